Context: an optimization exercise on an open-source flow, tuned for small area, a short achievable clock period and few clock cycles. The choices shown serve that exercise and are no tape-out recipe. Only simulation tests tie the RTL to the original design; equivalence was not proved. Runs are listed by start time; runs that overlapped did not see each other's results, and the first one shown may already differ from the original design. Not every run is shown, and edits may drop behaviour that the tests do not exercise.

## flow/constraint.sdc

```tcl
create_clock -name core_clock -period 16.0 [get_ports {clk}]
set_input_delay 3.2000 -clock core_clock [delete_from_list [all_inputs] [get_ports {clk}]]
set_output_delay 3.2000 -clock core_clock [all_outputs]
set_load 0.01 [all_outputs]
```

## flow/design.v

```verilog
module l3d_render (
    input  wire         clk,
    input  wire         rst,           
    input  wire         cmd_valid,
    output wire         cmd_ready,
    input  wire [127:0] cmd_data,
    output reg          rsp_valid,
    output reg  [31:0]  rsp_data,
    output reg          disp_valid,
    output reg  [23:0]  disp_data
);
    localparam W = 20;                
    localparam [7:0] OP_SET    = 8'h20,
                     OP_GET    = 8'h21,
                     OP_FILL   = 8'h22,
                     OP_COMMIT = 8'h23,
                     OP_LINE   = 8'h30,
                     OP_SPHERE = 8'h31,
                     OP_SHELL  = 8'h32,
                     OP_CIRCLE = 8'h33,
                     OP_BKGD   = 8'h34;
    localparam [7:0] ST_OK = 8'h00, ST_OOR = 8'h01, ST_ILL = 8'h03;
    localparam [2:0] S_IDLE   = 3'd0,
                     S_LINE   = 3'd1,
                     S_SPHERE = 3'd2,
                     S_SLICE  = 3'd3,
                     S_SQRT   = 3'd4,
                     S_CIRCLE = 3'd5,
                     S_COMMIT = 3'd6,
                     S_DONE   = 3'd7;
    reg [23:0] grid [0:63];
    wire [7:0]  opc = cmd_data[127:120];
    wire [15:0] s0  = cmd_data[119:104];
    wire [15:0] s1  = cmd_data[103:88];
    wire [15:0] s2  = cmd_data[87:72];
    wire [15:0] s3  = cmd_data[71:56];
    wire [15:0] s4  = cmd_data[55:40];
    wire [15:0] s5  = cmd_data[39:24];
    wire [23:0] cc  = cmd_data[23:0];
    wire signed [W-1:0] a0 = {{(W-16){s0[15]}}, s0};
    wire signed [W-1:0] a1 = {{(W-16){s1[15]}}, s1};
    wire signed [W-1:0] a2 = {{(W-16){s2[15]}}, s2};
    wire signed [W-1:0] a3 = {{(W-16){s3[15]}}, s3};
    wire signed [W-1:0] a4 = {{(W-16){s4[15]}}, s4};
    wire signed [W-1:0] a5 = {{(W-16){s5[15]}}, s5};
    reg legal;
    always @(*) begin
        case (opc)
            OP_SET:    legal = (cmd_data[71:24] == 48'd0);
            OP_GET:    legal = (cmd_data[71:0] == 72'd0);
            OP_FILL,
            OP_BKGD:   legal = (cmd_data[119:24] == 96'd0);
            OP_COMMIT: legal = (cmd_data[119:0] == 120'd0);
            OP_LINE:   legal = 1'b1;
            OP_SPHERE,
            OP_SHELL,
            OP_CIRCLE: legal = (cmd_data[55:24] == 32'd0);
            default:   legal = 1'b0;
        endcase
    end
    function inr;
        input signed [W-1:0] v;
        inr = (v >= 0) && (v < 4);
    endfunction
    reg [2:0]  state;
    reg [23:0] color;
    reg        is_shell;
    reg signed [W-1:0] lx, ly, lz;
    reg signed [W-1:0] e1, e2;
    reg [W-1:0]        dm2, da2, db2;    
    reg [1:0]          axis;             
    reg                xneg, yneg, zneg;
    reg [16:0]         lcnt;
    reg signed [W-1:0] ccx, ccy, ccz;
    reg [15:0]         rad;
    reg [31:0]         rr;
    reg [5:0]          cidx;             
    reg [16:0]         si;
    reg [31:0]         sq_op;
    reg [31:0]         sq_one;
    reg [31:0]         sq_res;
    reg signed [W-1:0] sy;               
    reg signed [W-1:0] cdx, cdy, cerr;
    reg [2:0]          ph;
    assign cmd_ready = (state == S_IDLE);
    wire accept = cmd_valid && cmd_ready;
    wire signed [W-1:0] ldx = a3 - a0;
    wire signed [W-1:0] ldy = a4 - a1;
    wire signed [W-1:0] ldz = a5 - a2;
    wire [W-1:0] ll = ldx[W-1] ? -ldx : ldx;
    wire [W-1:0] lm = ldy[W-1] ? -ldy : ldy;
    wire [W-1:0] ln = ldz[W-1] ? -ldz : ldz;
    reg                 pv;
    reg signed [W-1:0]  px, py, pz;
    wire signed [W-1:0] sdx = $signed({{(W-2){1'b0}}, cidx[3:2]}) - ccx;
    wire signed [W-1:0] sdy = $signed({{(W-2){1'b0}}, cidx[1:0]}) - ccy;
    wire signed [W-1:0] sdz = $signed({{(W-2){1'b0}}, cidx[5:4]}) - ccz;
    wire signed [35:0] sqx = sdx * sdx;
    wire signed [35:0] sqy = sdy * sdy;
    wire signed [35:0] sqz = sdz * sdz;
    wire signed [35:0] sd2 = sqx + sqy + sqz;
    wire        sph_in = (sd2 <= $signed({4'd0, rr}));
    wire signed [W-1:0] slice_dy = $signed({{(W-17){1'b0}}, si}) - $signed({{(W-16){1'b0}}, rad});
    wire signed [W-1:0] slice_y  = ccy + slice_dy;
    wire [16:0]         two_r    = {rad, 1'b0};
    wire [31:0]         slice_v  = {15'd0, si} * ({15'd0, two_r} - {15'd0, si});
    always @(*) begin
        pv = 1'b0;
        px = lx;
        py = ly;
        pz = lz;
        case (state)
            S_LINE: begin
                pv = 1'b1;
            end
            S_SPHERE: begin
                pv = sph_in;
                px = {{(W-2){1'b0}}, cidx[3:2]};
                py = {{(W-2){1'b0}}, cidx[1:0]};
                pz = {{(W-2){1'b0}}, cidx[5:4]};
            end
            S_CIRCLE: begin
                pv = 1'b1;
                py = sy;
                case (ph)
                    3'd0: begin px = ccx + cdx; pz = ccz + cdy; end
                    3'd1: begin px = ccx + cdy; pz = ccz + cdx; end
                    3'd2: begin px = ccx - cdx; pz = ccz + cdy; end
                    3'd3: begin px = ccx - cdy; pz = ccz + cdx; end
                    3'd4: begin px = ccx - cdx; pz = ccz - cdy; end
                    3'd5: begin px = ccx - cdy; pz = ccz - cdx; end
                    3'd6: begin px = ccx + cdx; pz = ccz - cdy; end
                    default: begin px = ccx + cdy; pz = ccz - cdx; end
                endcase
            end
            default: ;
        endcase
    end
    wire       p_in  = pv && inr(px) && inr(py) && inr(pz);
    wire [5:0] p_idx = {pz[1:0], px[1:0], py[1:0]};
    wire       c_in  = inr(a0) && inr(a1) && inr(a2);
    wire [5:0] c_idx = {a2[1:0], a0[1:0], a1[1:0]};
    wire fill_now = accept && legal && (opc == OP_FILL || opc == OP_BKGD);
    wire set_now  = accept && legal && (opc == OP_SET) && c_in;
    integer k;
    always @(posedge clk) begin
        if (fill_now) begin
            for (k = 0; k < 64; k = k + 1)
                grid[k] <= cc;
        end else if (set_now) begin
            grid[c_idx] <= cc;
        end else if (p_in) begin
            grid[p_idx] <= color;
        end
    end
    wire signed [W-1:0] cdy_n  = cdy + 1;
    wire signed [W-1:0] cdx_n  = cerr[W-1] ? cdx : cdx - 1;
    wire signed [W-1:0] cerr_n = cerr[W-1] ? cerr + 2 * cdy_n + 1
                                           : cerr + 2 * (cdy_n - cdx_n + 1);
    wire signed [W-1:0] e1_n = e1 + $signed(da2) - (e1 > 0 ? $signed(dm2) : 0);
    wire signed [W-1:0] e2_n = e2 + $signed(db2) - (e2 > 0 ? $signed(dm2) : 0);
    wire signed [W-1:0] xs = xneg ? -1 : 1;
    wire signed [W-1:0] ys = yneg ? -1 : 1;
    wire signed [W-1:0] zs = zneg ? -1 : 1;
    wire [31:0] sq_trial = sq_res + sq_one;
    wire        sq_take  = (sq_op >= sq_trial);
    wire [31:0] sq_res_n = sq_take ? (sq_res >> 1) + sq_one : (sq_res >> 1);
    always @(posedge clk) begin
        if (rst) begin
            state      <= S_IDLE;
            rsp_valid  <= 1'b0;
            rsp_data   <= 32'd0;
            disp_valid <= 1'b0;
            disp_data  <= 24'd0;
        end else begin
            rsp_valid  <= 1'b0;
            disp_valid <= 1'b0;
            case (state)
                S_IDLE: begin
                    if (accept) begin
                        color    <= cc;
                        is_shell <= 1'b0;
                        if (!legal) begin
                            state    <= S_DONE;
                            rsp_data <= {ST_ILL, 24'd0};
                        end else begin
                            case (opc)
                                OP_SET, OP_FILL, OP_BKGD: begin
                                    state    <= S_DONE;
                                    rsp_data <= {ST_OK, 24'd0};
                                end
                                OP_GET: begin
                                    state    <= S_DONE;
                                    rsp_data <= c_in ? {ST_OK, grid[c_idx]} : {ST_OOR, 24'd0};
                                end
                                OP_COMMIT: begin
                                    state <= S_COMMIT;
                                    cidx  <= 6'd0;
                                end
                                OP_LINE: begin
                                    state <= S_LINE;
                                    lx <= a0; ly <= a1; lz <= a2;
                                    xneg <= ldx[W-1];
                                    yneg <= ldy[W-1];
                                    zneg <= ldz[W-1];
                                    if (ll >= lm && ll >= ln) begin
                                        axis <= 2'd0;
                                        dm2  <= ll << 1;
                                        da2  <= lm << 1;
                                        db2  <= ln << 1;
                                        e1   <= $signed(lm << 1) - $signed(ll);
                                        e2   <= $signed(ln << 1) - $signed(ll);
                                        lcnt <= ll[16:0];
                                    end else if (lm >= ll && lm >= ln) begin
                                        axis <= 2'd1;
                                        dm2  <= lm << 1;
                                        da2  <= ll << 1;
                                        db2  <= ln << 1;
                                        e1   <= $signed(ll << 1) - $signed(lm);
                                        e2   <= $signed(ln << 1) - $signed(lm);
                                        lcnt <= lm[16:0];
                                    end else begin
                                        axis <= 2'd2;
                                        dm2  <= ln << 1;
                                        da2  <= lm << 1;
                                        db2  <= ll << 1;
                                        e1   <= $signed(lm << 1) - $signed(ln);
                                        e2   <= $signed(ll << 1) - $signed(ln);
                                        lcnt <= ln[16:0];
                                    end
                                end
                                OP_SPHERE, OP_SHELL, OP_CIRCLE: begin
                                    ccx  <= a0;
                                    ccy  <= a1;
                                    ccz  <= a2;
                                    rad  <= s3;
                                    rr   <= s3 * s3;
                                    cidx <= 6'd0;
                                    si   <= 17'd0;
                                    if (opc == OP_SPHERE) begin
                                        state <= S_SPHERE;
                                    end else if (opc == OP_SHELL) begin
                                        state    <= S_SLICE;
                                        is_shell <= 1'b1;
                                    end else begin
                                        state <= S_CIRCLE;
                                        sy    <= a1;
                                        cdx   <= {{(W-16){1'b0}}, s3};
                                        cdy   <= 0;
                                        cerr  <= 1 - $signed({{(W-16){1'b0}}, s3});
                                        ph    <= 3'd0;
                                    end
                                end
                                default: begin
                                    state    <= S_DONE;
                                    rsp_data <= {ST_ILL, 24'd0};
                                end
                            endcase
                        end
                    end
                end
                S_DONE: begin
                    rsp_valid <= 1'b1;
                    state     <= S_IDLE;
                end
                S_LINE: begin
                    if (lcnt == 17'd0) begin
                        begin rsp_valid <= 1'b1; rsp_data <= {ST_OK, 24'd0}; state <= S_IDLE; end
                    end else begin
                        lcnt <= lcnt - 17'd1;
                        e1   <= e1_n;
                        e2   <= e2_n;
                        case (axis)
                            2'd0: begin
                                lx <= lx + xs;
                                if (e1 > 0) ly <= ly + ys;
                                if (e2 > 0) lz <= lz + zs;
                            end
                            2'd1: begin
                                ly <= ly + ys;
                                if (e1 > 0) lx <= lx + xs;
                                if (e2 > 0) lz <= lz + zs;
                            end
                            default: begin
                                lz <= lz + zs;
                                if (e1 > 0) ly <= ly + ys;
                                if (e2 > 0) lx <= lx + xs;
                            end
                        endcase
                    end
                end
                S_SPHERE: begin
                    cidx <= cidx + 6'd1;
                    if (cidx == 6'd63)
                        begin rsp_valid <= 1'b1; rsp_data <= {ST_OK, 24'd0}; state <= S_IDLE; end
                end
                S_SLICE: begin
                    if (inr(slice_y)) begin
                        sy     <= slice_y;
                        sq_op  <= slice_v;
                        sq_one <= 32'h4000_0000;
                        sq_res <= 32'd0;
                        state  <= S_SQRT;
                    end else if (si == two_r) begin
                        begin rsp_valid <= 1'b1; rsp_data <= {ST_OK, 24'd0}; state <= S_IDLE; end
                    end else begin
                        si <= si + 17'd1;
                    end
                end
                S_SQRT: begin
                    if (sq_take)
                        sq_op <= sq_op - sq_trial;
                    sq_res <= sq_res_n;
                    sq_one <= sq_one >> 2;
                    if (sq_one == 32'd1) begin
                        state <= S_CIRCLE;
                        cdx   <= {{(W-16){1'b0}}, sq_res_n[15:0]};
                        cdy   <= 0;
                        cerr  <= 1 - $signed({{(W-16){1'b0}}, sq_res_n[15:0]});
                        ph    <= 3'd0;
                    end
                end
                S_CIRCLE: begin
                    ph <= ph + 3'd1;
                    if (ph == 3'd7) begin
                        cdy  <= cdy_n;
                        cdx  <= cdx_n;
                        cerr <= cerr_n;
                        if (cdx_n < cdy_n) begin
                            if (!is_shell || si == two_r)
                                begin rsp_valid <= 1'b1; rsp_data <= {ST_OK, 24'd0}; state <= S_IDLE; end
                            else begin
                                si    <= si + 17'd1;
                                state <= S_SLICE;
                            end
                        end
                    end
                end
                S_COMMIT: begin
                    disp_valid <= 1'b1;
                    disp_data  <= grid[cidx];
                    cidx       <= cidx + 6'd1;
                    if (cidx == 6'd63)
                        begin rsp_valid <= 1'b1; rsp_data <= {ST_OK, 24'd0}; state <= S_IDLE; end
                end
                default: state <= S_IDLE;
            endcase
        end
    end
endmodule
```

## flow/config.mk

```make
export PLATFORM = sky130hd
export DESIGN_NAME = l3d_render
export DESIGN_NICKNAME = l3d_render
export VERILOG_FILES = /design/flow/design.v
export SDC_FILE = /design/flow/constraint.sdc
export NUM_CORES = 4
export LEC_CHECK = 0
export CAP_MARGIN = 20
export CORE_MARGIN = 2
export CORE_UTILIZATION = 40
export SLEW_MARGIN = 20
```

## flow/run.sh

```bash
#!/bin/bash
# synth_recipe.tcl (not shown) runs the flow's synth.tcl, then flattens the netlist and writes it again
# the make line also repeats each setting of config.mk as NAME=value (left out here)
make -C /OpenROAD-flow-scripts/flow DESIGN_CONFIG=/design/flow/config.mk WORK_HOME=/design/flow/orfs CLKGATE_MAP_FILE= SYNTH_SCRIPT=/design/flow/synth_recipe.tcl finish
```

==> reports/results.ini, run 1 <==
[outcome]
run_status=timing/DRC/antenna clean

[final_layout]
layout_commonest_cell=sky130_fd_sc_hd__inv_1
layout_common_cells=sky130_fd_sc_hd__inv_1, sky130_fd_sc_hd__edfxtp_1, sky130_fd_sc_hd__fa_1
area_delta_synth_final_pct=9.53
layoutNonFillerInstCount=22800
layout.nets=18700
finish.utilization_pct=43.9
layout-drive-gt1-share_pct=22.3

[cts]
cts_num_sinks=2073
cts.reportedPaths.clkPinSlew_ns=0.06
post_cts.resized_instances=0
clock_tree.htree_level_count=4
cts_hold_buf=0
postCtsSetupRepairBufs=0
max-clock-path-buffers=4
clkLatencyLatePin_ns=1.00
clk_root_buffer_cell=sky130_fd_sc_hd__clkbuf_16
tritoncts=done
cts_buffers=241

[yosys]
yosys-mux-area-fraction_pct=22.3
number_of_warning_messages_in_the_yosys_log=1
synth.distinct_cells=100
yosysSeqAreaShare_pct=32.2
ys_dominant_reg_cell=sky130_fd_sc_hd__edfxtp_1
synth_xor_area_share_pct=3.17
synth_compound_gate_area_share_pct=6.27
syn_avg_cell_area_um2=11.9
async_flop_share_pct=0
synth_fa_ha_area_share_pct=21.6
syn-cell-area_um2=192000
edff_count_synth=2018
synth-simple-area-share_pct=7.64
netlist_instances=16200
synth_comb_area_leader=multiplexers
synth.ff_latch_count=2073

[timing]
final_max_slew_viol_count=0
setup_violations=0
tightestPinTransition_ns=1.20
final.setup.tns_ns=0
finClkSkew_ns=0.0909
maxSlewHeadroom_pct=20.2
max_freq_mhz=65.9
finalCritPeriodShare_pct=94.9
fin_crit_ns=15.19
grt_setup_unrepaired=false
hold_viol_final=0

[die]
die_h_um=696
floorplan.io_pins=190
floorplan.rows=254
dieArea_um2=485000
die_w_um=696
initial_utilization_pct=40.1
fp.coreArea_um2=478000

[routing]
routed-via-count=132000
drt_wirelength_um=631000
antenna_left=0
avgViaCountPerCell=5.81
post-route-drc-count=0
length_of_the_first_detailed_routing_pass_in_iterations=10
drt_iter0_drc=14200
routed_wire_length_per_instance_um=27.7

[placed_design]
placedCellCount=22300
post-dp-hpwl_um=466000
globalplace.congestion=0.988
portBuffers=183

[critical_path]
setup.worst_path.start_class=flip-flop
cp_max_fo=64
worst_setup_path_end_kind=flip-flop
cp_common_cell=sky130_fd_sc_hd__fa_1
critical_path.slowest_cell=sky130_fd_sc_hd__xnor2_1
critical_path_arrival_ns=15.87
timing.critical_path.slowest_cell_delay_ns=0.72
critPathKind=reg -> reg
worst_ep_required_time_ns=16.68

[job]
max_cap_viol_count=0

[global_route]
grt_antenna_before_repair=31
globalRouteTotalUtil_pct=25.7
grt_pass1_vias=133000
gr_overflow_total=0
grt_pass1_wl_um=916000
grt_max_degree=122

[worst_hold_path]
hp-class=reg -> reg

[cell type report]
type / count / area, um2
Tap cell: 6400 / 8010
Fill cell: 44400 / 268000
Sequential cell: 2073 / 61700
Multi-Input combinational cell: 10900 / 118000
Clock buffer: 297 / 6320
Antenna cell: 27 / 67.6
Clock inverter: 151 / 1410
Timing Repair Buffer: 721 / 6510
Inverter: 2255 / 8480
[synthesized netlist by cell type, types with 28 or more instances]
| master | n | area [um2] |
|---|---|---|
| sky130_fd_sc_hd__a31o_2 | 34 | 298 |
| sky130_fd_sc_hd__nor4_1 | 100 | 626 |
| sky130_fd_sc_hd__ha_1 | 1012 | 12700 |
| sky130_fd_sc_hd__a21boi_0 | 28 | 210 |
| sky130_fd_sc_hd__nand2_2 | 32 | 200 |
| sky130_fd_sc_hd__and2_1 | 269 | 1680 |
| sky130_fd_sc_hd__mux2_1 | 129 | 1450 |
| sky130_fd_sc_hd__a211oi_1 | 98 | 736 |
| sky130_fd_sc_hd__buf_2 | 56 | 280 |
| sky130_fd_sc_hd__edfxtp_1 | 2018 | 60600 |
| sky130_fd_sc_hd__mux2i_1 | 57 | 571 |
| sky130_fd_sc_hd__dfxtp_1 | 55 | 1100 |
| sky130_fd_sc_hd__xor2_1 | 244 | 2140 |
| sky130_fd_sc_hd__o21bai_1 | 77 | 578 |
| sky130_fd_sc_hd__nand2_1 | 1031 | 3870 |
| sky130_fd_sc_hd__a21o_1 | 174 | 1310 |
| sky130_fd_sc_hd__o211ai_1 | 41 | 308 |
| sky130_fd_sc_hd__mux2_2 | 995 | 11200 |
| sky130_fd_sc_hd__buf_1 | 94 | 353 |
| sky130_fd_sc_hd__nand3_1 | 119 | 596 |
| sky130_fd_sc_hd__a21oi_1 | 565 | 2830 |
| sky130_fd_sc_hd__nand4_1 | 52 | 325 |
| sky130_fd_sc_hd__o21a_1 | 73 | 548 |
| sky130_fd_sc_hd__mux2_4 | 456 | 6850 |
| sky130_fd_sc_hd__and3_1 | 57 | 357 |
| sky130_fd_sc_hd__buf_6 | 55 | 619 |
| sky130_fd_sc_hd__a31oi_1 | 55 | 344 |
| sky130_fd_sc_hd__nor3_1 | 190 | 951 |
| sky130_fd_sc_hd__fa_1 | 1434 | 28700 |
| sky130_fd_sc_hd__clkbuf_1 | 759 | 2850 |
| sky130_fd_sc_hd__nand3b_1 | 45 | 338 |
| sky130_fd_sc_hd__inv_1 | 2219 | 8330 |
| sky130_fd_sc_hd__nor2_1 | 810 | 3040 |
| sky130_fd_sc_hd__buf_4 | 72 | 541 |
| sky130_fd_sc_hd__or2_2 | 31 | 194 |
| sky130_fd_sc_hd__o21ai_0 | 470 | 2350 |
| sky130_fd_sc_hd__nand2b_1 | 145 | 907 |
| sky130_fd_sc_hd__mux4_2 | 1008 | 22700 |
| sky130_fd_sc_hd__xnor2_1 | 445 | 3900 |
| sky130_fd_sc_hd__o31ai_1 | 52 | 390 |
| sky130_fd_sc_hd__or3_1 | 91 | 569 |
| sky130_fd_sc_hd__nor2b_1 | 73 | 457 |
[path summary, 6_finish.rpt]
check / cells after the start / startpoint / endpoint / slack (ns)
setup / recovery: 48 / cidx[2] / grid[39][18] / 0.81
hold reg to reg: 2 / disp_data[2] / disp_data[2] / 0.46
setup reg to reg: 48 / cidx[2] / grid[39][18] / 0.81
hold / removal: 2 / disp_data[2] / disp_data[2] / 0.46
[state kept, by name (all words and copies together) (netlist names), 24 cells and up]
signal and count:
grid 1536, sq_op 32, sq_res 32, rr 30, rsp_data 26, color 24, disp_data 24
[worst max-delay path: cells and delay by family, from the launching register on]
kind	cells	cell delay, ns
adder cells (fa/ha/maj)	13	5.56
buffers and inverters	10	1.90
multiplexers	2	0.86
XOR/XNOR	2	0.86
flip-flops	1	0.56
AND/OR/NAND/NOR	7	1.75
AO/OA/AOI/OAI	14	3.19
[through the flow]
stage	area (um2)	setup WS (ns)	hold slack [ns]
2_1_floorplan	192000	0.553	0.481
3_3_place_gp	202000	0.887	0.443
3_5_place_dp	202000	1.06	0.453
4_1_cts	210000	0.953	0.461
5_1_grt	210000	0.278	0.483
6_report	210000	0.814	0.462
[kinds of logic after synthesis]
family | Yosys count
compound gates | 1910
simple gates | 3108
buf+inv | 3291
fa+ha+maj | 2446
xor+xnor | 691
flops | 2073
mux | 2649
other cells | 2
[layer usage]
layer | up-vias | track usage [%] | share of wire, %
li1 | 57100 | - | -
met1 | 68100 | 34.0 | 40
met2 | 5948 | 39.5 | 45
met3 | 1131 | 6.36 | 10
met4 | 16 | 12.9 | 5.8
met5 | - | 0 | 0.021
Testbench counts, summed over its fixed seeds: cycles 116,256.
Power of run 1 is not shown: the default activity estimate is doubtful for this run.
==> run 2, diff against run 1 <==
==> flow/design.v (replaced) <==
module l3d_render (
    input  wire         clk,
    input  wire         rst,           
    input  wire         cmd_valid,
    output wire         cmd_ready,
    input  wire [127:0] cmd_data,
    output reg          rsp_valid,
    output reg  [31:0]  rsp_data,
    output reg          disp_valid,
    output reg  [23:0]  disp_data
);
    localparam [7:0] OP_SET    = 8'h20,
                     OP_GET    = 8'h21,
                     OP_FILL   = 8'h22,
                     OP_COMMIT = 8'h23,
                     OP_LINE   = 8'h30,
                     OP_SPHERE = 8'h31,
                     OP_SHELL  = 8'h32,
                     OP_CIRCLE = 8'h33,
                     OP_BKGD   = 8'h34;
    localparam [2:0] S_IDLE   = 3'd0,
                     S_COMMIT = 3'd1,
                     S_LSET   = 3'd2,
                     S_LSTEP  = 3'd3,
                     S_FAST   = 3'd4,
                     S_SLOW   = 3'd5;
    localparam [1:0] M_SPHERE = 2'd0, M_SHELL = 2'd1, M_CIRCLE = 2'd2;
    reg [127:0] cw;
    reg         cv;
    reg         rdy;
    reg [2:0]   state;
    reg [2:0]   state_n;
    assign cmd_ready = rdy;
    wire idle    = (state == S_IDLE);
    wire consume = cv & idle;
    always @(posedge clk) begin
        if (rdy) cw <= cmd_data;
        if (rst) begin
            cv  <= 1'b0;
            rdy <= 1'b1;
        end else begin
            cv  <= (cmd_valid & rdy) | (cv & ~consume);
            rdy <= ~((cmd_valid & rdy) | (cv & ~consume)) | (state_n == S_IDLE);
        end
    end
    wire [7:0]  opc = cw[127:120];
    wire [15:0] s0  = cw[119:104];
    wire [15:0] s1  = cw[103:88];
    wire [15:0] s2  = cw[87:72];
    wire [15:0] s3  = cw[71:56];
    wire [15:0] s4  = cw[55:40];
    wire [15:0] s5  = cw[39:24];
    wire [23:0] cc  = cw[23:0];
    reg legal;
    always @(*) begin
        case (opc)
            OP_SET:    legal = (cw[71:24] == 48'd0);
            OP_GET:    legal = (cw[71:0] == 72'd0);
            OP_FILL,
            OP_BKGD:   legal = (cw[119:24] == 96'd0);
            OP_COMMIT: legal = (cw[119:0] == 120'd0);
            OP_LINE:   legal = 1'b1;
            OP_SPHERE,
            OP_SHELL,
            OP_CIRCLE: legal = (cw[55:24] == 32'd0);
            default:   legal = 1'b0;
        endcase
    end
    wire is_set    = legal & (opc == OP_SET);
    wire is_get    = legal & (opc == OP_GET);
    wire is_fill   = legal & ((opc == OP_FILL) | (opc == OP_BKGD));
    wire is_commit = legal & (opc == OP_COMMIT);
    wire is_line   = legal & (opc == OP_LINE);
    wire is_round  = legal & ((opc == OP_SPHERE) | (opc == OP_SHELL) | (opc == OP_CIRCLE));
    wire [1:0] rmode = (opc == OP_SPHERE) ? M_SPHERE : (opc == OP_SHELL) ? M_SHELL : M_CIRCLE;
    wire r_small = (s3[15:5] == 11'd0);
    wire       c_in  = (s0[15:2] == 14'd0) & (s1[15:2] == 14'd0) & (s2[15:2] == 14'd0);
    wire [5:0] c_idx = {s2[1:0], s0[1:0], s1[1:0]};
    reg [23:0] grid [0:63];
    reg [63:0] wmask;
    reg [23:0] wcol;
    reg [63:0] wmask_n;
    reg [23:0] wcol_n;
    integer k;
    always @(posedge clk) begin
        for (k = 0; k < 64; k = k + 1)
            if (wmask[k]) grid[k] <= wcol;
    end
    reg  [5:0]  cidx;
    wire [5:0]  raddr = (state == S_COMMIT) ? cidx : c_idx;
    wire [23:0] rdata = wmask[raddr] ? wcol : grid[raddr];
    reg signed [15:0] lx, ly, lz;      
    reg [15:0]        la, lb, lc;      
    reg               xneg, yneg, zneg;
    reg               xmv, ymv, zmv;   
    reg [1:0]         axis;
    reg signed [18:0] e1, e2;
    reg [15:0]        lcnt;
    wire signed [16:0] ldx = $signed({s3[15], s3}) - $signed({s0[15], s0});
    wire signed [16:0] ldy = $signed({s4[15], s4}) - $signed({s1[15], s1});
    wire signed [16:0] ldz = $signed({s5[15], s5}) - $signed({s2[15], s2});
    wire [16:0] ladx = ldx[16] ? -ldx : ldx;
    wire [16:0] lady = ldy[16] ? -ldy : ldy;
    wire [16:0] ladz = ldz[16] ? -ldz : ldz;
    wire        p2_in  = (s3[15:2] == 14'd0) & (s4[15:2] == 14'd0) & (s5[15:2] == 14'd0);
    wire [5:0]  p2_idx = {s5[1:0], s3[1:0], s4[1:0]};
    wire ax_x = (la >= lb) & (la >= lc);
    wire ax_y = ~ax_x & (lb >= lc);
    wire [15:0] s_L  = ax_x ? la : ax_y ? lb : lc;
    wire [15:0] s_m1 = ax_x ? lb : ax_y ? la : lb;
    wire [15:0] s_m2 = ax_x ? lc : ax_y ? lc : la;
    function away;
        input signed [15:0] v;
        input neg, mv;
        away = (~v[15] & (v[15:2] != 14'd0) & (~neg | ~mv)) | (v[15] & (neg | ~mv));
    endfunction
    wire l_exit = away(lx, xneg, xmv) | away(ly, yneg, ymv) | away(lz, zneg, zmv);
    wire signed [18:0] lD  = {2'b00, la, 1'b0};
    wire signed [18:0] ld1 = {2'b00, lb, 1'b0};
    wire signed [18:0] ld2 = {2'b00, lc, 1'b0};
    wire signed [18:0] ld1D = ld1 - lD;
    wire signed [18:0] ld2D = ld2 - lD;
    wire i1a = ~e1[18] & (e1 != 19'd0);
    wire i2a = ~e2[18] & (e2 != 19'd0);
    wire signed [18:0] e1a = e1 + (i1a ? ld1D : ld1);
    wire signed [18:0] e2a = e2 + (i2a ? ld2D : ld2);
    wire i1b = ~e1a[18] & (e1a != 19'd0);
    wire i2b = ~e2a[18] & (e2a != 19'd0);
    wire signed [18:0] e1b = e1a + (i1b ? ld1D : ld1);
    wire signed [18:0] e2b = e2a + (i2b ? ld2D : ld2);
    function [15:0] stepv;
        input [15:0] v;
        input neg, en;
        stepv = en ? (neg ? v - 16'd1 : v + 16'd1) : v;
    endfunction
    wire ax0 = (axis == 2'd0), ax1 = (axis == 2'd1), ax2 = (axis == 2'd2);
    wire mxa = ax0 | (ax1 & i1a) | (ax2 & i2a);
    wire mya = ax1 | (ax0 & i1a) | (ax2 & i1a);
    wire mza = ax2 | (ax0 & i2a) | (ax1 & i2a);
    wire mxb = ax0 | (ax1 & i1b) | (ax2 & i2b);
    wire myb = ax1 | (ax0 & i1b) | (ax2 & i1b);
    wire mzb = ax2 | (ax0 & i2b) | (ax1 & i2b);
    wire [15:0] xa = stepv(lx, xneg, mxa);
    wire [15:0] ya = stepv(ly, yneg, mya);
    wire [15:0] za = stepv(lz, zneg, mza);
    wire [15:0] xb = stepv(xa, xneg, mxb);
    wire [15:0] yb = stepv(ya, yneg, myb);
    wire [15:0] zb = stepv(za, zneg, mzb);
    wire pa_in = (lx[15:2] == 14'd0) & (ly[15:2] == 14'd0) & (lz[15:2] == 14'd0);
    wire pb_in = (xa[15:2] == 14'd0) & (ya[15:2] == 14'd0) & (za[15:2] == 14'd0);
    wire [5:0] pa_idx = {lz[1:0], lx[1:0], ly[1:0]};
    wire [5:0] pb_idx = {za[1:0], xa[1:0], ya[1:0]};
    reg [5:0]  fp0, fp1, fp2, fp3;     
    reg [5:0]  fq0, fq1, fq2, fq3;     
    reg [9:0]  fT0, fT1, fT2, fT3;     
    reg [3:0]  fpend;                  
    reg [1:0]  fmode;
    reg [9:0]  fkc;                    
    reg        fpt;                    
    reg        shv;                    
    reg [1:0]  shy;
    reg [4:0]  shrho;
    function [5:0] dist6;              
        input [1:0] a;
        input [15:0] c;
        reg signed [16:0] d;
        reg [16:0] m;
        begin
            d = $signed({15'd0, a}) - $signed({c[15], c});
            m = d[16] ? -d : d;
            dist6 = (m[16:5] != 12'd0) ? 6'd32 : {1'b0, m[4:0]};
        end
    endfunction
    wire [4:0]  rr5  = s3[4:0];
    wire [9:0]  rsq  = rr5 * rr5;
    function [10:0] slice_t;           
        input [1:0] y;
        input [15:0] cy;
        input [4:0] r;
        input [9:0] r2;
        input circ;
        reg signed [16:0] t;
        reg [16:0] m;
        reg [9:0] t2;
        begin
            t = $signed({15'd0, y}) - $signed({cy[15], cy});
            m = t[16] ? -t : t;
            t2 = m[4:0] * m[4:0];
            if (circ)
                slice_t = {(t == 17'd0), 10'd0};
            else
                slice_t = {(m <= {12'd0, r}), r2 - t2};
        end
    endfunction
    wire [10:0] st0 = slice_t(2'd0, s1, rr5, rsq, opc == OP_CIRCLE);
    wire [10:0] st1 = slice_t(2'd1, s1, rr5, rsq, opc == OP_CIRCLE);
    wire [10:0] st2 = slice_t(2'd2, s1, rr5, rsq, opc == OP_CIRCLE);
    wire [10:0] st3 = slice_t(2'd3, s1, rr5, rsq, opc == OP_CIRCLE);
    wire [3:0]  spend = {st3[10], st2[10], st1[10], st0[10]};
    wire [1:0] fy = fpend[0] ? 2'd0 : fpend[1] ? 2'd1 : fpend[2] ? 2'd2 : 2'd3;
    wire [3:0] fpend_clr = fpend & ~(4'd1 << fy);
    wire [9:0] fTy = (fy == 2'd0) ? fT0 : (fy == 2'd1) ? fT1 : (fy == 2'd2) ? fT2 : fT3;
    function [4:0] isqrt10;
        input [9:0] v;
        reg [9:0] rem;
        reg [4:0] root;
        reg [9:0] trial;
        integer i;
        begin
            rem = v;
            root = 5'd0;
            for (i = 4; i >= 0; i = i - 1) begin
                trial = ({5'd0, root} << (i + 1)) + (10'd1 << (2 * i));
                if (rem >= trial) begin
                    rem = rem - trial;
                    root = root | (5'd1 << i);
                end
            end
            isqrt10 = root;
        end
    endfunction
    wire [4:0] sh_rho_n = isqrt10(fTy);
    wire       t_sh  = (fmode == M_SHELL);
    wire       t_v   = t_sh ? shv : 1'b1;
    wire [1:0] t_y   = t_sh ? shy : fy;
    wire [9:0] shk   = shrho * (shrho - 5'd1);
    wire [9:0] t_k   = (fmode == M_SPHERE) ? fTy : (fmode == M_CIRCLE) ? fkc : shk;
    wire       t_pt  = (fmode == M_SPHERE) ? 1'b0 : (fmode == M_CIRCLE) ? fpt : (shrho == 5'd0);
    function [10:0] sqA;               
        input [5:0] p;
        sqA = p[5] ? 11'd2047 : p[4:0] * p[4:0];
    endfunction
    function [10:0] sqB;               
        input [5:0] p;
        reg [4:0] q;
        begin
            q = p[4:0] - 5'd1;
            sqB = p[5] ? 11'd2047 : (p[4:0] == 5'd0) ? 11'd1 : q * q;
        end
    endfunction
    wire [5:0]  fpv [0:3];
    wire [5:0]  fqv [0:3];
    assign fpv[0] = fp0; assign fpv[1] = fp1; assign fpv[2] = fp2; assign fpv[3] = fp3;
    assign fqv[0] = fq0; assign fqv[1] = fq1; assign fqv[2] = fq2; assign fqv[3] = fq3;
    reg [15:0] hit16;                  
    integer ix, iz;
    reg signed [11:0] Uz, Vz, Ax, Bx;
    always @(*) begin
        hit16 = 16'd0;
        for (iz = 0; iz < 4; iz = iz + 1) begin
            Uz = $signed({2'b00, t_k}) - $signed({1'b0, sqA(fqv[iz])});
            Vz = $signed({2'b00, t_k}) - $signed({1'b0, sqB(fqv[iz])});
            for (ix = 0; ix < 4; ix = ix + 1) begin
                Ax = $signed({1'b0, sqA(fpv[ix])});
                Bx = $signed({1'b0, sqB(fpv[ix])});
                if (fmode == M_SPHERE)
                    hit16[4*iz+ix] = (Ax <= Uz);
                else if (t_pt)
                    hit16[4*iz+ix] = (fpv[ix] == 6'd0) & (fqv[iz] == 6'd0);
                else
                    hit16[4*iz+ix] = (Ax > Uz) &
                                     ((fpv[ix] >= fqv[iz]) ? (Bx <= Uz) : (Ax <= Vz));
            end
        end
    end
    reg [63:0] fmask;
    integer jx, jz;
    always @(*) begin
        fmask = 64'd0;
        for (jz = 0; jz < 4; jz = jz + 1)
            for (jx = 0; jx < 4; jx = jx + 1)
                fmask[16*jz + 4*jx + t_y] = hit16[4*jz+jx] & t_v;
    end
    localparam [3:0] W_SLICE = 4'd0,
                     W_SL2   = 4'd1,
                     W_SL3   = 4'd2,
                     W_SQRT  = 4'd3,
                     W_SLK   = 4'd4,
                     W_CELL  = 4'd5,
                     W_C2    = 4'd6,
                     W_C3    = 4'd7,
                     W_MAC   = 4'd8,
                     W_K2    = 4'd9;
    reg [3:0]         wst, wret;
    reg [1:0]         wy;
    reg [3:0]         wcell;           
    reg signed [35:0] acc;
    reg [31:0]        sh;
    reg [15:0]        mq;
    reg               mneg;
    reg signed [35:0] kw;
    reg               wpt;
    reg [3:0]         wcnt;
    wire signed [16:0] wt  = $signed({15'd0, wy}) - $signed({ly[15], ly});
    wire [16:0]        wtm = wt[16] ? -wt : wt;
    wire signed [16:0] wpd = $signed({15'd0, wcell[1:0]}) - $signed({lx[15], lx});
    wire signed [16:0] wqd = $signed({15'd0, wcell[3:2]}) - $signed({lz[15], lz});
    wire [16:0]        wp  = wpd[16] ? -wpd : wpd;
    wire [16:0]        wq  = wqd[16] ? -wqd : wqd;
    wire [16:0]        wM  = (wp >= wq) ? wp : wq;
    wire               wfar = (wp > {1'b0, la}) | (wq > {1'b0, la});
    wire [5:0]         widx = {wcell[3:2], wcell[1:0], wy};
    reg signed [35:0] adA, adB;
    reg               adSub;
    wire signed [35:0] acc_sum = adA + (adSub ? ~adB : adB) + {35'd0, adSub};
    wire [35:0]        sq_rem  = {acc[33:0], sh[31:30]};
    always @(*) begin
        adA = acc; adB = {4'd0, sh}; adSub = mneg;
        case (wst)
            W_SQRT: begin adA = sq_rem; adB = {18'd0, mq, 2'b01}; adSub = 1'b1; end
            W_SL2:  begin adA = acc; adB = {20'd0, la}; adSub = 1'b1; end
            W_SLK:  begin adA = 36'd0; adB = {20'd0, mq}; adSub = 1'b1; end
            W_CELL: begin adA = 36'd0; adB = kw; adSub = 1'b1; end
            W_C3:   begin adA = acc; adB = {18'd0, wM, 1'b0}; adSub = 1'b1; end
            default: ;
        endcase
    end
    reg        rsp_n;              
    reg [31:0] rspd_n;
    reg        w_done;             
    always @(*) begin
        state_n = state;
        case (state)
            S_IDLE: if (consume) begin
                if (is_commit) state_n = S_COMMIT;
                else if (is_line) state_n = S_LSET;
                else if (is_round) begin
                    if (~r_small) state_n = S_SLOW;
                    else if (spend != 4'd0) state_n = S_FAST;
                end
            end
            S_COMMIT: if (cidx == 6'd63) state_n = S_IDLE;
            S_LSET:   if ((s_L == 16'd0) | l_exit) state_n = S_IDLE; else state_n = S_LSTEP;
            S_LSTEP:  if (l_exit | (lcnt <= 16'd2)) state_n = S_IDLE;
            S_FAST:   if (t_sh ? (shv & (fpend == 4'd0)) : (fpend_clr == 4'd0)) state_n = S_IDLE;
            S_SLOW:   if (w_done) state_n = S_IDLE;
            default:  state_n = S_IDLE;
        endcase
    end
    always @(*) begin
        w_done = 1'b0;
        if (state == S_SLOW) begin
            if (wst == W_SLICE && wy == 2'd3 &&
                ((fmode == M_CIRCLE) ? (wt != 17'd0) : (wtm > {1'b0, la})))
                w_done = 1'b1;
            if ((wst == W_CELL && (wpt | wfar) || wst == W_C3) && wcell == 4'd15 && wy == 2'd3)
                w_done = 1'b1;
        end
    end
    always @(*) begin
        wmask_n = 64'd0;
        wcol_n  = wcol;
        case (state)
            S_IDLE: if (consume) begin
                wcol_n = cc;
                if (is_set & c_in) wmask_n = 64'd1 << c_idx;
                if (is_fill)       wmask_n = {64{1'b1}};
                if (is_line & p2_in) wmask_n = 64'd1 << p2_idx;
            end
            S_LSTEP: if (~l_exit) begin
                if (pa_in & (lcnt >= 16'd1)) wmask_n = wmask_n | (64'd1 << pa_idx);
                if (pb_in & (lcnt >= 16'd2)) wmask_n = wmask_n | (64'd1 << pb_idx);
            end
            S_FAST: wmask_n = fmask;
            S_SLOW: begin
                if (wst == W_CELL && wpt && ~wfar && wp == 17'd0 && wq == 17'd0)
                    wmask_n = 64'd1 << widx;
                if (wst == W_C3) begin
                    if (fmode == M_SPHERE) begin
                        if (acc[35] | (acc == 36'd0)) wmask_n = 64'd1 << widx;
                    end else begin
                        if (~acc[35] & (acc != 36'd0) & acc_sum[35]) wmask_n = 64'd1 << widx;
                    end
                end
            end
            default: ;
        endcase
    end
    always @(*) begin
        rsp_n  = 1'b0;
        rspd_n = 32'd0;
        case (state)
            S_IDLE: if (consume) begin
                if (~legal) begin rsp_n = 1'b1; rspd_n = 32'h03000000; end
                else if (is_get) begin
                    rsp_n = 1'b1;
                    rspd_n = c_in ? {8'h00, rdata} : 32'h01000000;
                end else if (is_set | is_fill) rsp_n = 1'b1;
                else if (is_round & r_small & (spend == 4'd0)) rsp_n = 1'b1;
            end
            S_COMMIT, S_LSET, S_LSTEP, S_FAST, S_SLOW:
                rsp_n = (state_n == S_IDLE);
            default: ;
        endcase
    end
    always @(posedge clk) begin
        wmask <= rst ? 64'd0 : wmask_n;
        wcol  <= wcol_n;
        if (rst) begin
            state      <= S_IDLE;
            rsp_valid  <= 1'b0;
            rsp_data   <= 32'd0;
            disp_valid <= 1'b0;
            disp_data  <= 24'd0;
        end else begin
            state      <= state_n;
            rsp_valid  <= rsp_n;
            if (rsp_n) rsp_data <= rspd_n;
            disp_valid <= 1'b0;
            if ((consume & is_commit) | (state == S_COMMIT)) begin
                disp_valid <= 1'b1;
                disp_data  <= rdata;
            end
        end
    end
    always @(posedge clk) begin
        case (state)
            S_IDLE: if (consume) begin
                cidx <= 6'd1;
                lx <= s0; ly <= s1; lz <= s2;
                la <= ladx[15:0]; lb <= lady[15:0]; lc <= ladz[15:0];
                xneg <= ldx[16]; yneg <= ldy[16]; zneg <= ldz[16];
                xmv <= (ldx != 17'd0); ymv <= (ldy != 17'd0); zmv <= (ldz != 17'd0);
                fmode <= rmode;
                if (is_round) begin
                    la <= s3;
                    fp0 <= dist6(2'd0, s0); fp1 <= dist6(2'd1, s0);
                    fp2 <= dist6(2'd2, s0); fp3 <= dist6(2'd3, s0);
                    fq0 <= dist6(2'd0, s2); fq1 <= dist6(2'd1, s2);
                    fq2 <= dist6(2'd2, s2); fq3 <= dist6(2'd3, s2);
                    fT0 <= st0[9:0]; fT1 <= st1[9:0]; fT2 <= st2[9:0]; fT3 <= st3[9:0];
                    fpend <= spend;
                    fkc <= rsq - {5'd0, rr5};
                    fpt <= (rr5 == 5'd0);
                    shv <= 1'b0;
                    wst <= W_SLICE;
                    wy  <= 2'd0;
                end
            end
            S_COMMIT: cidx <= cidx + 6'd1;
            S_LSET: begin
                axis <= ax_x ? 2'd0 : ax_y ? 2'd1 : 2'd2;
                la <= s_L; lb <= s_m1; lc <= s_m2;
                e1 <= $signed({2'b00, s_m1, 1'b0}) - $signed({3'b000, s_L});
                e2 <= $signed({2'b00, s_m2, 1'b0}) - $signed({3'b000, s_L});
                lcnt <= s_L;
            end
            S_LSTEP: begin
                lx <= xb; ly <= yb; lz <= zb;
                e1 <= e1b; e2 <= e2b;
                lcnt <= lcnt - 16'd2;
            end
            S_FAST: begin
                if (t_sh) begin
                    shv   <= (fpend != 4'd0);
                    shy   <= fy;
                    shrho <= sh_rho_n;
                    fpend <= fpend_clr;
                end else begin
                    fpend <= fpend_clr;
                end
            end
            S_SLOW: begin
                case (wst)
                    W_SLICE: begin
                        if ((fmode == M_CIRCLE) ? (wt != 17'd0) : (wtm > {1'b0, la})) begin
                            wy <= wy + 2'd1;
                        end else begin
                            acc <= 36'd0; sh <= {16'd0, la}; mq <= la; mneg <= 1'b0;
                            wst <= W_MAC; wret <= W_SL2;
                        end
                    end
                    W_SL2: begin
                        if (fmode == M_CIRCLE) begin
                            kw <= acc_sum; wpt <= 1'b0;
                            wcell <= 4'd0; wst <= W_CELL;
                        end else begin
                            sh <= {16'd0, wtm[15:0]}; mq <= wtm[15:0]; mneg <= 1'b1;
                            wst <= W_MAC; wret <= W_SL3;
                        end
                    end
                    W_SL3: begin
                        if (fmode == M_SPHERE) begin
                            kw <= acc; wpt <= 1'b0;
                            wcell <= 4'd0; wst <= W_CELL;
                        end else begin
                            sh <= acc[31:0]; acc <= 36'd0; mq <= 16'd0;
                            wcnt <= 4'd15; wst <= W_SQRT;
                        end
                    end
                    W_SQRT: begin
                        sh <= {sh[29:0], 2'b00};
                        if (~acc_sum[35]) begin
                            acc <= acc_sum; mq <= {mq[14:0], 1'b1};
                        end else begin
                            acc <= sq_rem; mq <= {mq[14:0], 1'b0};
                        end
                        wcnt <= wcnt - 4'd1;
                        if (wcnt == 4'd0) wst <= W_SLK;
                    end
                    W_SLK: begin
                        acc <= acc_sum; sh <= {16'd0, mq}; mneg <= 1'b0;
                        wpt <= (mq == 16'd0);
                        wst <= W_MAC; wret <= W_K2;
                    end
                    W_CELL: begin
                        if (wpt | wfar) begin
                            wcell <= wcell + 4'd1;
                            if (wcell == 4'd15) begin wy <= wy + 2'd1; wst <= W_SLICE; end
                        end else begin
                            acc <= acc_sum; sh <= {15'd0, wp}; mq <= wp[15:0]; mneg <= 1'b0;
                            wst <= W_MAC; wret <= W_C2;
                        end
                    end
                    W_C2: begin
                        sh <= {15'd0, wq}; mq <= wq[15:0]; mneg <= 1'b0;
                        wst <= W_MAC; wret <= W_C3;
                    end
                    W_K2: begin
                        kw <= acc; wcell <= 4'd0; wst <= W_CELL;
                    end
                    W_C3: begin
                        wcell <= wcell + 4'd1;
                        wst <= W_CELL;
                        if (wcell == 4'd15) begin wy <= wy + 2'd1; wst <= W_SLICE; end
                    end
                    W_MAC: begin
                        if (mq[0]) acc <= acc_sum;
                        sh <= {sh[30:0], 1'b0};
                        mq <= {1'b0, mq[15:1]};
                        if (mq[15:1] == 15'd0) wst <= wret;
                    end
                    default: wst <= W_SLICE;
                endcase
            end
            default: ;
        endcase
    end
endmodule
==> run 2 against run 1 <==
Against the previous run:
- worst setup slack gained 5.0 ns
- cell area shrank 21%
- still clean
- maximum frequency grew 48%
- global-route usage grew 6.9 points
- sequential cell count grew 146
- die area shrank 23%
- critical endpoint is now wmask[10]
- worst hold slack lost 0.0062 ns
- register-to-register slack gained 5.0 ns
- first-iteration DRC count grew 28%
- clock skew grew 0.054 ns
- area after synthesis shrank 23%
- final cell count shrank 14%
==> reports/results.ini, run 2 <==
[critical_path]
setup.worst_path.start_class=flip-flop
critical_register_to_register_path_endpoint=wmask[10]
reg2reg_setup_slack_ns=5.77  ; +4.96 ns
critical_path.slowest_cell=sky130_fd_sc_hd__mux2i_1
worst_setup_path_end_kind=flip-flop
critPathKind=reg -> reg
critical_path_arrival_ns=11.03  ; -4.84 ns
timing.critical_path.slowest_cell_delay_ns=0.87  ; +0.15 ns
r2r-start=lx[0]
critPathTopFamily=compound AO/OA/AOI/OAI gates
timing.critical_path.buf_inv=2  ; -8
worst_ep_required_time_ns=16.80  ; +0.12 ns
r2r.worst_path.cells=33  ; -31%
cp_common_cell=sky130_fd_sc_hd__a21oi_1
cp_max_fo=28  ; -56%

[yosys]
post_synth_main_area_contributors=sky130_fd_sc_hd__edfxtp_1, sky130_fd_sc_hd__ha_1, sky130_fd_sc_hd__a22oi_1
synth.ff_latch_count=2219  ; +7.0%
async_flop_share_pct=0  ; unchanged
synth_comb_area_leader=compound AO/OA/AOI/OAI gates
synth_most_common_cell=sky130_fd_sc_hd__edfxtp_1
synth-simple-area-share_pct=13.6  ; +5.9 points
synth_compound_gate_area_share_pct=18.7  ; +12 points
synth_common_cells=sky130_fd_sc_hd__edfxtp_1, sky130_fd_sc_hd__ha_1, sky130_fd_sc_hd__nor2_1
ys_dominant_reg_cell=sky130_fd_sc_hd__edfxtp_1
synth.distinct_cells=99  ; -1.0%
synth_fa_ha_area_share_pct=13.9  ; -7.7 points
yosys-mux-area-fraction_pct=1.11  ; -21 points
synth_xor_area_share_pct=5.21  ; +2.0 points
netlist_instances=14300  ; -11%
syn-cell-area_um2=148000  ; -23%
synth_area_leader_cell=sky130_fd_sc_hd__edfxtp_1
synth.top_cell.area_share_pct=42.6  ; +11 points
syn_avg_cell_area_um2=10.3  ; -13%
yosysSeqAreaShare_pct=44.3  ; +12 points
edff_count_synth=2098  ; +4.0%
number_of_warning_messages_in_the_yosys_log=2  ; +1

[global_route]
gr_overflow_total=0  ; unchanged
grt_max_degree=74  ; -39%
grt_antenna_before_repair=33  ; +6.5%
grt_pass1_vias=116000  ; -13%
globalRouteTotalUtil_pct=32.7  ; +6.9 points
grt_pass1_wl_um=877000  ; -4.3%

[die]
floorplan.io_pins=190  ; unchanged
die_w_um=612  ; -12%
floorplan.rows=223  ; -12%
fp.coreArea_um2=368000  ; -23%
die_h_um=612  ; -12%
dieArea_um2=374000  ; -23%
initial_utilization_pct=40.1  ; about the same

[final_layout]
area_delta_synth_final_pct=11.7
layout_common_cells=sky130_fd_sc_hd__edfxtp_1, sky130_fd_sc_hd__ha_1, sky130_fd_sc_hd__nor2_1
max_flop_register=grid
largest_registers=grid: 1536 flops, cw: 128 flops, wmask: 64 flops
largest_reg_flops=1536  ; unchanged
layout.nets=16200  ; -13%
layout_commonest_cell=sky130_fd_sc_hd__edfxtp_1
filler_cell_count=34600  ; -22%
layout-drive-gt1-share_pct=7.38  ; -15 points

[cts]
cts.reportedPaths.clkPinSlew_ns=0.06  ; about the same
cts_buffers=236  ; -2.1%
tritoncts=done
cts_hold_buf=0  ; unchanged
post_cts.resized_instances=0  ; unchanged
max-clock-path-buffers=4  ; unchanged
postCtsSetupRepairBufs=0  ; unchanged
clkLatencyLatePin_ns=1.07  ; +0.07 ns
clk_root_buffer_cell=sky130_fd_sc_hd__clkbuf_16
cts_num_sinks=2219  ; +7.0%
clock_tree.htree_level_count=4  ; unchanged

[timing]
grt_setup_unrepaired=false
maxSlewHeadroom_pct=14.3  ; -6.0 points
fin_crit_ns=10.23  ; -4.96 ns
final_max_slew_viol_count=0  ; unchanged
tightestPinTransition_ns=1.28  ; +0.0786 ns
hold_viol_final=0  ; unchanged
finClkSkew_ns=0.145  ; +0.0542 ns
setup_violations=0  ; unchanged
finalCritPeriodShare_pct=63.9  ; -31 points
final.setup.tns_ns=0  ; unchanged
max_freq_mhz=97.8  ; +48%

[worst_hold_path]
hold_path_depth=0  ; -2
hold_path_startpoint=cw[16]
timing.hold.worst_endpoint=wcol[16]
hp-class=reg -> reg

[routing]
routed-via-count=125000  ; -5.3%
drt_wirelength_um=632000  ; +0.17%
post-route-drc-count=0  ; unchanged
avgViaCountPerCell=6.39  ; +10%
routed_wire_length_per_instance_um=32.2  ; +16%
drt_iter0_drc=18200  ; +28%
antenna_left=0  ; unchanged
length_of_the_first_detailed_routing_pass_in_iterations=10  ; unchanged

[outcome]
run_status=timing/DRC/antenna clean

[placed_design]
post-dp-hpwl_um=424000  ; -9.0%
portBuffers=183  ; unchanged
globalplace.congestion=1.02  ; +3.5%

[job]
max_cap_viol_count=0  ; unchanged

[run 2: area by class of cell]
class	instances	area [um2]	share of cell area, %
Sequential cell	2219	65600	39.7
Clock inverter	154	1750	1.06
Tap cell	4837	6050	3.66
Multi-Input combinational cell	10900	78400	47.5
Timing Repair Buffer	568	4710	2.85
Clock buffer	277	6080	3.68
Antenna cell	18	45.0	0.0273
Inverter	679	2550	1.55
[run 2: metrics by stage]
stage          cell area, um2  setup WS, ns  std cells  utilization [%]  hold WS, ns
3_5_place_dp           157000          6.08      19200             42.7        0.437
5_1_grt                165000          5.25      19600             44.8        0.460
6_report               165000          5.77      19600             44.8        0.455
3_3_place_gp           157000          6.08      19200             42.7        0.437
2_1_floorplan          148000          7.47      14300                -        0.427
4_1_cts                165000          5.99      19600             44.8        0.454
[run 2: per-layer routing]
metal,track usage (%),part of all wire (%)
met5,0,0.022
met3,7.74,12
met1,41.8,38
met2,49.5,43
met4,20.8,7.8
[run 2: worst max-delay path by stage]
| stage | slack [ns] | from | cells after the start | end |
|---|---|---|---|---|
| 2_1_floorplan | 7.47 | lcnt[0] | 32 | e2[18] |
| 3_3_place_gp | 6.08 | lx[0] | 33 | wmask[10] |
| 3_5_place_dp | 6.08 | lx[0] | 33 | wmask[10] |
| 4_1_cts | 5.99 | lz[0] | 34 | wmask[10] |
| 5_1_grt | 5.25 | lz[0] | 33 | wmask[10] |
| 6_report | 5.77 | lx[0] | 33 | wmask[10] |
[run 2: worst reg2reg max path, delay by kind of cell (launching register included)]
family | cells | cell delay [ns]
DFF | 1 | 0.59
buffers and inverters | 2 | 0.31
and+or+nand+nor | 7 | 1.91
xor gates and xnor gates | 2 | 0.94
muxes | 1 | 0.87
adders and majority gates | 4 | 1.46
AOI/OAI and AO/OA | 17 | 4.03
[run 2: logic make-up after synthesis]
kind of cell,Yosys count
flops,2219
simple gates,4109
mux,159
buf+inv,1268
compound gates,4123
fa+ha+maj,1563
other cells,2
xor+xnor,878
Testbench counts for the RTL of run 2, summed over its fixed seeds: cycles 19,078.
Power of run 2 is not shown: the default activity estimate is doubtful for this run.
==> run 3, diff against run 2 <==
==> flow/design.v (replaced) <==
module l3d_render (
    input  wire         clk,
    input  wire         rst,           
    input  wire         cmd_valid,
    output wire         cmd_ready,
    input  wire [127:0] cmd_data,
    output reg          rsp_valid,
    output reg  [31:0]  rsp_data,
    output reg          disp_valid,
    output reg  [23:0]  disp_data
);
    localparam [7:0] OP_SET    = 8'h20,
                     OP_GET    = 8'h21,
                     OP_FILL   = 8'h22,
                     OP_COMMIT = 8'h23,
                     OP_LINE   = 8'h30,
                     OP_SPHERE = 8'h31,
                     OP_SHELL  = 8'h32,
                     OP_CIRCLE = 8'h33,
                     OP_BKGD   = 8'h34;
    localparam [2:0] S_IDLE   = 3'd0,
                     S_COMMIT = 3'd1,
                     S_LSET   = 3'd2,
                     S_LSTEP  = 3'd3,
                     S_FAST   = 3'd4,
                     S_SLOW   = 3'd5;
    localparam [1:0] M_SPHERE = 2'd0, M_SHELL = 2'd1, M_CIRCLE = 2'd2;
    function [11:0] ksadd12;
        input [11:0] x, y;
        input cin;
        reg [11:0] g, p, G, P, G2, P2;
        integer i, k;
        begin
            g = x & y; p = x ^ y;
            G = g; P = p;
            G[0] = g[0] | (p[0] & cin);
            for (k = 1; k < 12; k = k * 2) begin
                G2 = G; P2 = P;
                for (i = k; i < 12; i = i + 1) begin
                    G2[i] = G[i] | (P[i] & G[i-k]);
                    P2[i] = P[i] & P[i-k];
                end
                G = G2; P = P2;
            end
            ksadd12 = p ^ {G[10:0], cin};
        end
    endfunction
    function [15:0] ksadd16;
        input [15:0] x, y;
        input cin;
        reg [15:0] g, p, G, P, G2, P2;
        integer i, k;
        begin
            g = x & y; p = x ^ y;
            G = g; P = p;
            G[0] = g[0] | (p[0] & cin);
            for (k = 1; k < 16; k = k * 2) begin
                G2 = G; P2 = P;
                for (i = k; i < 16; i = i + 1) begin
                    G2[i] = G[i] | (P[i] & G[i-k]);
                    P2[i] = P[i] & P[i-k];
                end
                G = G2; P = P2;
            end
            ksadd16 = p ^ {G[14:0], cin};
        end
    endfunction
    function [16:0] ksadd17;
        input [16:0] x, y;
        input cin;
        reg [16:0] g, p, G, P, G2, P2;
        integer i, k;
        begin
            g = x & y; p = x ^ y;
            G = g; P = p;
            G[0] = g[0] | (p[0] & cin);
            for (k = 1; k < 17; k = k * 2) begin
                G2 = G; P2 = P;
                for (i = k; i < 17; i = i + 1) begin
                    G2[i] = G[i] | (P[i] & G[i-k]);
                    P2[i] = P[i] & P[i-k];
                end
                G = G2; P = P2;
            end
            ksadd17 = p ^ {G[15:0], cin};
        end
    endfunction
    function [18:0] ksadd19;
        input [18:0] x, y;
        input cin;
        reg [18:0] g, p, G, P, G2, P2;
        integer i, k;
        begin
            g = x & y; p = x ^ y;
            G = g; P = p;
            G[0] = g[0] | (p[0] & cin);
            for (k = 1; k < 19; k = k * 2) begin
                G2 = G; P2 = P;
                for (i = k; i < 19; i = i + 1) begin
                    G2[i] = G[i] | (P[i] & G[i-k]);
                    P2[i] = P[i] & P[i-k];
                end
                G = G2; P = P2;
            end
            ksadd19 = p ^ {G[17:0], cin};
        end
    endfunction
    function [35:0] ksadd36;
        input [35:0] x, y;
        input cin;
        reg [35:0] g, p, G, P, G2, P2;
        integer i, k;
        begin
            g = x & y; p = x ^ y;
            G = g; P = p;
            G[0] = g[0] | (p[0] & cin);
            for (k = 1; k < 36; k = k * 2) begin
                G2 = G; P2 = P;
                for (i = k; i < 36; i = i + 1) begin
                    G2[i] = G[i] | (P[i] & G[i-k]);
                    P2[i] = P[i] & P[i-k];
                end
                G = G2; P = P2;
            end
            ksadd36 = p ^ {G[34:0], cin};
        end
    endfunction
    function kslt16;
        input [15:0] x, y;
        reg [15:0] L, E, L2, E2;
        integer i, k;
        begin
            L = ~x & y; E = ~(x ^ y);
            for (k = 1; k < 16; k = k * 2) begin
                L2 = L; E2 = E;
                for (i = k; i < 16; i = i + 1) begin
                    L2[i] = L[i] | (E[i] & L[i-k]);
                    E2[i] = E[i] & E[i-k];
                end
                L = L2; E = E2;
            end
            kslt16 = L[15];
        end
    endfunction
    function kslt17;
        input [16:0] x, y;
        reg [16:0] L, E, L2, E2;
        integer i, k;
        begin
            L = ~x & y; E = ~(x ^ y);
            for (k = 1; k < 17; k = k * 2) begin
                L2 = L; E2 = E;
                for (i = k; i < 17; i = i + 1) begin
                    L2[i] = L[i] | (E[i] & L[i-k]);
                    E2[i] = E[i] & E[i-k];
                end
                L = L2; E = E2;
            end
            kslt17 = L[16];
        end
    endfunction
    function [15:0] incdec16;
        input [15:0] x;
        input dec;
        reg [15:0] t, C, C2;
        integer i, k;
        begin
            t = dec ? ~x : x;
            C = t;
            for (k = 1; k < 16; k = k * 2) begin
                C2 = C;
                for (i = k; i < 16; i = i + 1)
                    C2[i] = C[i] & C[i-k];
                C = C2;
            end
            incdec16 = x ^ {C[14:0], 1'b1};
        end
    endfunction
    reg [127:0] cw;
    reg         cv;
    reg         rdy;
    reg [2:0]   state;
    reg [2:0]   state_n;
    assign cmd_ready = rdy;
    wire idle    = (state == S_IDLE);
    wire consume = cv & idle;
    always @(posedge clk) begin
        if (rdy) cw <= cmd_data;
        if (rst) begin
            cv  <= 1'b0;
            rdy <= 1'b1;
        end else begin
            cv  <= (cmd_valid & rdy) | (cv & ~consume);
            rdy <= ~((cmd_valid & rdy) | (cv & ~consume)) | (state_n == S_IDLE);
        end
    end
    wire [7:0]  opc = cw[127:120];
    wire [15:0] s0  = cw[119:104];
    wire [15:0] s1  = cw[103:88];
    wire [15:0] s2  = cw[87:72];
    wire [15:0] s3  = cw[71:56];
    wire [15:0] s4  = cw[55:40];
    wire [15:0] s5  = cw[39:24];
    wire [23:0] cc  = cw[23:0];
    wire z_71_24  = (cw[71:24] == 48'd0);
    wire z_55_24  = (cw[55:24] == 32'd0);
    wire z_119_72 = (cw[119:72] == 48'd0);
    wire z_23_0   = (cw[23:0] == 24'd0);
    reg legal;
    always @(*) begin
        case (opc)
            OP_SET:    legal = z_71_24;
            OP_GET:    legal = z_71_24 & z_23_0;
            OP_FILL,
            OP_BKGD:   legal = z_119_72 & z_71_24;
            OP_COMMIT: legal = z_119_72 & z_71_24 & z_23_0;
            OP_LINE:   legal = 1'b1;
            OP_SPHERE,
            OP_SHELL,
            OP_CIRCLE: legal = z_55_24;
            default:   legal = 1'b0;
        endcase
    end
    wire is_set    = legal & (opc == OP_SET);
    wire is_get    = legal & (opc == OP_GET);
    wire is_fill   = legal & ((opc == OP_FILL) | (opc == OP_BKGD));
    wire is_commit = legal & (opc == OP_COMMIT);
    wire is_line   = legal & (opc == OP_LINE);
    wire is_round  = legal & ((opc == OP_SPHERE) | (opc == OP_SHELL) | (opc == OP_CIRCLE));
    wire [1:0] rmode = (opc == OP_SPHERE) ? M_SPHERE : (opc == OP_SHELL) ? M_SHELL : M_CIRCLE;
    wire r_small = (s3[15:5] == 11'd0);
    wire       c_in  = (s0[15:2] == 14'd0) & (s1[15:2] == 14'd0) & (s2[15:2] == 14'd0);
    wire [5:0] c_idx = {s2[1:0], s0[1:0], s1[1:0]};
    reg [23:0] grid [0:63];
    reg [63:0] wmask;
    reg [23:0] wcol;
    reg [63:0] wmask_n;
    reg [23:0] wcol_n;
    integer k;
    always @(posedge clk) begin
        for (k = 0; k < 64; k = k + 1)
            if (wmask[k]) grid[k] <= wcol;
    end
    reg  [5:0]  cidx;
    reg  [5:0]  raddr;                 
    wire        commit_n = (consume & is_commit) | ((state == S_COMMIT) & (cidx != 6'd63));
    wire [5:0]  in_idx = {cmd_data[73:72], cmd_data[105:104], cmd_data[89:88]};
    always @(posedge clk) begin
        if (commit_n)  raddr <= idle ? 6'd1 : cidx + 6'd1;
        else if (rdy)  raddr <= in_idx;
        else           raddr <= c_idx;
    end
    wire [23:0] rdata = wmask[raddr] ? wcol : grid[raddr];
    reg signed [15:0] lx, ly, lz;      
    reg [15:0]        la, lb, lc;      
    reg               xneg, yneg, zneg;
    reg               xmv, ymv, zmv;   
    reg [1:0]         axis;
    reg [37:0]        rE;              
    reg [15:0]        rC;              
    reg [47:0]        rP;              
    reg [39:0]        rT;              
    reg [1:0]         fmode;
    wire [16:0] ldx  = ksadd17({s3[15], s3}, ~{s0[15], s0}, 1'b1);
    wire [16:0] ldy  = ksadd17({s4[15], s4}, ~{s1[15], s1}, 1'b1);
    wire [16:0] ldz  = ksadd17({s5[15], s5}, ~{s2[15], s2}, 1'b1);
    wire [16:0] ndx  = ksadd17({s0[15], s0}, ~{s3[15], s3}, 1'b1);
    wire [16:0] ndy  = ksadd17({s1[15], s1}, ~{s4[15], s4}, 1'b1);
    wire [16:0] ndz  = ksadd17({s2[15], s2}, ~{s5[15], s5}, 1'b1);
    wire [16:0] ladx = ldx[16] ? ndx : ldx;
    wire [16:0] lady = ldy[16] ? ndy : ldy;
    wire [16:0] ladz = ldz[16] ? ndz : ldz;
    wire        p2_in  = (s3[15:2] == 14'd0) & (s4[15:2] == 14'd0) & (s5[15:2] == 14'd0);
    function [5:0] gdist;               
        input [15:0] v;
        begin
            if (v[15])
                gdist = ((v[15:6] == 10'h3ff) & (v[5:0] != 6'd0)) ? (~v[5:0] + 6'd1) : 6'd63;
            else if (v[15:6] != 10'd0)
                gdist = 6'd63;
            else
                gdist = (v[5:2] != 4'd0) ? v[5:0] - 6'd3 : 6'd0;
        end
    endfunction
    wire [7:0] gd1 = {2'b00, gdist(s0)} + {2'b00, gdist(s1)} + {2'b00, gdist(s2)};
    wire [7:0] gd2 = {2'b00, gdist(s3)} + {2'b00, gdist(s4)} + {2'b00, gdist(s5)};
    wire       c_back = (gd2 < gd1);
    reg        lback;
    wire [5:0]  p2_idx = {s5[1:0], s3[1:0], s4[1:0]};
    wire c_ax_x = ~kslt16(ladx[15:0], lady[15:0]) & ~kslt16(ladx[15:0], ladz[15:0]);
    wire c_ax_y = ~c_ax_x & ~kslt16(lady[15:0], ladz[15:0]);
    reg  ax_x, ax_y;
    wire [15:0] s_L  = ax_x ? la : ax_y ? lb : lc;
    wire [15:0] s_m1 = ax_x ? lb : ax_y ? la : lb;
    wire [15:0] s_m2 = ax_x ? lc : ax_y ? lc : la;
    function away;
        input [15:0] v;
        input neg, mv;
        away = (~v[15] & (v[15:2] != 14'd0) & (~neg | ~mv)) | (v[15] & (neg | ~mv));
    endfunction
    wire l_exit = away(lx, xneg, xmv) | away(ly, yneg, ymv) | away(lz, zneg, zmv);
    wire [18:0] f1 = rE[37:19];
    wire [18:0] f2 = rE[18:0];
    wire signed [18:0] ld1  = {2'b00, lb, 1'b0};
    wire signed [18:0] ld2  = {2'b00, lc, 1'b0};
    wire [18:0] ld1D = {2'b00, la, 1'b0};
    wire [18:0] ld2D = {2'b00, rP[15:0], 1'b0};
    wire i1a = ~f1[18];
    wire i2a = ~f2[18];
    wire [18:0] f1a = i1a ? ksadd19(f1, ~ld1D, 1'b1) : ksadd19(f1, ld1, 1'b0);
    wire [18:0] f2a = i2a ? ksadd19(f2, ~ld2D, 1'b1) : ksadd19(f2, ld2, 1'b0);
    wire i1b = ~f1a[18];
    wire i2b = ~f2a[18];
    wire [18:0] f1b = i1b ? ksadd19(f1a, ~ld1D, 1'b1) : ksadd19(f1a, ld1, 1'b0);
    wire [18:0] f2b = i2b ? ksadd19(f2a, ~ld2D, 1'b1) : ksadd19(f2a, ld2, 1'b0);
    function [15:0] stepv;
        input [15:0] v;
        input neg, en;
        stepv = en ? incdec16(v, neg) : v;
    endfunction
    wire ax0 = (axis == 2'd0), ax1 = (axis == 2'd1), ax2 = (axis == 2'd2);
    wire mxa = ax0 | (ax1 & i1a) | (ax2 & i2a);
    wire mya = ax1 | (ax0 & i1a) | (ax2 & i1a);
    wire mza = ax2 | (ax0 & i2a) | (ax1 & i2a);
    wire mxb = ax0 | (ax1 & i1b) | (ax2 & i2b);
    wire myb = ax1 | (ax0 & i1b) | (ax2 & i1b);
    wire mzb = ax2 | (ax0 & i2b) | (ax1 & i2b);
    wire [15:0] xa = stepv(lx, xneg, mxa);
    wire [15:0] ya = stepv(ly, yneg, mya);
    wire [15:0] za = stepv(lz, zneg, mza);
    wire [15:0] xb = stepv(xa, xneg, mxb);
    wire [15:0] yb = stepv(ya, yneg, myb);
    wire [15:0] zb = stepv(za, zneg, mzb);
    wire pa_in = (lx[15:2] == 14'd0) & (ly[15:2] == 14'd0) & (lz[15:2] == 14'd0);
    wire pb_in = (xa[15:2] == 14'd0) & (ya[15:2] == 14'd0) & (za[15:2] == 14'd0);
    wire [5:0] pa_idx = {lz[1:0], lx[1:0], ly[1:0]};
    wire [5:0] pb_idx = {za[1:0], xa[1:0], ya[1:0]};
    wire [15:0] lcnt = rC;
    reg [3:0]  fpend;                  
    reg [9:0]  kreg;
    reg [1:0]  ky;
    reg        kv;
    reg        kpt;
    wire cx_near = ($signed(s0) >= -16'sd32) & ($signed(s0) <= 16'sd35);
    wire cy_near = ($signed(s1) >= -16'sd32) & ($signed(s1) <= 16'sd35);
    wire cz_near = ($signed(s2) >= -16'sd32) & ($signed(s2) <= 16'sd35);
    function [5:0] dist6;
        input [1:0] a;
        input [6:0] c;                 
        input near;
        reg [7:0] d, e;
        reg [7:0] m;
        begin
            d = {6'd0, a} - {c[6], c};
            e = {c[6], c} - {6'd0, a};
            m = d[7] ? e : d;
            dist6 = (~near | (m[7:5] != 3'd0)) ? 6'd32 : {1'b0, m[4:0]};
        end
    endfunction
    function [9:0] sq5;
        input [4:0] v;
        case (v)
            5'd0: sq5 = 10'd0;
            5'd1: sq5 = 10'd1;
            5'd2: sq5 = 10'd4;
            5'd3: sq5 = 10'd9;
            5'd4: sq5 = 10'd16;
            5'd5: sq5 = 10'd25;
            5'd6: sq5 = 10'd36;
            5'd7: sq5 = 10'd49;
            5'd8: sq5 = 10'd64;
            5'd9: sq5 = 10'd81;
            5'd10: sq5 = 10'd100;
            5'd11: sq5 = 10'd121;
            5'd12: sq5 = 10'd144;
            5'd13: sq5 = 10'd169;
            5'd14: sq5 = 10'd196;
            5'd15: sq5 = 10'd225;
            5'd16: sq5 = 10'd256;
            5'd17: sq5 = 10'd289;
            5'd18: sq5 = 10'd324;
            5'd19: sq5 = 10'd361;
            5'd20: sq5 = 10'd400;
            5'd21: sq5 = 10'd441;
            5'd22: sq5 = 10'd484;
            5'd23: sq5 = 10'd529;
            5'd24: sq5 = 10'd576;
            5'd25: sq5 = 10'd625;
            5'd26: sq5 = 10'd676;
            5'd27: sq5 = 10'd729;
            5'd28: sq5 = 10'd784;
            5'd29: sq5 = 10'd841;
            5'd30: sq5 = 10'd900;
            5'd31: sq5 = 10'd961;
        endcase
    endfunction
    function [9:0] pr5;
        input [4:0] v;
        case (v)
            5'd0: pr5 = 10'd0;
            5'd1: pr5 = 10'd0;
            5'd2: pr5 = 10'd2;
            5'd3: pr5 = 10'd6;
            5'd4: pr5 = 10'd12;
            5'd5: pr5 = 10'd20;
            5'd6: pr5 = 10'd30;
            5'd7: pr5 = 10'd42;
            5'd8: pr5 = 10'd56;
            5'd9: pr5 = 10'd72;
            5'd10: pr5 = 10'd90;
            5'd11: pr5 = 10'd110;
            5'd12: pr5 = 10'd132;
            5'd13: pr5 = 10'd156;
            5'd14: pr5 = 10'd182;
            5'd15: pr5 = 10'd210;
            5'd16: pr5 = 10'd240;
            5'd17: pr5 = 10'd272;
            5'd18: pr5 = 10'd306;
            5'd19: pr5 = 10'd342;
            5'd20: pr5 = 10'd380;
            5'd21: pr5 = 10'd420;
            5'd22: pr5 = 10'd462;
            5'd23: pr5 = 10'd506;
            5'd24: pr5 = 10'd552;
            5'd25: pr5 = 10'd600;
            5'd26: pr5 = 10'd650;
            5'd27: pr5 = 10'd702;
            5'd28: pr5 = 10'd756;
            5'd29: pr5 = 10'd812;
            5'd30: pr5 = 10'd870;
            5'd31: pr5 = 10'd930;
        endcase
    endfunction
    wire [4:0]  rr5  = s3[4:0];
    wire [9:0]  rsq  = sq5(rr5);
    function [9:0] sqs6;
        input [5:0] t;
        sqs6 = sq5(t[5] ? (~t[4:0] + 5'd1) : t[4:0]);
    endfunction
    wire [9:0]  tq0 = sqs6(6'd0 - s1[5:0]);
    wire [9:0]  tq1 = sqs6(6'd1 - s1[5:0]);
    wire [9:0]  tq2 = sqs6(6'd2 - s1[5:0]);
    wire [9:0]  tq3 = sqs6(6'd3 - s1[5:0]);
    wire        circ = (opc == OP_CIRCLE);
    wire [9:0]  st0 = rsq - tq0;
    wire [9:0]  st1 = rsq - tq1;
    wire [9:0]  st2 = rsq - tq2;
    wire [9:0]  st3 = rsq - tq3;
    wire [16:0] cy_lo = ksadd17({s1[15], s1}, ~{12'd0, rr5}, 1'b1);
    wire [16:0] cy_hi = ksadd17({s1[15], s1}, {12'd0, rr5}, 1'b0);
    wire        lo_neg = cy_lo[16];
    wire        lo_sm  = (cy_lo[15:2] == 14'd0);
    wire        hi_big = ~cy_hi[16] & (cy_hi[15:2] != 14'd0);
    wire        hi_pos = ~cy_hi[16];
    wire        cy_sm  = (s1[15:2] == 14'd0);
    function reach;                    
        input [15:0] c;
        input [4:0] r;
        begin
            if (c[15])
                reach = (c[15:5] == 11'h7ff) & ({1'b0, r} >= (~c[5:0] + 6'd1));
            else
                reach = (c[15:6] == 10'd0) & (c[5:0] <= {1'b0, r} + 6'd3);
        end
    endfunction
    wire        xz_ok = reach(s0, rr5) & reach(s2, rr5);
    reg  [3:0]  spend0;
    wire [3:0]  spend = spend0 & {4{xz_ok}};
    integer     iy;
    always @(*) begin
        for (iy = 0; iy < 4; iy = iy + 1) begin
            if (circ)
                spend0[iy] = cy_sm & (s1[1:0] == iy);
            else
                spend0[iy] = (lo_neg | (lo_sm & (cy_lo[1:0] <= iy))) &
                             (hi_big | (hi_pos & (cy_hi[1:0] >= iy)));
        end
    end
    function [1:0] low4;               
        input [3:0] v;
        low4 = v[0] ? 2'd0 : v[1] ? 2'd1 : v[2] ? 2'd2 : 2'd3;
    endfunction
    reg  [1:0] fy;                     
    wire [3:0] fpend_clr = fpend & ~(4'd1 << fy);
    wire [9:0] fTy = (fy == 2'd0) ? rT[9:0] : (fy == 2'd1) ? rT[19:10] :
                     (fy == 2'd2) ? rT[29:20] : rT[39:30];
    function [9:0] shell_k;
        input [9:0] T;
        reg [32:1] t;
        reg [9:0] kk;
        integer i;
        begin
            for (i = 1; i <= 31; i = i + 1) t[i] = (T >= i * i);
            t[32] = 1'b0;
            kk = 10'd0;
            for (i = 2; i <= 31; i = i + 1)
                kk = kk | ({10{t[i] & ~t[i+1]}} & (i * (i - 1)));
            shell_k = kk;
        end
    endfunction
    wire [9:0] shk_n = shell_k(fTy);
    wire       t_sh  = (fmode == M_SHELL);
    wire [3:0] spend_clr = spend & ~(4'd1 << low4(spend));
    wire [9:0] st_first = (low4(spend) == 2'd0) ? st0 : (low4(spend) == 2'd1) ? st1 :
                          (low4(spend) == 2'd2) ? st2 : st3;
    wire       t_sp  = (fmode == M_SPHERE);
    wire       t_v   = kv;
    wire [1:0] t_y   = ky;
    wire [9:0] t_k   = kreg;
    wire       t_pt  = kpt;
    wire [5:0] fpv [0:3];
    wire [5:0] fqv [0:3];
    genvar g;
    generate
        for (g = 0; g < 4; g = g + 1) begin : g_pq
            assign fpv[g] = rP[6*g +: 6];
            assign fqv[g] = rP[24 + 6*g +: 6];
        end
    endgenerate
    reg [15:0] hit16;                  
    integer ix, iz;
    reg signed [11:0] E;
    reg [11:0] Cs, Cc;
    reg [9:0] Ax, Az;
    reg [5:0] Mx;
    always @(*) begin
        hit16 = 16'd0;
        for (iz = 0; iz < 4; iz = iz + 1) begin
            Az = sq5(fqv[iz][4:0]);
            for (ix = 0; ix < 4; ix = ix + 1) begin
                Ax = sq5(fpv[ix][4:0]);
                Cs = {2'b00, Ax} ^ {2'b00, Az} ^ ~{2'b00, t_k};
                Cc = ({2'b00, Ax} & {2'b00, Az}) | ({2'b00, Ax} & ~{2'b00, t_k}) |
                     ({2'b00, Az} & ~{2'b00, t_k});
                E  = ksadd12(Cs, {Cc[10:0], 1'b0}, 1'b1);
                Mx = (fpv[ix] >= fqv[iz]) ? {fpv[ix][4:0], 1'b0} : {fqv[iz][4:0], 1'b0};
                if (fpv[ix][5] | fqv[iz][5])
                    hit16[4*iz+ix] = 1'b0;
                else if (t_sp)
                    hit16[4*iz+ix] = E[11] | (E == 12'd0);
                else if (t_pt)
                    hit16[4*iz+ix] = (fpv[ix] == 6'd0) & (fqv[iz] == 6'd0);
                else
                    hit16[4*iz+ix] = ~E[11] & (E != 12'd0) & (E[11:6] == 6'd0) & (E[5:0] < Mx);
            end
        end
    end
    reg [63:0] fmask;
    integer jx, jz;
    always @(*) begin
        fmask = 64'd0;
        for (jz = 0; jz < 4; jz = jz + 1)
            for (jx = 0; jx < 4; jx = jx + 1)
                fmask[16*jz + 4*jx + t_y] = hit16[4*jz+jx] & t_v;
    end
    localparam [3:0] W_SLICE = 4'd0,
                     W_SL2   = 4'd1,
                     W_SL3   = 4'd2,
                     W_SQRT  = 4'd3,
                     W_SLK   = 4'd4,
                     W_CELL  = 4'd5,
                     W_C2    = 4'd6,
                     W_C3    = 4'd7,
                     W_MAC   = 4'd8,
                     W_K2    = 4'd9,
                     W_CELL2 = 4'd10,
                     W_DONE  = 4'd11,
                     W_SLB   = 4'd12,
                     W_CELLB = 4'd13,
                     W_AD    = 4'd14,
                     W_ADN   = 4'd15;
    localparam [3:0] W_SLA   = 4'd5,    
                     W_CA    = 4'd1;    
    reg [3:0]  wst, wret;
    reg        mneg;
    reg        wpt;
    reg        wfarr, wzero, wskr;
    wire signed [35:0] acc  = rE[35:0];
    wire signed [35:0] kw   = rT[35:0];
    wire [31:0]        sh   = rP[31:0];
    wire [15:0]        mq   = lb;
    wire [15:0]        wqr  = rP[47:32];
    wire [1:0]         wy   = rC[1:0];
    wire [3:0]         wcell = rC[5:2];
    wire [3:0]         wcnt = rC[9:6];
    reg  [1:0]         wsel;
    reg                wph;              
    wire [1:0]         wsa = (wsel == 2'd0) ? wy : (wsel == 2'd1) ? wcell[1:0] : wcell[3:2];
    wire [15:0]        wsc = (wsel == 2'd0) ? ly : (wsel == 2'd1) ? lx : lz;
    wire [5:0]         widx = {wcell[3:2], wcell[1:0], wy};
    wire               wlast = (wcell == 4'd15);
    reg signed [35:0] adA, adB;
    reg               adSub;
    wire signed [35:0] acc_sum = ksadd36(adA, adSub ? ~adB : adB, adSub);
    wire [35:0]        sq_rem  = {acc[33:0], sh[31:30]};
    always @(*) begin
        adA = acc; adB = {4'd0, sh}; adSub = mneg;
        case (wst)
            W_SQRT:  begin adA = sq_rem; adB = {18'd0, mq, 2'b01}; adSub = 1'b1; end
            W_SL2:   if (~wph) begin adA = acc; adB = {20'd0, la}; adSub = 1'b1; end
            W_SLK:   begin adA = 36'd0; adB = {20'd0, mq}; adSub = 1'b1; end
            W_CELL2: begin adA = 36'd0; adB = kw; adSub = 1'b1; end
            W_AD:    begin adA = {34'd0, wsa}; adB = {{20{wsc[15]}}, wsc}; adSub = 1'b1; end
            W_ADN:   begin adA = {{20{wsc[15]}}, wsc}; adB = {34'd0, wsa}; adSub = 1'b1; end
            default: ;
        endcase
    end
    reg        rsp_n;
    reg [31:0] rspd_n;
    reg        w_done;
    always @(*) begin
        state_n = state;
        case (state)
            S_IDLE: if (consume) begin
                if (is_commit) state_n = S_COMMIT;
                else if (is_line) state_n = S_LSET;
                else if (is_round) begin
                    if (~r_small) state_n = S_SLOW;
                    else if (spend != 4'd0) state_n = S_FAST;
                end
            end
            S_COMMIT: if (cidx == 6'd63) state_n = S_IDLE;
            S_LSET:   if ((s_L == 16'd0) | (l_exit & ~lback)) state_n = S_IDLE; else state_n = S_LSTEP;
            S_LSTEP:  if (l_exit | (lcnt <= 16'd2)) state_n = S_IDLE;
            S_FAST:   if (fpend == 4'd0) state_n = S_IDLE;
            S_SLOW:   if (w_done) state_n = S_IDLE;
            default:  state_n = S_IDLE;
        endcase
    end
    always @(*) w_done = (wst == W_DONE);
    always @(*) begin
        wmask_n = 64'd0;
        wcol_n  = wcol;
        case (state)
            S_IDLE: if (consume) begin
                wcol_n = cc;
                if (is_set & c_in) wmask_n = 64'd1 << c_idx;
                if (is_fill)       wmask_n = {64{1'b1}};
                if (is_line & p2_in) wmask_n = 64'd1 << p2_idx;
                if (is_line & c_in)  wmask_n = wmask_n | (64'd1 << c_idx);
            end
            S_LSTEP: if (~l_exit) begin
                if (pa_in) wmask_n = wmask_n | (64'd1 << pa_idx);
                if (pb_in & (lcnt >= 16'd2)) wmask_n = wmask_n | (64'd1 << pb_idx);
            end
            S_FAST: wmask_n = fmask;
            S_SLOW: begin
                if (wst == W_CELL2 && ~wfarr && wpt && wzero)
                    wmask_n = 64'd1 << widx;
                if (wst == W_C3) begin
                    if (fmode == M_SPHERE) begin
                        if (acc[35] | (acc == 36'd0)) wmask_n = 64'd1 << widx;
                    end else begin
                        if (~acc[35] & (acc != 36'd0) & (acc[35:17] == 19'd0) &
                            kslt17(acc[16:0], {lc, 1'b0})) wmask_n = 64'd1 << widx;
                    end
                end
            end
            default: ;
        endcase
    end
    always @(*) begin
        rsp_n  = 1'b0;
        rspd_n = 32'd0;
        case (state)
            S_IDLE: if (consume) begin
                if (~legal) begin rsp_n = 1'b1; rspd_n = 32'h03000000; end
                else if (is_get) begin
                    rsp_n = 1'b1;
                    rspd_n = c_in ? {8'h00, rdata} : 32'h01000000;
                end else if (is_set | is_fill) rsp_n = 1'b1;
                else if (is_round & r_small & (spend == 4'd0)) rsp_n = 1'b1;
            end
            S_COMMIT, S_LSET, S_LSTEP, S_FAST, S_SLOW:
                rsp_n = (state_n == S_IDLE);
            default: ;
        endcase
    end
    always @(posedge clk) begin
        wmask <= rst ? 64'd0 : wmask_n;
        wcol  <= wcol_n;
        if (rst) begin
            state      <= S_IDLE;
            rsp_valid  <= 1'b0;
            rsp_data   <= 32'd0;
            disp_valid <= 1'b0;
            disp_data  <= 24'd0;
        end else begin
            state      <= state_n;
            rsp_valid  <= rsp_n;
            rsp_data   <= rspd_n;
            disp_valid <= 1'b0;
            if ((consume & is_commit) | (state == S_COMMIT)) begin
                disp_valid <= 1'b1;
                disp_data  <= rdata;
            end
        end
    end
    always @(posedge clk) begin
        case (state)
            S_IDLE: if (consume) begin
                cidx <= 6'd1;
                fmode <= rmode;
                if (is_round) begin
                    lx <= s0; ly <= s1; lz <= s2; la <= s3;
                    rP[23:0]  <= {dist6(2'd3, s0[6:0], cx_near), dist6(2'd2, s0[6:0], cx_near),
                                  dist6(2'd1, s0[6:0], cx_near), dist6(2'd0, s0[6:0], cx_near)};
                    rP[47:24] <= {dist6(2'd3, s2[6:0], cz_near), dist6(2'd2, s2[6:0], cz_near),
                                  dist6(2'd1, s2[6:0], cz_near), dist6(2'd0, s2[6:0], cz_near)};
                    rT <= {st3[9:0], st2[9:0], st1[9:0], st0[9:0]};
                    fpend <= (rmode == M_SHELL) ? spend : (rmode == M_SPHERE) ? spend_clr : 4'd0;
                    kv    <= (rmode != M_SHELL);
                    ky    <= low4(spend);
                    kreg  <= (rmode == M_SPHERE) ? st_first : pr5(rr5);
                    kpt   <= (rmode == M_CIRCLE) & (rr5 == 5'd0);
                    fy    <= (rmode == M_SHELL) ? low4(spend) : low4(spend_clr);
                    wst <= W_SLICE;
                    rC  <= 16'd0;
                end else begin
                    lx <= s0; ly <= s1; lz <= s2;
                    lback <= c_back;
                    la <= ladx[15:0]; lb <= lady[15:0]; lc <= ladz[15:0];
                    xneg <= ldx[16]; yneg <= ldy[16]; zneg <= ldz[16];
                    xmv <= (ldx != 17'd0); ymv <= (ldy != 17'd0); zmv <= (ldz != 17'd0);
                    ax_x <= c_ax_x; ax_y <= c_ax_y;
                end
            end
            S_COMMIT: cidx <= cidx + 6'd1;
            S_LSET: begin
                axis <= ax_x ? 2'd0 : ax_y ? 2'd1 : 2'd2;
                la <= ksadd16(s_L, ~s_m1, 1'b1); rP[15:0] <= ksadd16(s_L, ~s_m2, 1'b1);
                lb <= s_m1; lc <= s_m2;
                if (lback) begin
                    lx <= ksadd16(lx, xneg ? ~la : la, xneg);
                    ly <= ksadd16(ly, yneg ? ~lb : lb, yneg);
                    lz <= ksadd16(lz, zneg ? ~lc : lc, zneg);
                    xneg <= ~xneg; yneg <= ~yneg; zneg <= ~zneg;
                end
                rE[37:19] <= ksadd19({2'b00, s_m1, 1'b0}, ~{3'b000, s_L}, lback);
                rE[18:0]  <= ksadd19({2'b00, s_m2, 1'b0}, ~{3'b000, s_L}, lback);
                rC <= s_L;
            end
            S_LSTEP: begin
                lx <= xb; ly <= yb; lz <= zb;
                rE <= {f1b, f2b};
                rC <= lcnt - 16'd2;
            end
            S_FAST: begin
                fpend <= fpend_clr;
                kv    <= (fpend != 4'd0);
                ky    <= fy;
                kreg  <= t_sh ? shk_n : fTy;
                kpt   <= t_sh & (fTy == 10'd0);
                fy    <= low4(fpend_clr);
            end
            S_SLOW: begin
                case (wst)
                    W_SLICE: begin
                        wph <= 1'b0; wsel <= 2'd0; wst <= W_AD; wret <= W_SLA;
                    end
                    W_AD: begin
                        rE[35:0] <= acc_sum; wst <= W_ADN;
                    end
                    W_ADN: begin
                        if (acc[35]) rE[35:0] <= acc_sum;
                        wst <= wret;
                    end
                    W_SLB: begin
                        if (wskr) begin
                            rC[1:0] <= wy + 2'd1;
                            wst <= (wy == 2'd3) ? W_DONE : W_SLICE;
                        end else begin
                            rE[35:0] <= 36'd0; rP[31:0] <= {16'd0, la}; lb <= la; mneg <= 1'b0;
                            wst <= W_MAC; wret <= W_SL2;
                        end
                    end
                    W_SL2: if (wph) begin
                        lc <= acc[15:0]; wfarr <= acc[16];
                        wsel <= 2'd2; wst <= W_AD; wret <= W_CELLB;
                    end else begin
                        if (fmode == M_CIRCLE) begin
                            rT[35:0] <= acc_sum; wpt <= 1'b0;
                            rC[5:2] <= 4'd0; wph <= 1'b1; wst <= W_CELL;
                        end else begin
                            rP[31:0] <= {16'd0, lc}; lb <= lc; mneg <= 1'b1;
                            wst <= W_MAC; wret <= W_SL3;
                        end
                    end
                    W_SL3: begin
                        if (fmode == M_SPHERE) begin
                            rT[35:0] <= acc; wpt <= 1'b0;
                            rC[5:2] <= 4'd0; wph <= 1'b1; wst <= W_CELL;
                        end else begin
                            rP[31:0] <= acc[31:0]; rE[35:0] <= 36'd0; lb <= 16'd0;
                            rC[9:6] <= 4'd15; wst <= W_SQRT;
                        end
                    end
                    W_SQRT: begin
                        rP[31:0] <= {sh[29:0], 2'b00};
                        if (~acc_sum[35]) begin
                            rE[35:0] <= acc_sum; lb <= {mq[14:0], 1'b1};
                        end else begin
                            rE[35:0] <= sq_rem; lb <= {mq[14:0], 1'b0};
                        end
                        rC[9:6] <= wcnt - 4'd1;
                        if (wcnt == 4'd0) wst <= W_SLK;
                    end
                    W_SLK: begin
                        rE[35:0] <= acc_sum; rP[31:0] <= {16'd0, mq}; mneg <= 1'b0;
                        wpt <= (mq == 16'd0);
                        wst <= W_MAC; wret <= W_K2;
                    end
                    W_K2: begin
                        rT[35:0] <= acc; rC[5:2] <= 4'd0; wph <= 1'b1; wst <= W_CELL;
                    end
                    W_CELL: if (~wph) begin
                        lc <= acc[15:0];
                        wskr <= (fmode == M_CIRCLE) ? (acc[16:0] != 17'd0)
                                                    : (acc[16] | kslt16(la, acc[15:0]));
                        wst <= W_SLB;
                    end else begin
                        wsel <= 2'd1; wst <= W_AD; wret <= W_CA;
                    end
                    W_CELLB: begin
                        rP[47:32] <= acc[15:0];
                        wfarr <= wfarr | acc[16] | kslt16(la, lc) | kslt16(la, acc[15:0]);
                        wzero <= (lc == 16'd0) & (acc[16:0] == 17'd0);
                        wst <= W_CELL2;
                    end
                    W_CELL2: begin
                        if (wpt | wfarr) begin
                            rC[5:2] <= wcell + 4'd1;
                            wst <= W_CELL;
                            if (wlast) begin
                                rC[1:0] <= wy + 2'd1;
                                wst <= (wy == 2'd3) ? W_DONE : W_SLICE;
                            end
                        end else begin
                            rE[35:0] <= acc_sum; rP[31:0] <= {16'd0, lc}; lb <= lc; mneg <= 1'b0;
                            lc <= kslt16(lc, wqr) ? wqr : lc;
                            wst <= W_MAC; wret <= W_C2;
                        end
                    end
                    W_C2: begin
                        rP[31:0] <= {16'd0, wqr}; lb <= wqr; mneg <= 1'b0;
                        wst <= W_MAC; wret <= W_C3;
                    end
                    W_C3: begin
                        rC[5:2] <= wcell + 4'd1;
                        wst <= W_CELL;
                        if (wlast) begin
                            rC[1:0] <= wy + 2'd1;
                            wst <= (wy == 2'd3) ? W_DONE : W_SLICE;
                        end
                    end
                    W_MAC: begin
                        if (mq[0]) rE[35:0] <= acc_sum;
                        rP[31:0] <= {sh[30:0], 1'b0};
                        lb <= {1'b0, mq[15:1]};
                        if (mq[15:1] == 15'd0) wst <= wret;
                    end
                    default: wst <= W_SLICE;
                endcase
            end
            default: ;
        endcase
    end
endmodule
==> flow/flow/run.sh (new file) <==
#!/bin/bash
# Standard synthesis unchanged, then the standard ORFS layout with timing
# repair asked to aim well below the clock period (the SDC is unchanged).
set -euo pipefail
bash standard.sh synth > synth.log 2>&1
bash standard.sh SETUP_SLACK_MARGIN=10 TNS_END_PERCENT=100 finish > layout.log 2>&1
==> flow/standard.sh (new file) <==
#!/bin/bash
# synth_recipe.tcl (not shown) runs the flow's synth.tcl, then flattens the netlist and writes it again
# the make line also repeats each setting of config.mk as NAME=value (left out here)
make -C /OpenROAD-flow-scripts/flow DESIGN_CONFIG=/design/flow/config.mk WORK_HOME=/design/flow/orfs CLKGATE_MAP_FILE= SYNTH_SCRIPT=/design/flow/synth_recipe.tcl "${@:-finish}"
--- a/flow/config.mk
+++ b/flow/config.mk
@@ -7,5 +7,5 @@
 export LEC_CHECK = 0
-export CAP_MARGIN = 20
+export CAP_MARGIN = 40
 export CORE_MARGIN = 2
 export CORE_UTILIZATION = 40
-export SLEW_MARGIN = 20
+export SLEW_MARGIN = 40
removed: flow/run.sh
==> run 3 against run 2 <==
Against the previous run:
- final cell count fell by 6.2%
- wire length rose by 8.6%
- worst hold slack got worse by 0.15 ns
- still clean
- highest routed layer unchanged
- area after synthesis fell by 6.0%
- worst setup slack improved by 4.3 ns
- sequential share of layout area rose by 0.68 points
- critical path depth fell by 15
- synthesized cell count fell by 6.8%
- clock-buffer cell count rose by 4
==> reports/results.ini, run 3 <==
[outcome]
run_status=timing/DRC/antenna clean

[die]
dieArea_um2=352000  ; -5.9%
initial_utilization_pct=40.2  ; +0.048 points
floorplan.rows=216  ; -3.1%
die_h_um=593  ; -3.0%
fp.coreArea_um2=346000  ; -6.1%
floorplan.io_pins=190  ; unchanged
die_w_um=593  ; -3.0%

[final_layout]
max_flop_register=grid
area_delta_synth_final_pct=13.3
largest_reg_flops=1536  ; unchanged
layout.nets=14900  ; -8.5%
layout-drive-gt1-share_pct=9.88  ; +2.5 points
layout_commonest_cell=sky130_fd_sc_hd__edfxtp_1
largest_registers=grid: 1536 flops, cw: 128 flops, wmask: 64 flops
layout_common_cells=sky130_fd_sc_hd__edfxtp_1, sky130_fd_sc_hd__ha_1, sky130_fd_sc_hd__nand2_1

[global_route]
grt_pass1_vias=113000  ; -2.8%
grt_max_degree=69  ; -6.8%
gr_overflow_total=0  ; unchanged
grt_antenna_before_repair=53  ; +61%
globalRouteTotalUtil_pct=37.6  ; +4.9 points
grt_pass1_wl_um=929000  ; +6.0%

[timing]
grt_setup_unrepaired=true
tightestPinTransition_ns=1.03  ; -0.245 ns
maxSlewHeadroom_pct=30.8  ; +17 points
finClkSkew_ns=0.174  ; +0.0285 ns
fin_crit_ns=5.98  ; -4.25 ns
final_max_slew_viol_count=0  ; unchanged
final.setup.tns_ns=0  ; unchanged
hold_viol_final=0  ; unchanged
max_freq_mhz=167  ; +71%
finalCritPeriodShare_pct=37.3  ; -27 points
setup_violations=0  ; unchanged

[cts]
cts_buffers=236  ; unchanged
clock_tree.htree_level_count=4  ; unchanged
cts.reportedPaths.clkPinSlew_ns=0.07  ; about the same
tritoncts=done
cts_num_sinks=2180  ; -1.8%
clkLatencyLatePin_ns=1.06  ; about the same
max-clock-path-buffers=4  ; unchanged
clk_root_buffer_cell=sky130_fd_sc_hd__clkbuf_16

[routing]
post-route-drc-count=0  ; unchanged
avgViaCountPerCell=6.70  ; +4.9%
routed_wire_length_per_instance_um=37.3  ; +16%
drt_wirelength_um=686000  ; +8.6%
routed-via-count=123000  ; -1.6%
drt_iter0_drc=21500  ; +18%
length_of_the_first_detailed_routing_pass_in_iterations=14  ; +4
antenna_left=0  ; unchanged

[yosys]
synth.top_cell.area_share_pct=42.8  ; +0.17 points
edff_count_synth=1981  ; -5.6%
ys_dominant_reg_cell=sky130_fd_sc_hd__edfxtp_1
post_synth_main_area_contributors=sky130_fd_sc_hd__edfxtp_1, sky130_fd_sc_hd__ha_1, sky130_fd_sc_hd__a22oi_1
synth_most_common_cell=sky130_fd_sc_hd__edfxtp_1
number_of_warning_messages_in_the_yosys_log=2  ; unchanged
syn_avg_cell_area_um2=10.4  ; +0.95%
netlist_instances=13300  ; -6.8%
synth.ff_latch_count=2180  ; -1.8%
yosysSeqAreaShare_pct=45.7  ; +1.4 points
synth_common_cells=sky130_fd_sc_hd__edfxtp_1, sky130_fd_sc_hd__ha_1, sky130_fd_sc_hd__nor2_1
async_flop_share_pct=0  ; unchanged
synth.distinct_cells=110  ; +11%
syn-cell-area_um2=139000  ; -6.0%
synth_area_leader_cell=sky130_fd_sc_hd__edfxtp_1

[critical_path]
worst_setup_path_end_kind=flip-flop
critPathKind=reg -> reg
r2r-start=ax_y
cp_max_fo=18  ; -36%
worst_ep_required_time_ns=16.71  ; -0.09 ns
critical_path_arrival_ns=6.69  ; -4.34 ns
timing.critical_path.from=ax_y
setup.worst_path.start_class=flip-flop

[placed_design]
portBuffers=183  ; unchanged
globalplace.congestion=1.10  ; +7.6%
post-dp-hpwl_um=471000  ; +11%

[worst_hold_path]
hp-class=reg -> reg
hold_path_startpoint=cw[19]

[job]
max_cap_viol_count=0  ; unchanged

## run 3: cell types whose count changed after synthesis, sizes merged, moves of 72 or more
cell | before | now
a21o | 434 | 207
a221oi | 58 | 130
clkbuf | 516 | 618
dfxtp | 121 | 199
edfxtp | 2098 | 1981
ha | 1430 | 968
inv | 659 | 745
mux2i | 118 | 206
nand2 | 998 | 919
nand4 | 327 | 245
nor2 | 1105 | 957
o21ai | 784 | 712
xnor2 | 632 | 445
## run 3: routing by layer
layer	up-vias	track usage (%)	part of all wire [%]
met5	-	0	0.027
met4	28	30.5	10
met3	2683	10.6	13
met2	9664	55.9	42
met1	59600	45.5	35
li1	51300	-	-
## run 3: layout make-up
| type | instances | area, um2 |
|---|---|---|
| inverter | 755 | 2850 |
| timing repair buffer | 695 | 5840 |
| multi-input combinational | 9706 | 71500 |
| sequential | 2180 | 63600 |
| antenna | 38 | 95.1 |
| tap | 4578 | 5730 |
| clock inverter | 157 | 1650 |
| fill | 32300 | 188000 |
| clock buffer | 281 | 6190 |
## run 3: cells by family after synthesis
group / count (synthesis) / synth area share [%]
compound gates: 4027 / 19.6
flops: 2180 / 45.7
xor+xnor: 697 / 4.39
simple gates: 3518 / 12.3
mux: 287 / 2.40
fa+ha+maj: 1171 / 11.6
buf+inv: 1460 / 3.99
other cells: 1 / 0.00270
## run 3: timing repair
action / in CTS / in global routing
hold endpoints to repair: 0 / 0
gates cloned: 0 / 1
pin swaps: 2 / 7
setup buffers: 13 / 32
setup endpoints to repair: 43 / 69
hold buffers: 0 / 0
resized for setup: 22 / 51
## run 3: stage by stage
stage / area [um2] / std cells / setup WS, ns / util (%) / hold slack (ns)
after floorplan: 139000 / 13300 / 10.00 / - / 0.427
after global placement: 148000 / 17900 / 9.19 / 42.8 / 0.435
after detailed placement: 149000 / 17900 / 9.17 / 42.9 / 0.437
after CTS: 157000 / 18300 / 9.92 / 45.3 / 0.321
after global routing: 157000 / 18400 / 9.76 / 45.5 / 0.350
final: 157000 / 18400 / 10.02 / 45.5 / 0.301
## run 3: path summary, 6_finish.rpt
kind,endpoint,slack (ns),cells after the start
worst max-delay path,rE[34],10.02,18
worst min-delay path,wcol[19],0.30,0
worst max register to register,rE[34],10.02,18
worst min register to register,wcol[19],0.30,0
## run 3: worst max-delay path, cell delays in order, from the launching register on
cell and delay [ns]:
sky130_fd_sc_hd__edfxtp_1 0.33, sky130_fd_sc_hd__buf_4 0.35, sky130_fd_sc_hd__nor2b_2 0.70, sky130_fd_sc_hd__nor2_1 0.20
sky130_fd_sc_hd__a21oi_1 0.64, sky130_fd_sc_hd__inv_1 0.44, sky130_fd_sc_hd__ha_1 0.36, sky130_fd_sc_hd__and2_1 0.16
sky130_fd_sc_hd__a311oi_1 0.42, sky130_fd_sc_hd__o21ai_0 0.17, sky130_fd_sc_hd__a21o_1 0.23, sky130_fd_sc_hd__a21oi_1 0.15
sky130_fd_sc_hd__o21bai_1 0.11, sky130_fd_sc_hd__o31a_1 0.29, sky130_fd_sc_hd__a31oi_1 0.27, sky130_fd_sc_hd__o21ai_0 0.19
sky130_fd_sc_hd__xor2_1 0.26, sky130_fd_sc_hd__a221oi_1 0.32, sky130_fd_sc_hd__o21ai_0 0.12
Testbench counts for the RTL of run 3, summed over its fixed seeds: cycles 17,248.
Power of run 3 is not shown: the default activity estimate is doubtful for this run.
==> run 4, diff against run 3 <==
==> flow/run.sh (new file) <==
#!/bin/bash
# synth_recipe.tcl (not shown) runs the flow's synth.tcl, then flattens the netlist and writes it again
# the make line also repeats each setting of config.mk as NAME=value (left out here)
make -C /OpenROAD-flow-scripts/flow DESIGN_CONFIG=/design/flow/config.mk WORK_HOME=/design/flow/orfs CLKGATE_MAP_FILE= SYNTH_SCRIPT=/design/flow/synth_recipe.tcl finish
removed: flow/flow/run.sh
removed: flow/standard.sh
==> run 4 against run 3 <==
Against the previous run:
- still clean on timing, DRC and antenna
- critical path depth grew 7
- final cell count barely moved
- first-iteration DRC count down 1.4%
- sequential cell count unchanged
- maximum frequency shrank 17%
- cell area shrank 0.30%
- area after synthesis is the same
- utilization down 0.14 points
- via count decreased by 0.37%
- non-clock buffer count decreased by 23
- die area did not move
- worst hold slack gained 0.014 ns
==> reports/results.ini, run 4 <==
[outcome]
run_status=timing/DRC/antenna clean

[cts]
max-clock-path-buffers=4  ; unchanged
postCtsSetupRepairBufs=0  ; -13
post_cts.resized_instances=0  ; -100%
cts_hold_buf=0  ; unchanged
clk_root_buffer_cell=sky130_fd_sc_hd__clkbuf_16
cts.reportedPaths.clkPinSlew_ns=0.06  ; about the same
clkLatencyLatePin_ns=1.05  ; about the same
cts_buffers=240  ; +1.7%
tritoncts=done
clock_tree.htree_level_count=4  ; unchanged
cts_num_sinks=2180  ; unchanged

[yosys]
netlist_instances=13300  ; unchanged
synth.ff_latch_count=2180  ; unchanged
edff_count_synth=1981  ; unchanged
synth_comb_area_leader=compound AO/OA/AOI/OAI gates
synth_area_leader_cell=sky130_fd_sc_hd__edfxtp_1
yosysSeqAreaShare_pct=45.7  ; unchanged
synth-simple-area-share_pct=12.3  ; unchanged
synth_xor_area_share_pct=4.39  ; unchanged
number_of_warning_messages_in_the_yosys_log=2  ; unchanged
synth_fa_ha_area_share_pct=11.6  ; unchanged
synth.distinct_cells=110  ; unchanged
synth.top_cell.area_share_pct=42.8  ; unchanged
synth_most_common_cell=sky130_fd_sc_hd__edfxtp_1
ys_dominant_reg_cell=sky130_fd_sc_hd__edfxtp_1
yosys-mux-area-fraction_pct=2.40  ; unchanged
post_synth_main_area_contributors=sky130_fd_sc_hd__edfxtp_1, sky130_fd_sc_hd__ha_1, sky130_fd_sc_hd__a22oi_1
synth_common_cells=sky130_fd_sc_hd__edfxtp_1, sky130_fd_sc_hd__ha_1, sky130_fd_sc_hd__nor2_1
syn-cell-area_um2=139000  ; unchanged
syn_avg_cell_area_um2=10.4  ; unchanged
synth_compound_gate_area_share_pct=19.6  ; unchanged
async_flop_share_pct=0  ; unchanged

[timing]
final.setup.tns_ns=0  ; unchanged
setup_violations=0  ; unchanged
fin_crit_ns=7.16  ; +1.19 ns
final_max_slew_viol_count=0  ; unchanged
finClkSkew_ns=0.189  ; +0.0150 ns
finalCritPeriodShare_pct=44.8  ; +7.4 points
max_freq_mhz=140  ; -17%
hold_viol_final=0  ; unchanged
final.setup.worst_slack_ns=8.84  ; -1.19 ns
grt_setup_unrepaired=false
tightestPinTransition_ns=1.04  ; +0.00778 ns
hold-worst-slack_ns=0.315  ; +0.0143 ns
maxSlewHeadroom_pct=30.3  ; -0.52 points

[critical_path]
r2r.worst_path.cells=25  ; +7
worst_setup_path_end_kind=flip-flop
cp_max_fo=18  ; unchanged
worst_ep_required_time_ns=16.62  ; -0.09 ns
critPathKind=reg -> reg
setup.worst_path.start_class=flip-flop
r2r-start=cw[56]
critical_path_arrival_ns=7.79  ; +1.10 ns
timing.critical_path.from=cw[56]

[die]
floorplan.io_pins=190  ; unchanged
die_w_um=593  ; unchanged
die_h_um=593  ; unchanged
dieArea_um2=352000  ; unchanged
floorplan.rows=216  ; unchanged
fp.coreArea_um2=346000  ; unchanged
initial_utilization_pct=40.2  ; unchanged

[final_layout]
largest_reg_flops=1536  ; unchanged
layout_commonest_cell=sky130_fd_sc_hd__edfxtp_1
largest_registers=grid: 1536 flops, cw: 128 flops, wmask: 64 flops
layout.nets=14900  ; -0.13%
max_flop_register=grid
layout-drive-gt1-share_pct=9.42  ; -0.46 points
layout_common_cells=sky130_fd_sc_hd__edfxtp_1, sky130_fd_sc_hd__ha_1, sky130_fd_sc_hd__nand2_1
area_delta_synth_final_pct=12.9
filler_cell_count=32500  ; +0.72%

[placed_design]
portBuffers=183  ; unchanged
pre_cts_ws_ns=9.00  ; -0.169 ns
post-dp-hpwl_um=482000  ; +2.4%
globalplace.congestion=1.07  ; -3.1%

[routing]
routed-via-count=123000  ; -0.37%
drt_wirelength_um=697000  ; +1.6%
post-route-drc-count=0  ; unchanged
routed_wire_length_per_instance_um=37.9  ; +1.7%
length_of_the_first_detailed_routing_pass_in_iterations=13  ; -1
avgViaCountPerCell=6.68  ; -0.30%
antenna_left=0  ; unchanged
drt_iter0_drc=21200  ; -1.4%

[global_route]
grt_antenna_before_repair=62  ; +17%
grt_pass1_vias=112000  ; -0.45%
globalRouteTotalUtil_pct=38.3  ; +0.70 points
grt_max_degree=105  ; +52%
gr_overflow_total=0  ; unchanged
grt_pass1_wl_um=942000  ; +1.4%

[worst_hold_path]
hold_path_depth=0  ; unchanged
hold_path_startpoint=cw[10]
hp-class=reg -> reg

[job]
max_cap_viol_count=0  ; unchanged

-- run 4: cell types whose count changed in the layout (fill, tap and decap cells not counted), moves of 5 or more --
cell / delta
sky130_fd_sc_hd__clkinv_2: -16
sky130_fd_sc_hd__a21oi_1: -6
sky130_fd_sc_hd__clkbuf_1: +31
sky130_fd_sc_hd__a221oi_1: +6
sky130_fd_sc_hd__inv_1: +8
sky130_fd_sc_hd__diode_2: +5
sky130_fd_sc_hd__buf_4: -15
sky130_fd_sc_hd__o21ai_2: -9
sky130_fd_sc_hd__clkinvlp_4: -8
sky130_fd_sc_hd__o21ai_0: +11
sky130_fd_sc_hd__bufinv_16: -8
sky130_fd_sc_hd__clkinv_4: +6
sky130_fd_sc_hd__buf_6: -6
sky130_fd_sc_hd__clkinv_1: -11
-- run 4: final timing paths --
check | end | slack, ns
worst min-delay path | wcol[10] | 0.31
worst max-delay path | ax_y | 8.84
worst max register to register | ax_y | 8.84
worst min register to register | wcol[10] | 0.31
-- run 4: final cells by class --
class                           instances  area [um2]  share of cell area [%]
Antenna cell                           43         108                  0.0686
Clock buffer                          320        6450                    4.11
Sequential cell                      2180       63600                    40.5
Clock inverter                        122        1230                   0.785
Multi-Input combinational cell       9706       71400                    45.5
Timing Repair Buffer                  672        5640                    3.59
Tap cell                             4578        5730                    3.65
Inverter                              755        2830                    1.81
-- run 4: cell families after synthesis --
logic type / after synthesis
AO/OA/AOI/OAI: 4027
XOR/XNOR: 697
adder cells (fa/ha/maj): 1171
buffers and inverters: 1460
flip-flops: 2180
multiplexers: 287
other: 1
AND/OR/NAND/NOR: 3518
-- run 4: critical path: stages (launching register included) --
cell	delay, ns
sky130_fd_sc_hd__edfxtp_1	0.73
sky130_fd_sc_hd__inv_1	0.36
sky130_fd_sc_hd__ha_1	0.35
sky130_fd_sc_hd__fa_1	0.46
sky130_fd_sc_hd__nor2b_1	0.14
sky130_fd_sc_hd__o21ai_0	0.10
sky130_fd_sc_hd__a21boi_0	0.26
sky130_fd_sc_hd__o21ai_0	0.30
sky130_fd_sc_hd__a211oi_1	0.53
sky130_fd_sc_hd__nor3_1	0.13
sky130_fd_sc_hd__nor3b_1	0.24
sky130_fd_sc_hd__or2_2	0.52
sky130_fd_sc_hd__mux2_2	0.43
sky130_fd_sc_hd__ha_1	0.29
sky130_fd_sc_hd__nor3b_1	0.13
sky130_fd_sc_hd__o21a_1	0.19
sky130_fd_sc_hd__o21a_1	0.17
sky130_fd_sc_hd__o21a_1	0.17
sky130_fd_sc_hd__o21a_1	0.18
sky130_fd_sc_hd__o211ai_1	0.19
sky130_fd_sc_hd__a21oi_1	0.10
sky130_fd_sc_hd__o31ai_1	0.37
sky130_fd_sc_hd__a21oi_1	0.10
sky130_fd_sc_hd__o21ai_0	0.16
sky130_fd_sc_hd__o211a_1	0.20
sky130_fd_sc_hd__a2111oi_0	0.07
-- run 4: layer usage --
layer	global-route usage (%)	vias to the layer above	part of all wire, %
met4	30.2	34	9.7
met1	47.3	60100	36
met3	9.72	2395	12
met2	57.0	9106	43
met5	0.297	-	0.054
li1	-	51200	-
-- run 4: metrics by stage --
stage / util (%) / area [um2] / cells
2_1_floorplan: - / 139000 / 13300
3_3_place_gp: 42.9 / 148000 / 17900
3_5_place_dp: 43.0 / 149000 / 17900
4_1_cts: 45.2 / 157000 / 18300
5_1_grt: 45.3 / 157000 / 18300
6_report: 45.4 / 157000 / 18400
Power of run 4 is not shown: the default activity estimate is doubtful for this run.

re-timing with driven ports:
Ports are ideal in the flow. The routed layouts listed here were re-timed in OpenROAD. Step 1 (the two cells are an assumption about what drives the block):
set clk [get_ports {clk}]
set_driving_cell -lib_cell sky130_fd_sc_hd__clkbuf_16 $clk
set_driving_cell -lib_cell sky130_fd_sc_hd__buf_2 [delete_from_list [all_inputs] $clk]
Step 2 adds t to the input delays and takes it off the output delays; t is the mean of the earliest and latest rising clock arrival at the registers after step 1. Input paths then give back, and output paths get back, about the clock's delay inside the block. Slacks: no drivers / after step 1 / after step 2; pairs: no drivers / after step 1.
| run | t, ns | setup slack, ns | worst setup path after step 2 | latest minus earliest clock arrival (ns) | pins driven straight from the clock port |
|---|---|---|---|---|---|
| run 1 | 1.071 | 0.814 / 0.814 / 0.814 | register to register | 0.091 / 0.091 | 1 |
| run 2 | 1.099 | 5.772 / 5.772 / 5.772 | register to register | 0.175 / 0.175 | 1 |
| run 3 | 1.097 | 10.025 / 10.025 / 9.882 | input to register | 0.173 / 0.174 | 1 |
| run 4 | 1.077 | 8.837 / 8.837 / 8.837 | register to register | 0.192 / 0.193 | 1 |
After both steps every run listed still meets setup and hold. The setup slack of run 3, which loses most, moves by 0.000 ns with the drivers and by -0.143 ns with both steps.
